This is an optimization exercise on Yosys and OpenROAD, whose aim is small area, not a production implementation. Only simulation tests tie the RTL to the original design; equivalence was not proved. The runs stand in the order in which they began. Some may have run side by side, so a run need not build on the results above it, and the first need not be the original design. Some runs may be left out. An edit can pass the tests and still lose a function that they never use. No activity file was given, so power comes from the tool's default toggle rates.

`design/flow/run.sh`:
```
#!/bin/bash
# synth_recipe.tcl (not shown) runs the flow's synth.tcl, then flattens the netlist and writes it again
# the make line also repeats each setting of config.mk as NAME=value (left out here)
make -C /OpenROAD-flow-scripts/flow DESIGN_CONFIG=/design/flow/config.mk WORK_HOME=/design/flow/orfs CLKGATE_MAP_FILE= SYNTH_SCRIPT=/design/flow/synth_recipe.tcl finish
```
`design/flow/config.mk`:
```
export PLATFORM = sky130hd
export DESIGN_NAME = wavegen
export DESIGN_NICKNAME = wavegen
export VERILOG_FILES = /design/flow/design.v
export SDC_FILE = /design/flow/constraint.sdc
export NUM_CORES = 4
export LEC_CHECK = 0
export CAP_MARGIN = 20
export CORE_MARGIN = 2
export CORE_UTILIZATION = 40
export SLEW_MARGIN = 20
```
`design/flow/constraint.sdc`:
```
create_clock -name core_clock -period 8.0 [get_ports {clk}]
set_input_delay 1.6000 -clock core_clock [delete_from_list [all_inputs] [get_ports {clk}]]
set_output_delay 1.6000 -clock core_clock [all_outputs]
set_load 0.01 [all_outputs]
```
`design/flow/design.v`:
```
module wavegen (
    input  wire        clk,
    input  wire        rst,             
    input  wire [7:0]  cmd,
    input  wire        cmd_valid,
    output wire        cmd_ready,
    output reg         pin,
    output wire        running,
    output wire [31:0] freq_out,
    output wire [31:0] inc_out,
    output wire [7:0]  duty_high_out,
    output wire [7:0]  duty_low_out
);
    localparam [26:0] SYSTEM_CLOCK_HZ = 27'd125_000_000;
    localparam [23:0] FREQ_MIN   = 24'd1_000;
    localparam [23:0] FREQ_MAX   = 24'd10_000_000;
    localparam [23:0] INC_SMALL  = 24'd1_000;
    localparam [23:0] INC_LARGE  = 24'd10_000;
    localparam [23:0] RESET_FREQ = 24'd20_000;
    localparam [6:0]  RESET_DUTY = 7'd50;
    localparam        FIFO_DEPTH = 4;
    localparam [1:0] PH_IDLE    = 2'd0;
    localparam [1:0] PH_RUNNING = 2'd1;
    localparam [1:0] PH_STOPPED = 2'd2;
    reg [23:0] freq;         
    reg        inc_sel;      
    reg [6:0]  duty;         
    reg [1:0]  phase;
    reg [23:0] freq_seen;
    reg [6:0]  duty_seen;
    reg [15:0] clkdiv;       
    reg [9:0]  pattern;      
    reg [9:0]  fifo [0:FIFO_DEPTH-1];
    reg [2:0]  fifo_cnt;
    reg [9:0]  osr;
    reg [3:0]  osr_rem;
    reg [15:0] tick_cnt;
    wire [3:0] op   = cmd[7:4];
    wire       sel  = cmd[0];
    wire       zero = (cmd[3:1] == 3'b000);
    wire       accept = cmd_valid && cmd_ready;
    wire c_start = accept && zero && op == 4'h1 && !sel;
    wire c_inc   = accept && zero && op == 4'h2;
    wire c_dec   = accept && zero && op == 4'h3;
    wire c_sel   = accept && zero && op == 4'h4;
    wire c_step  = accept && zero && op == 4'h5 && !sel;
    wire c_sync  = accept && zero && op == 4'h6 && !sel;
    wire c_stop  = accept && zero && op == 4'h7 && !sel;
    wire [23:0] by = sel ? INC_LARGE : INC_SMALL;
    reg [23:0] freq_next;
    always @(*) begin
        if (c_inc)
            freq_next = (freq + by > FREQ_MAX) ? FREQ_MAX : freq + by;
        else if (freq >= by + FREQ_MIN)
            freq_next = freq - by;
        else
            freq_next = FREQ_MIN;
    end
    reg         div_busy;
    reg  [4:0]  div_step;
    reg  [26:0] div_rem;
    reg  [26:0] div_quo;
    reg  [26:0] divisor;
    reg  [15:0] div_int;
    wire [27:0] div_trial = {div_rem, SYSTEM_CLOCK_HZ[div_step]} - {1'b0, divisor};
    wire [26:0] quo_next  = {div_quo[25:0], !div_trial[27]};
    always @(posedge clk) begin
        if (rst) begin
            div_busy <= 1'b1;
            div_step <= 5'd26;
            div_rem  <= 27'd0;
            divisor  <= RESET_FREQ * 4'd10;
        end else if (c_inc || c_dec) begin
            div_busy <= 1'b1;
            div_step <= 5'd26;
            div_rem  <= 27'd0;
            divisor  <= freq_next * 4'd10;
        end else if (div_busy) begin
            if (div_trial[27])
                div_rem <= {div_rem[25:0], SYSTEM_CLOCK_HZ[div_step]};
            else
                div_rem <= div_trial[26:0];
            div_quo  <= quo_next;
            div_step <= div_step - 5'd1;
            if (div_step == 5'd0) begin
                div_busy <= 1'b0;
                div_int  <= quo_next[15:0] + 16'd1;
            end
        end
    end
    function [9:0] encode;
        input [6:0] d;
        begin
            case (d)
                7'd10:   encode = 10'b10_0000_0000;
                7'd20:   encode = 10'b11_0000_0000;
                7'd30:   encode = 10'b11_1000_0000;
                7'd40:   encode = 10'b11_1100_0000;
                7'd50:   encode = 10'b11_1110_0000;
                7'd60:   encode = 10'b11_1111_0000;
                7'd70:   encode = 10'b11_1111_1000;
                7'd80:   encode = 10'b11_1111_1100;
                7'd90:   encode = 10'b11_1111_1110;
                default: encode = 10'b00_0000_0000;
            endcase
        end
    endfunction
    wire [9:0] duty_pattern = encode(duty);
    always @(posedge clk) begin
        if (rst) begin
            freq    <= RESET_FREQ;
            inc_sel <= 1'b1;
            duty    <= RESET_DUTY;
            phase   <= PH_IDLE;
        end else begin
            if (c_inc || c_dec)
                freq <= freq_next;
            if (c_sel)
                inc_sel <= sel;
            if (c_step) begin
                if (duty == 7'd90)
                    duty <= 7'd10;
                else
                    duty <= duty + 7'd10;
            end
            if (c_start && phase != PH_RUNNING)
                phase <= PH_RUNNING;
            if (c_stop && phase == PH_RUNNING)
                phase <= PH_STOPPED;
        end
    end
    wire is_running = (phase == PH_RUNNING);
    wire do_start   = c_start && !is_running;
    wire do_sync    = c_sync && is_running;
    always @(posedge clk) begin
        if (do_start) begin
            clkdiv    <= div_int;
            freq_seen <= freq;
            pattern   <= duty_pattern;
            duty_seen <= duty;
        end else if (do_sync) begin
            if (freq != freq_seen) begin
                clkdiv    <= div_int;
                freq_seen <= freq;
            end
            if (duty != duty_seen) begin
                pattern   <= duty_pattern;
                duty_seen <= duty;
            end
        end
    end
    wire tick = is_running && (tick_cnt == 16'd0);
    wire pull = tick && (osr_rem == 4'd0) && (fifo_cnt != 3'd0);
    wire push = is_running && (fifo_cnt < FIFO_DEPTH);
    integer i;
    always @(posedge clk) begin
        if (rst) begin
            pin <= 1'b0;
        end else if (do_start) begin
            pin      <= 1'b1;
            osr_rem  <= 4'd0;
            fifo_cnt <= 3'd0;
            tick_cnt <= div_int - 16'd1;
        end else if (is_running && !c_stop) begin
            if (tick_cnt == 16'd0)
                tick_cnt <= clkdiv - 16'd1;
            else
                tick_cnt <= tick_cnt - 16'd1;
            if (tick) begin
                if (osr_rem == 4'd0) begin
                    if (fifo_cnt != 3'd0) begin
                        pin     <= fifo[0][0];
                        osr     <= {1'b0, fifo[0][9:1]};
                        osr_rem <= 4'd9;
                    end
                end else begin
                    pin     <= osr[0];
                    osr     <= {1'b0, osr[9:1]};
                    osr_rem <= osr_rem - 4'd1;
                end
            end
            if (pull) begin
                for (i = 0; i < FIFO_DEPTH - 1; i = i + 1)
                    fifo[i] <= fifo[i+1];
            end
            if (push)
                fifo[pull ? fifo_cnt - 3'd1 : fifo_cnt] <= pattern;
            fifo_cnt <= fifo_cnt + (push ? 3'd1 : 3'd0) - (pull ? 3'd1 : 3'd0);
        end
    end
    assign cmd_ready     = !div_busy;
    assign running       = is_running;
    assign freq_out      = {8'd0, freq};
    assign inc_out       = inc_sel ? 32'd10_000 : 32'd1_000;
    assign duty_high_out = {1'b0, duty};
    assign duty_low_out  = 8'd100 - {1'b0, duty};
endmodule
```
==> flow_summary.toml, run 1 <==
[run_status]
status = "complete, no violations"

[routing]
dr.first_iter.drc_count = 904
wire_per_inst_um = 18.14
num_vias = 12860
routed_wl_mm = 41.45
vias_per_cell = 5.627
drcViolationCount = 0
drtPass1Iterations = 5
ant_nets = 0

[worst_setup_path]
endpoint_kind = "flop"
path_common_cell = "o21ai_0"
start_kind = "primary input"
regToRegStartpoint = "freq[11]"
crit_chain = "clkdlybuf4s50_1 > inv_1 > buf_4 > ha_1 > o2111ai_1 > a31oi_1 > o21ai_0 > o221a_2 > nor2_1 > o21ai_0 > a21oi_2 > buf_4 > nor2_1 > ha_1 > ha_1 > and3_1 > and3_1 > a221oi_1 > o21ai_0 > a21oi_1 > o21ai_0 > o211ai_1 > mux2i_1 > o31ai_1"
arrival_ns = 7.61
critical_path_depth = 24
worst-path-max-fanout = 14
critPathLaunch = "cmd[0]"
cpMaxStageDelayCell = "ha_1"
r2r_slack_ns = 1.89
ff2ff_path_depth = 20
crit_end = "divisor[26]"
path_delay_family = "compound AO/OA/AOI/OAI gates"
cp_slowest_stage_delay_ns = 0.58
crit_type = "in -> reg"
required_ns = 8.44
critPathBufInv = 4
worstReg2RegEnd = "divisor[26]"

[sta]
fin_crit_sh_pct = 89.67
maxClockFrequency_mhz = 139.4
finalSetupViolations = 0
setup_tns_ns = 0
worst_slew_pin_slew_ns = 0.9160
finalHoldViolations = 0
rsz0062_at_grt = "no"
slew_violations = 0
period_minus_slack_ns = 7.173
maxSlewHeadroom_pct = 38.71
fin_skew_ns = 0.01224

[placed_design]
hpwl_mm = 29.89
routabilityCongestion = 0.9580
io_buffers = 57
dpl_cell_area_um2 = 17100
dp.cells = 2231

[global_route]
antenna_found_initial = 1
grt_pass1_wl_mm = 66.23
grt.total_usage_pct = 19.67
grt-ovfl-total = 0
grt_max_degree = 54
grt_pass1_vias = 12300

[finish]
utilization_pct = 45.31
drive_gt1_share_pct = 9.659
areaGrowthSynthToFinish_pct = 11.50
fin_area_um2 = 18080
finalNonFillerCells = 2285
final_nets = 1851
layout_common_cells = "154 x edfxtp_1, 132 x a21oi_1, 125 x nand2_1, 120 x nor2_1, 98 x ha_1"
antenna_cells = 0
final_common_cell = "edfxtp_1"

[pwr]
p_leak_nw = 6.775
power.density_nw_per_um2 = 209.3
switching_share_pct = 31.22
p_sw_w = 0.001182
ir_drop_mv = 0.1896
power_frac_seq_pct = 38.7
power_frac_clock_pct = 35.2
combPwrFrac_pct = 26.1
power_w = 0.003786
power.internal_w = 0.002604

[floorplan]
rows = 73
pin_count = 94
start_util_pct = 40.64
core-area_um2 = 39910
die_h_um = 205.4
fp.dieW_um = 205.4
die-area_um2 = 42170

[cts]
clkTransAtPathRegs_ns = 0.06
cts_resized = 0
htree_levels = 1
numCtsBuffers = 29
root_buffer = "clkbuf_16"
ctsHoldBuffers = 0
clockBufferDepth = 3
cts_setup_buffers = 0
worstSkewPairLatency_ns = 0.57
cts_tree = "built"
cts_sinks = 245

[synth]
netlist_area_um2 = 16220
ys_ff_latch = 245
synth_ff_type = "edfxtp_1"
async_flop_share_pct = 0
synth.avg_cell_area_um2 = 9.463
netlist_instances = 1714
ys_seq_area_share_pct = 39.74
yosys_warnings = 1
synth_edf_count = 154
ys_types = 102

[run]
maxCapViolCount = 0

[hold_path]
hp-class = "reg -> reg"
-- per-stage QoR --
| step | hold slack [ns] | setup slack [ns] |
|---|---|---|
| after floorplan | 0.4208 | 1.342 |
| after global placement | 0.4308 | 0.3821 |
| after detailed placement | 0.4330 | 0.3600 |
| after CTS | 0.4499 | 0.9591 |
| after global routing | 0.4634 | 0.4160 |
| final | 0.4487 | 0.8266 |
-- per-layer routing --
layer	track usage, %	share of wire, %	vias up
met2	32.41	46	326
met3	2.803	4.9	76
li1	-	-	6272
met5	0	0.022	-
met1	26.85	46	6181
met4	5.730	2.6	2
-- cells in the mapped netlist (5+ instances only) --
cell      count  area [µm²]
edfxtp_1    154        4624
a21oi_1     133       665.6
nand2_1     125       469.2
nor2_1      121       454.2
ha_1         98        1226
o21ai_0      92       460.4
dfxtp_1      91        1822
xnor2_1      77       674.4
inv_1        72       270.3
xor2_1       56       490.5
buf_4        52       390.4
clkbuf_1     51       191.4
nand3_1      51       255.2
nor3_1       43       215.2
mux2_2       37       416.7
nand4_1      28       175.2
a31oi_1      27       168.9
a21o_1       24       180.2
o211ai_1     24       180.2
nand2b_1     23       143.9
mux2i_1      19       190.2
o31ai_1      19       142.6
and3_1       18       112.6
nor2b_1      18       112.6
o21a_1       18       135.1
or3_1        17       106.4
buf_2        14       70.07
nor4_1       14       87.58
o22ai_1      13       81.33
a211oi_1     10       75.07
o21ai_1       9       45.04
and2_1        8       50.05
buf_1         6       22.52
nor3b_1       6       45.04
or2_2         6       37.54
a211o_1       5       43.79
fa_1          5       100.1
nor4b_1       5       43.79
o21bai_1      5       37.54
or4_1         5       37.54
-- cells by family after synthesis --
logic type / count (synthesis) / synth area share [%]
compound gates: 455 / 18.48
xor+xnor: 134 / 7.282
fa+ha+maj: 103 / 8.177
buf+inv: 203 / 6.194
flops: 245 / 39.74
mux: 56 / 3.741
other cells: 2 / 0.04630
simple gates: 516 / 16.33
-- power groups by stage --
stage               Clock, W  Sequential (W)  Combinational [W]
floorplan                  0         0.00147           0.000832
global placement           0         0.00149           0.000973
detailed placement         0         0.00149           0.000988
CTS                  0.00136         0.00147           0.000995
global route         0.00142         0.00147            0.00110
finish               0.00133         0.00147           0.000989
-- cell type report --
class                   instances  area (µm²)
clock buffers                  33       772.0
clock inverters                21       195.2
fillers                      3824       21830
inverters                      76       285.3
multi-input cells            1300        8952
flip-flops and latches        245        6447
well taps                     525       656.9
repair buffers                 85       775.7
-- worst min path at each step --
stage                      startpoint          to  slack, ns  cells after the start
after global placement    div_int[14]  clkdiv[14]       0.43                      0
after floorplan           div_int[13]  clkdiv[13]       0.42                      0
after global routing      div_int[14]  clkdiv[14]       0.46                      0
final                      div_int[7]   clkdiv[7]       0.45                      0
after detailed placement  div_int[11]  clkdiv[11]       0.43                      0
after CTS                  div_int[7]   clkdiv[7]       0.45                      0
-- flip-flops by register name (all words and copies together) (netlist names), 15 cells and up --
signal / count
freq: 24
fifo: 36
div_rem: 27
tick_cnt: 16
clkdiv: 16
freq_seen: 24
div_int: 16
divisor: 24
div_quo: 15
==> run 2, diff against run 1 <==
==> design/flow/design.v (replaced) <==
module wavegen (
    input  wire        clk,
    input  wire        rst,             
    input  wire [7:0]  cmd,
    input  wire        cmd_valid,
    output wire        cmd_ready,
    output wire        pin,
    output wire        running,
    output wire [31:0] freq_out,
    output wire [31:0] inc_out,
    output wire [7:0]  duty_high_out,
    output wire [7:0]  duty_low_out
);
    localparam [13:0] TICK_BASE = 14'd12500;    
    localparam [13:0] K_MAX     = 14'd10000;    
    localparam [13:0] K_RESET   = 14'd20;       
    localparam [3:0]  N_RESET   = 4'd5;         
    reg [13:0] k;            
    reg        inc_sel;      
    reg [3:0]  n;            
    reg        run;          
    reg [13:0] kp;           
    reg [13:0] kc;           
    reg [13:0] acc;          
    reg [3:0]  pat;          
    reg [3:0]  f0, f1, f2, f3;   
    reg [3:0]  cur;          
    reg [3:0]  rem;          
    wire [3:0] op   = cmd[7:4];
    wire       sel  = cmd[0];
    wire       zero = (cmd[3:1] == 3'b000);
    wire       acc_ok = cmd_valid && cmd_ready && zero;
    wire c_start = acc_ok && op == 4'h1 && !sel;
    wire c_inc   = acc_ok && op == 4'h2;
    wire c_dec   = acc_ok && op == 4'h3;
    wire c_sel   = acc_ok && op == 4'h4;
    wire c_step  = acc_ok && op == 4'h5 && !sel;
    wire c_sync  = acc_ok && op == 4'h6 && !sel;
    wire c_stop  = acc_ok && op == 4'h7 && !sel;
    wire [13:0] by = sel ? 14'd10 : 14'd1;
    wire [13:0] k_sum = k + (c_dec ? (sel ? 14'h3ff6 : 14'h3fff) : by);
    wire k_hi = sel ? (k > 14'd9990) : (k == K_MAX);
    wire k_lo = sel ? (k <= 14'd10) : (k == 14'd1);
    always @(posedge clk) begin
        if (rst) begin
            k       <= K_RESET;
            inc_sel <= 1'b1;
            n       <= N_RESET;
            run     <= 1'b0;
        end else begin
            if (c_inc)
                k <= k_hi ? K_MAX : k_sum;
            if (c_dec)
                k <= k_lo ? 14'd1 : k_sum;
            if (c_sel)
                inc_sel <= sel;
            if (c_step)
                n <= (n == 4'd9) ? 4'd1 : n + 4'd1;
            if (c_start)
                run <= 1'b1;
            if (c_stop)
                run <= 1'b0;
        end
    end
    wire do_start = c_start && !run;
    wire do_sync  = c_sync && run;
    wire adv      = run && !c_stop;
    wire [14:0] acc_sub = {1'b0, acc} - {1'b0, kc};
    wire        tick    = acc_sub[14];           
    wire        pull    = tick && (rem == 4'd0);
    reg  [1:0] rp;
    reg  [3:0] hold;          
    wire [3:0] pat_next = (do_start || do_sync) ? n : pat;
    always @(posedge clk) begin
        if (do_start || do_sync)
            kp <= k;
        pat <= pat_next;
        hold <= {do_start, hold[3:1] | {3{do_start}}};
    end
    always @(posedge clk) begin
        if (do_start || (pull && rp == 2'd0)) f0 <= pat_next;
        if (do_start || (pull && rp == 2'd1)) f1 <= pat_next;
        if (do_start || (pull && rp == 2'd2)) f2 <= pat_next;
        if (do_start || (pull && rp == 2'd3)) f3 <= pat_next;
        if (do_start)
            rp <= 2'd0;
        else if (pull)
            rp <= rp + 2'd1;
    end
    wire [3:0] head = (rp == 2'd0) ? f0 : (rp == 2'd1) ? f1 : (rp == 2'd2) ? f2 : f3;
    always @(posedge clk) begin
        if (do_start) begin
            kc  <= k;
            acc <= TICK_BASE;
        end else if (tick) begin
            acc <= TICK_BASE;
            kc  <= kp;
        end else begin
            acc <= acc_sub[13:0];
        end
    end
    always @(posedge clk) begin
        if (rst) begin
            cur <= 4'd0;
        end else if (do_start) begin
            rem <= 4'd0;
            cur <= n;
        end else if (adv && tick) begin
            if (rem == 4'd0) begin
                cur <= head;
                rem <= 4'd9;
            end else begin
                rem <= rem - 4'd1;
            end
        end
    end
    assign pin           = (cur != 4'd0) && (rem < cur);
    assign cmd_ready     = !hold[0];
    assign running       = run;
    wire [15:0] k3 = {2'b0,k} + {1'b0,k,1'b0}; wire [23:0] fq = {k,10'd0} - {5'd0,k3,3'd0}; assign freq_out = {8'd0,fq};
    assign inc_out       = inc_sel ? 32'd10_000 : 32'd1_000;
    assign duty_high_out = {n, 3'b0} + {3'b0, n, 1'b0};
    assign duty_low_out  = 8'd100 - duty_high_out;
endmodule
==> design/flow/flow/run.sh (new file) <==
#!/bin/bash
# Layout flow: the standard flow, with these changes in how the layout is
# made (the design, clock and constraints are the standard flow's own):
#  * synthesis maps the combinational logic with an area-oriented ABC script
#    (flow/abc_area.script) and without ORFS's separate half/full-adder
#    mapping; registers are mapped exactly as in the standard synthesis;
#  * port buffers are the smallest buffer cell.
# Each step's full output goes to a log file of its own in this folder.
set -euo pipefail
cd "$(dirname "$0")/.."
WORK=$PWD
rm -rf "$WORK/flow_scripts"
cp -r "$FLOW_HOME/scripts" "$WORK/flow_scripts"
cp "$WORK/flow/abc_area.script" "$WORK/flow_scripts/abc_speed.script"
KNOBS=(SCRIPTS_DIR="$WORK/flow_scripts" ADDER_MAP_FILE=)
bash standard.sh synth "${KNOBS[@]}" > "$WORK/flow_synth.log" 2>&1
bash standard.sh finish "${KNOBS[@]}" \
  SKIP_REPAIR_TIE_FANOUT=1 \
  BUFFER_PORTS_ARGS="-buffer_cell sky130_fd_sc_hd__buf_1" \
  CTS_ARGS="-sink_clustering_enable -repair_clock_nets -dont_use_dummy_load -buf_list {sky130_fd_sc_hd__clkbuf_8}" \
  > "$WORK/flow_finish.log" 2>&1
==> design/flow/flow/abc_area.script (new file) <==
strash
&get -n
&deepsyn -T 20
&put
dch -f
amap
topo
==> design/flow/standard.sh (new file) <==
#!/bin/bash
# synth_recipe.tcl (not shown) runs the flow's synth.tcl, then flattens the netlist and writes it again
# the make line also repeats each setting of config.mk as NAME=value (left out here)
make -C /OpenROAD-flow-scripts/flow DESIGN_CONFIG=/design/flow/config.mk WORK_HOME=/design/flow/orfs CLKGATE_MAP_FILE= SYNTH_SCRIPT=/design/flow/synth_recipe.tcl "${@:-finish}"
--- a/design/flow/config.mk
+++ b/design/flow/config.mk
@@ -7,5 +7,5 @@
 export LEC_CHECK = 0
 export CAP_MARGIN = 20
 export CORE_MARGIN = 2
-export CORE_UTILIZATION = 40
+export CORE_UTILIZATION = 70
 export SLEW_MARGIN = 20
removed: design/flow/run.sh
==> run 2 against run 1 <==
Compared with the run above:
- critical path depth is 4 higher
- largest cell class is now flip-flops and latches
- global-route usage rose by 8.4 points
- still clean on timing, DRC and antenna
- register-to-register slack better by 0.26 ns
- design area fell by 72%
==> flow_summary.toml, run 2 <==
[finish]
final_nets = 655
areaGrowthSynthToFinish_pct = 2.109
final_common_cell = "nor2_1"
n_fill_cell = 526
drive_gt1_share_pct = 1.869
antenna_cells = 0
finalNonFillerCells = 738
layout_common_cells = "124 x nor2_1, 75 x o21ai_0, 69 x clkinv_1, 56 x nand2_1, 55 x buf_1"

[synth]
yosysTopAreaCell = "edfxtp_1"
synth_edf_count = 48
synth.avg_cell_area_um2 = 8.068
yosys_warnings = 1
netlist_area_um2 = 5042
yosys-top-cells-area = "edfxtp_1 29%, dfxtp_1 19%, nor2_1 9.2%"
netlist_instances = 625
async_flop_share_pct = 0
synth_ff_type = "edfxtp_1"
ys_types = 37
synth_most_common_cell = "nor2_1"
synth.top_cell.area_share_pct = 28.59
ys_seq_area_share_pct = 47.64
synth_common_cells = "124 x nor2_1, 75 x o21ai_0, 69 x clkinv_1, 56 x nand2_1, 54 x a21oi_1"
ys_ff_latch = 96

[placed_design]
hpwl_mm = 8.136
dp.cells = 729
routabilityCongestion = 0.9537
io_buffers = 55

[global_route]
grt_pass1_wl_mm = 17.22
grt.total_usage_pct = 28.11
antenna_found_initial = 0
grt-ovfl-total = 0
grt_pass1_vias = 3701
grt_max_degree = 37

[worst_setup_path]
start_kind = "flop"
endpoint_kind = "output port"
path_common_cell = "nor2_1"
critPathLaunch = "k[2]"
arrival_ns = 5.03
path_delay_family = "compound AO/OA/AOI/OAI gates"
cp_slowest_stage_delay_ns = 0.47
required_ns = 6.40
critPathBufInv = 2
worst-path-max-fanout = 8
cpMaxStageDelayCell = "dfxtp_1"
regToRegStartpoint = "kc[0]"
crit_type = "reg -> out"

[sta]
finalSetupViolations = 0
maxSlewHeadroom_pct = 40.44
slew_violations = 0
setup_tns_ns = 0
worst_slew_pin_slew_ns = 0.8913
rsz0062_at_grt = "no"
period_minus_slack_ns = 6.632
fin_skew_ns = 0.02956
maxClockFrequency_mhz = 150.8
finalHoldViolations = 0
fin_crit_sh_pct = 82.90

[floorplan]
rows = 30
core-area_um2 = 6869
pin_count = 94
die_h_um = 88.87
start_util_pct = 73.41
die-area_um2 = 7898
fp.dieW_um = 88.87

[pwr]
combPwrFrac_pct = 28.0
p_leak_nw = 1.817
power_frac_clock_pct = 19.5
power.internal_w = 0.0008299
p_sw_w = 0.0004196
power.density_nw_per_um2 = 242.7
switching_share_pct = 33.58
ir_drop_mv = 0.1527
power_frac_seq_pct = 52.5

[routing]
drtPass1Iterations = 5
ant_nets = 0
dr.first_iter.drc_count = 289
num_vias = 4409
routed_wl_mm = 10.82
vias_per_cell = 5.974
wire_per_inst_um = 14.65
drcViolationCount = 0

[cts]
clockBufferDepth = 2
cts_setup_buffers = 0
cts_tree = "built"
htree_levels = 3
numCtsBuffers = 9
worstSkewPairLatency_ns = 0.35
clkTransAtPathRegs_ns = 0.09
ctsHoldBuffers = 0
cts_resized = 0
root_buffer = "clkbuf_8"
cts_sinks = 96

[run]
maxCapViolCount = 0

[run_status]
status = "complete, no violations"

[hold_path]
min-delay-start = "hold[3]"
hp-class = "reg -> reg"
[run 2: cell families after synthesis]
kind of cell	after synthesis	share of synthesized area, %
simple gates	221	18.04
compound gates	188	21.81
buf+inv	118	12.36
flops	96	47.64
other cells	2	0.1489
[run 2: worst paths after layout]
check	end	slack, ns	cells after the start
max	freq_out[23]	1.37	28
min	hold[2]	0.43	1
max reg2reg	rem[3]	2.15	29
min reg2reg	hold[2]	0.43	1
[run 2: worst register-to-register path: cells and delay by family (launching register included)]
kind / cells / cell delay (ns)
AO/OA/AOI/OAI: 11 / 1.54
buffers and inverters: 3 / 0.65
AND/OR/NAND/NOR: 15 / 2.97
flip-flops: 1 / 0.33
[run 2: layer usage]
layer,track usage (%),wire [µm],vias up,share of wire [%]
li1,-,-,2171,-
met1,40.68,4896,2019,45
met2,44.03,4898,202,45
met3,4.757,884,17,8.2
met4,7.713,136,0,1.3
met5,0,0,-,0
[run 2: area by class of cell]
class / instances / area, µm² / share of cell area, %
repair buffers: 57 / 221.5 / 4.301
inverters: 69 / 259.0 / 5.030
well taps: 96 / 120.1 / 2.333
multi-input cells: 411 / 2022 / 39.27
flip-flops and latches: 96 / 2402 / 46.66
clock buffers: 9 / 123.9 / 2.406
[run 2: power by group through the flow]
stage / clock network, W / logic (W) / registers, W
2_1_floorplan: 0 / 0.000288 / 0.000655
3_3_place_gp: 0 / 0.000322 / 0.000662
3_5_place_dp: 0 / 0.000348 / 0.000667
4_1_cts: 0.000245 / 0.000350 / 0.000656
5_1_grt: 0.000267 / 0.000399 / 0.000665
6_report: 0.000244 / 0.000349 / 0.000656
[run 2: metrics by stage]
stage	hold slack (ns)	utilization (%)	cell area (µm²)	power (W)	worst slack, ns
2_1_floorplan	0.3940	-	5042	0.0009434	2.583
4_1_cts	0.4352	74.95	5149	0.001251	1.445
6_report	0.4278	74.95	5149	0.001249	1.368
5_1_grt	0.4460	74.95	5149	0.001332	0.6148
3_5_place_dp	0.4138	73.15	5025	0.001014	1.829
3_3_place_gp	0.3961	73.15	5025	0.0009840	2.170
==> run 3, diff against run 2 <==
--- a/design/flow/design.v
+++ b/design/flow/design.v
@@ -64,16 +64,15 @@
     end
     wire do_start = c_start && !run;
     wire do_sync  = c_sync && run;
-    wire adv      = run && !c_stop;
     wire [14:0] acc_sub = {1'b0, acc} - {1'b0, kc};
     wire        tick    = acc_sub[14];           
     wire        pull    = tick && (rem == 4'd0);
     reg  [1:0] rp;
     reg  [3:0] hold;          
     wire [3:0] pat_next = (do_start || do_sync) ? n : pat;
+    wire [13:0] kp_next = (do_start || do_sync) ? k : kp;
     always @(posedge clk) begin
-        if (do_start || do_sync)
-            kp <= k;
+        kp  <= kp_next;
         pat <= pat_next;
         hold <= {do_start, hold[3:1] | {3{do_start}}};
     end
@@ -89,12 +88,9 @@
     end
     wire [3:0] head = (rp == 2'd0) ? f0 : (rp == 2'd1) ? f1 : (rp == 2'd2) ? f2 : f3;
     always @(posedge clk) begin
-        if (do_start) begin
-            kc  <= k;
+        if (do_start || tick) begin
             acc <= TICK_BASE;
-        end else if (tick) begin
-            acc <= TICK_BASE;
-            kc  <= kp;
+            kc  <= kp_next;
         end else begin
             acc <= acc_sub[13:0];
         end
@@ -105,7 +101,7 @@
         end else if (do_start) begin
             rem <= 4'd0;
             cur <= n;
-        end else if (adv && tick) begin
+        end else if (run && tick) begin
             if (rem == 4'd0) begin
                 cur <= head;
                 rem <= 4'd9;
@@ -114,10 +110,12 @@
             end
         end
     end
+    wire [15:0] k3   = {2'b0, k} + {1'b0, k, 1'b0};
+    wire [23:0] f_hz = {k, 10'd0} - {5'd0, k3, 3'd0};
     assign pin           = (cur != 4'd0) && (rem < cur);
-    assign cmd_ready     = !hold[0];
+    assign cmd_ready     = !hold[0] && !(run && tick);
     assign running       = run;
-    wire [15:0] k3 = {2'b0,k} + {1'b0,k,1'b0}; wire [23:0] fq = {k,10'd0} - {5'd0,k3,3'd0}; assign freq_out = {8'd0,fq};
+    assign freq_out      = {8'd0, f_hz};
     assign inc_out       = inc_sel ? 32'd10_000 : 32'd1_000;
     assign duty_high_out = {n, 3'b0} + {3'b0, n, 1'b0};
     assign duty_low_out  = 8'd100 - duty_high_out;
--- a/design/flow/flow/run.sh
+++ b/design/flow/flow/run.sh
@@ -4,7 +4,9 @@
 #  * synthesis maps the combinational logic with an area-oriented ABC script
 #    (flow/abc_area.script) and without ORFS's separate half/full-adder
 #    mapping; registers are mapped exactly as in the standard synthesis;
-#  * port buffers are the smallest buffer cell.
+#  * port buffers are the smallest buffer cell;
+#  * constant outputs share one tie cell per value (no tie fanout repair);
+#  * the clock tree uses clkbuf_8 buffers and no dummy loads.
 # Each step's full output goes to a log file of its own in this folder.
 set -euo pipefail
 cd "$(dirname "$0")/.."
==> run 3 against run 2 <==
Compared with the run above:
- still clean on timing, DRC and antenna
- hold slack worse by 0.0067 ns
- routed wire length is 1.2% lower
- via count decreased by 1.9%
- largest power group unchanged
- highest routed layer unchanged
==> flow_summary.toml, run 3 <==
[run_status]
status = "complete, no violations"

[worst_setup_path]
endpoint_kind = "output port"
path_common_cell = "nor2_1"
cpMaxStageDelayCell = "dfxtp_1"
path_delay_family = "compound AO/OA/AOI/OAI gates"
cp_slowest_stage_delay_ns = 0.46
critPathBufInv = 3
required_ns = 6.40
arrival_ns = 5.46
crit_type = "reg -> out"
worst-path-max-fanout = 10
start_kind = "flop"

[synth]
ys_types = 37
netlist_instances = 632
yosysTopAreaCell = "dfxtp_1"
ys_seq_area_share_pct = 45.40
synth_common_cells = "141 x nor2_1, 69 x a21oi_1, 69 x clkinv_1, 62 x dfxtp_1, 50 x o21ai_0"
synth_most_common_cell = "nor2_1"
ys_ff_latch = 96
async_flop_share_pct = 0
yosys_warnings = 1
netlist_area_um2 = 4982
synth_ff_type = "dfxtp_1"
synth_edf_count = 34
yosys-top-cells-area = "dfxtp_1 25%, edfxtp_1 20%, nor2_1 11%"
synth.top_cell.area_share_pct = 24.91
synth.avg_cell_area_um2 = 7.883

[sta]
fin_skew_ns = 0.01868
fin_crit_sh_pct = 88.21
period_minus_slack_ns = 7.057
slew_violations = 0
rsz0062_at_grt = "no"
worst_slew_pin_slew_ns = 0.7549
finalHoldViolations = 0
finalSetupViolations = 0
maxSlewHeadroom_pct = 49.14
maxClockFrequency_mhz = 141.7
setup_tns_ns = 0

[finish]
antenna_cells = 0
final_common_cell = "nor2_1"
area.sequential_um2 = 2262
layout_common_cells = "141 x nor2_1, 69 x clkinv_1, 69 x a21oi_1, 62 x dfxtp_1, 55 x buf_1"
finalNonFillerCells = 745
multi_input_area_um2 = 2100
areaGrowthSynthToFinish_pct = 2.084
n_fill_cell = 550
final_nets = 662
drive_gt1_share_pct = 1.849

[floorplan]
die-area_um2 = 7808
pin_count = 94
core-area_um2 = 6832
start_util_pct = 72.93
die_h_um = 88.37
rows = 30
fp.dieW_um = 88.37

[routing]
dr.first_iter.drc_count = 388
drcViolationCount = 0
routed_wl_mm = 10.68
drtPass1Iterations = 5
wire_per_inst_um = 14.34
ant_nets = 0
vias_per_cell = 5.807
num_vias = 4326

[cts]
cts_tree = "built"
cts_resized = 0
cts_setup_buffers = 0
htree_levels = 3
worstSkewPairLatency_ns = 0.36
cts_sinks = 96
clkTransAtPathRegs_ns = 0.08
clockBufferDepth = 2
ctsHoldBuffers = 0
root_buffer = "clkbuf_8"
numCtsBuffers = 9

[placed_design]
hpwl_mm = 7.947
routabilityCongestion = 0.9137
io_buffers = 55
dp.cells = 736

[global_route]
grt_pass1_vias = 3798
antenna_found_initial = 0
grt.total_usage_pct = 28.48
grt_pass1_wl_mm = 17.22
grt-ovfl-total = 0
grt_max_degree = 37

[pwr]
combPwrFrac_pct = 30.0
p_sw_w = 0.0004579
p_leak_nw = 1.841
power_frac_seq_pct = 51.8
power.internal_w = 0.0008757
power_frac_clock_pct = 18.2
switching_share_pct = 34.34
power.density_nw_per_um2 = 262.2
ir_drop_mv = 0.1311

[run]
maxCapViolCount = 0

[hold_path]
hp-class = "reg -> reg"
==> run 3: changes by cell type in the layout (fill, tap and decap cells not counted), moves of 4 or more <==
cell / previous run / this run
nand3_1: 1 / 7
nand2_1: 56 / 39
dfxtp_1: 48 / 62
edfxtp_1: 48 / 34
a22oi_1: 4 / 11
a21oi_1: 54 / 69
nor2_1: 124 / 141
nor3_1: 19 / 11
o21ai_0: 75 / 50
o21a_1: 4 / 10
o221a_1: 0 / 4
==> run 3: path summary, 6_finish.rpt <==
kind,slack [ns],cells after the start,to,from
max,0.94,34,freq_out[22],k[3]
min,0.42,1,hold[2],hold[3]
max reg2reg,1.48,34,k[8],kc[1]
min reg2reg,0.42,1,hold[2],hold[3]
==> run 3: cell type report <==
type / instances / area share [%]
multi-input combinational: 418 / 41.28
tap: 96 / 2.362
inverter: 69 / 5.092
clock buffer: 9 / 2.435
timing repair buffer: 57 / 4.354
sequential: 96 / 44.48
==> run 3: stage by stage <==
stage | utilization (%) | hold WS (ns) | power (W) | setup WS (ns) | cell area [µm²]
2_1_floorplan | - | 0.3940 | 0.001015 | 0.9892 | 4982
3_3_place_gp | 72.64 | 0.3976 | 0.001065 | 1.734 | 4962
3_5_place_dp | 72.64 | 0.4190 | 0.001095 | 1.354 | 4962
4_1_cts | 74.45 | 0.4244 | 0.001334 | 0.9539 | 5086
5_1_grt | 74.45 | 0.4340 | 0.001421 | 0.1702 | 5086
6_report | 74.45 | 0.4211 | 0.001334 | 0.9429 | 5086
==> run 3: layer usage <==
layer / routed length [µm] / track usage, %
met5: 0 / 0
met4: 183 / 10.47
met3: 1039 / 5.037
met2: 4751 / 43.81
met1: 4707 / 40.61
==> run 3: cell families (layout without fill, tap and decap cells) <==
logic type	after synthesis	in the layout	synth area share, %
simple gates	226	226	18.96
buf+inv	118	135	12.51
flops	96	96	45.40
other cells	2	2	0.1507
compound gates	190	190	22.98
==> run 3: power groups by stage <==
stage | Clock, W | Combinational [W] | Sequential (W)
final | 0.000243 | 0.000400 | 0.000691
after global routing | 0.000262 | 0.000457 | 0.000702
after CTS | 0.000245 | 0.000399 | 0.000691
after detailed placement | 0 | 0.000394 | 0.000701
after global placement | 0 | 0.000368 | 0.000697
after floorplan | 0 | 0.000325 | 0.000690
==> run 4, diff against run 3 <==
--- a/design/flow/design.v
+++ b/design/flow/design.v
@@ -67,7 +67,6 @@
     wire [14:0] acc_sub = {1'b0, acc} - {1'b0, kc};
     wire        tick    = acc_sub[14];           
     wire        pull    = tick && (rem == 4'd0);
-    reg  [1:0] rp;
     reg  [3:0] hold;          
     wire [3:0] pat_next = (do_start || do_sync) ? n : pat;
     wire [13:0] kp_next = (do_start || do_sync) ? k : kp;
@@ -77,16 +76,18 @@
         hold <= {do_start, hold[3:1] | {3{do_start}}};
     end
     always @(posedge clk) begin
-        if (do_start || (pull && rp == 2'd0)) f0 <= pat_next;
-        if (do_start || (pull && rp == 2'd1)) f1 <= pat_next;
-        if (do_start || (pull && rp == 2'd2)) f2 <= pat_next;
-        if (do_start || (pull && rp == 2'd3)) f3 <= pat_next;
-        if (do_start)
-            rp <= 2'd0;
-        else if (pull)
-            rp <= rp + 2'd1;
+        if (do_start) begin
+            f0 <= n;
+            f1 <= n;
+            f2 <= n;
+            f3 <= n;
+        end else if (pull) begin
+            f0 <= f1;
+            f1 <= f2;
+            f2 <= f3;
+            f3 <= pat;
+        end
     end
-    wire [3:0] head = (rp == 2'd0) ? f0 : (rp == 2'd1) ? f1 : (rp == 2'd2) ? f2 : f3;
     always @(posedge clk) begin
         if (do_start || tick) begin
             acc <= TICK_BASE;
@@ -103,7 +104,7 @@
             cur <= n;
         end else if (run && tick) begin
             if (rem == 4'd0) begin
-                cur <= head;
+                cur <= f0;
                 rem <= 4'd9;
             end else begin
                 rem <= rem - 4'd1;
==> run 4 against run 3 <==
Compared with the run above:
- sequential power shrank 3.2%
- power shrank 4.0%
- die area shrank 1.5%
- utilization shrank 0.64 points
- clock power is essentially flat
- maximum frequency grew 1.5%
- sequential share of layout area grew 0.63 points
- largest power group unchanged
- highest routed layer unchanged
==> flow_summary.toml, run 4 <==
[global_route]
grt_pass1_wl_mm = 16.40
grt_max_degree = 37
grt_pass1_vias = 3567
grt-ovfl-total = 0
grt.total_usage_pct = 26.97
antenna_found_initial = 0

[run]
maxCapViolCount = 0

[sta]
worst_slew_pin_slew_ns = 0.7464
finalSetupViolations = 0
setup_slack_ns = 1.048
period_minus_slack_ns = 6.952
setup_tns_ns = 0
fin_crit_sh_pct = 86.90
fin_skew_ns = 0.03349
hold_ws_ns = 0.4361
slew_violations = 0
maxClockFrequency_mhz = 143.9
rsz0062_at_grt = "no"
finalHoldViolations = 0
maxSlewHeadroom_pct = 49.93

[routing]
ant_nets = 0
vias_per_cell = 5.638
wire_per_inst_um = 13.57
dr.first_iter.drc_count = 255
num_vias = 4155
drtPass1Iterations = 5
drcViolationCount = 0
routed_wl_mm = 9.999

[synth]
netlist_instances = 623
synth_ff_type = "dfxtp_1"
synth_most_common_cell = "nor2_1"
netlist_area_um2 = 4903
yosysTopAreaCell = "edfxtp_1"
ys_ff_latch = 94
yosys-top-cells-area = "edfxtp_1 23%, dfxtp_1 23%, nor2_1 10%"
synth.top_cell.area_share_pct = 23.27
ys_types = 37
synth.avg_cell_area_um2 = 7.871
async_flop_share_pct = 0
synth_common_cells = "131 x nor2_1, 77 x clkinv_1, 66 x o21ai_0, 56 x dfxtp_1, 54 x a21oi_1"
synth_edf_count = 38
yosys_warnings = 1
ys_seq_area_share_pct = 46.13

[cts]
cts_resized = 0
worstSkewPairLatency_ns = 0.36
numCtsBuffers = 9
cts_setup_buffers = 0
cts_tree = "built"
clockBufferDepth = 2
root_buffer = "clkbuf_8"
htree_levels = 3
clkTransAtPathRegs_ns = 0.10
ctsHoldBuffers = 0
cts_sinks = 94

[floorplan]
start_util_pct = 72.17
fp.dieW_um = 87.70
rows = 30
core-area_um2 = 6794
pin_count = 94
die-area_um2 = 7690
die_h_um = 87.70

[placed_design]
hpwl_mm = 7.449
io_buffers = 55
routabilityCongestion = 0.9468
dp_slack_ns = 1.433

[run_status]
status = "complete, no violations"

[hold_path]
min_path_cells = 1
hp-class = "reg -> reg"

[finish]
utilization_pct = 73.81
final_common_cell = "nor2_1"
antenna_cells = 0
areaGrowthSynthToFinish_pct = 2.271
n_fill_cell = 541
layout_common_cells = "131 x nor2_1, 77 x clkinv_1, 65 x o21ai_0, 56 x dfxtp_1, 55 x buf_1"
drive_gt1_share_pct = 2.028
final_nets = 654

[worst_setup_path]
crit_type = "reg -> out"
start_kind = "flop"
cp_slowest_stage_delay_ns = 0.38
arrival_ns = 5.35
ff2ff_path_depth = 34
endpoint_kind = "output port"
path_common_cell = "nand2_1"
required_ns = 6.40
cpMaxStageDelayCell = "dfxtp_1"
worst-path-max-fanout = 7

[pwr]
p_leak_nw = 1.754
ir_drop_mv = 0.1336
power.density_nw_per_um2 = 255.3
run 4: layout make-up:
| cell class | instances | area, µm² | share of cell area (%) |
|---|---|---|---|
| timing repair buffer | 58 | 229.0 | 4.566 |
| clock buffer | 9 | 123.9 | 2.470 |
| inverter | 77 | 289.0 | 5.763 |
| multi-input combinational | 403 | 1991 | 39.70 |
| tap | 96 | 120.1 | 2.395 |
| sequential | 94 | 2262 | 45.11 |
run 4: power breakdown:
group	switching [W]	internal (W)	leakage [nW]
combinational	0.000248	0.000122	0.892
clock	0.000140	0.000101	0.0647
sequential	0.0000408	0.000628	0.797
run 4: logic make-up (layout without fill, tap and decap cells):
kind of cell	after synthesis	after routing	share of synthesized area, %
AO/OA/AOI/OAI	185	185	22.17
buffers and inverters	126	144	13.32
flip-flops	94	94	46.13
other	2	2	0.1532
AND/OR/NAND/NOR	216	216	18.22
run 4: worst max-delay path, delay by kind of cell, from the launching register on:
kind,cells,cell delay [ns]
flip-flops,1,0.38
AO/OA/AOI/OAI,11,2.08
AND/OR/NAND/NOR,17,1.84
buffers and inverters,5,0.71
run 4: stage by stage:
step / total power (W) / cell area, µm² / instances
finish: 0.001280 / 5015 / 737
floorplan: 0.0009769 / 4903 / 623
global route: 0.001368 / 5015 / 737
global placement: 0.001026 / 4891 / 728
CTS: 0.001284 / 5015 / 737
detailed placement: 0.001050 / 4891 / 728
run 4: worst paths after layout:
path	startpoint	endpoint	slack, ns
hold / removal	hold[1]	hold[0]	0.44
setup / recovery	k[1]	freq_out[22]	1.05
setup reg to reg	kc[0]	acc[1]	1.66
hold reg to reg	hold[1]	hold[0]	0.44
run 4: per-layer routing:
metal / global-route usage, % / vias up / routed length (µm)
met2: 42.15 / 150 / 4498
met5: 0 / - / 0
met1: 39.38 / 1866 / 4668
met3: 4.995 / 15 / 710
li1: - / 2124 / -
met4: 6.014 / 0 / 121
==> run 5, diff against run 4 <==
--- a/design/flow/design.v
+++ b/design/flow/design.v
@@ -55,7 +55,9 @@
             if (c_sel)
                 inc_sel <= sel;
             if (c_step)
-                n <= (n == 4'd9) ? 4'd1 : n + 4'd1;
+                n <= (n == 4'd1) ? 4'd2 : (n == 4'd2) ? 4'd3 : (n == 4'd3) ? 4'd4 :
+                     (n == 4'd4) ? 4'd5 : (n == 4'd5) ? 4'd6 : (n == 4'd6) ? 4'd7 :
+                     (n == 4'd7) ? 4'd8 : (n == 4'd8) ? 4'd9 : 4'd1;
             if (c_start)
                 run <= 1'b1;
             if (c_stop)
@@ -118,6 +120,12 @@
     assign running       = run;
     assign freq_out      = {8'd0, f_hz};
     assign inc_out       = inc_sel ? 32'd10_000 : 32'd1_000;
-    assign duty_high_out = {n, 3'b0} + {3'b0, n, 1'b0};
-    assign duty_low_out  = 8'd100 - duty_high_out;
+    assign duty_high_out = (n == 4'd1) ? 8'd10 : (n == 4'd2) ? 8'd20 :
+                           (n == 4'd3) ? 8'd30 : (n == 4'd4) ? 8'd40 :
+                           (n == 4'd5) ? 8'd50 : (n == 4'd6) ? 8'd60 :
+                           (n == 4'd7) ? 8'd70 : (n == 4'd8) ? 8'd80 : 8'd90;
+    assign duty_low_out  = (n == 4'd1) ? 8'd90 : (n == 4'd2) ? 8'd80 :
+                           (n == 4'd3) ? 8'd70 : (n == 4'd4) ? 8'd60 :
+                           (n == 4'd5) ? 8'd50 : (n == 4'd6) ? 8'd40 :
+                           (n == 4'd7) ? 8'd30 : (n == 4'd8) ? 8'd20 : 8'd10;
 endmodule
==> run 5 against run 4 <==
Compared with the run above:
- maximum frequency is 8.0% lower
- sequential share of layout area is 1.2 points lower
- clock skew is 0.0023 ns lower
- clock-buffer cell count stayed put
- via count is 3.2% higher
- cell count is 0.41% higher
==> flow_summary.toml, run 5 <==
[cts]
worstSkewPairLatency_ns = 0.35
htree_levels = 3
clockBufferDepth = 2
ctsHoldBuffers = 0
cts_sinks = 94
root_buffer = "clkbuf_8"
numCtsBuffers = 9
cts_tree = "built"
clkTransAtPathRegs_ns = 0.10

[worst_setup_path]
required_ns = 6.40
critPathBufInv = 3
path_delay_family = "simple AND/OR/NAND/NOR gates"
crit_type = "reg -> out"
arrival_ns = 5.95
endpoint_kind = "output port"
path_common_cell = "nand2_1"
worst-path-max-fanout = 10
start_kind = "flop"
cpMaxStageDelayCell = "dfxtp_1"
cp_slowest_stage_delay_ns = 0.32

[floorplan]
core-area_um2 = 6794
start_util_pct = 72.06
die_h_um = 87.63
fp.dieW_um = 87.63
pin_count = 94
die-area_um2 = 7679
rows = 30

[finish]
area.sequential_um2 = 2268
final_common_cell = "nor2_1"
multi_input_area_um2 = 2072
antenna_cells = 0
finalNonFillerCells = 740
n_fill_cell = 516
areaGrowthSynthToFinish_pct = 5.546
layout_common_cells = "124 x nor2_1, 74 x clkinv_1, 57 x o21ai_0, 54 x a21oi_1, 53 x dfxtp_1"
final_nets = 657
drive_gt1_share_pct = 7.764
fin_area_um2 = 5167

[routing]
num_vias = 4289
routed_wl_mm = 10.70
drcViolationCount = 0
ant_nets = 0
vias_per_cell = 5.796
wire_per_inst_um = 14.46
dr.first_iter.drc_count = 350
drtPass1Iterations = 5

[pwr]
switching_share_pct = 31.19
power_frac_seq_pct = 53.4
power.internal_w = 0.0007743
power.density_nw_per_um2 = 217.7
p_leak_nw = 1.861
p_sw_w = 0.0003509
combPwrFrac_pct = 25.2
ir_drop_mv = 0.09717
power_frac_clock_pct = 21.4

[synth]
yosysTopAreaCell = "edfxtp_1"
async_flop_share_pct = 0
synth.top_cell.area_share_pct = 23.31
yosys-top-cells-area = "edfxtp_1 23%, dfxtp_1 23%, nor2_1 10%"
yosys_warnings = 1
ys_types = 37
ys_seq_area_share_pct = 46.20
synth_ff_type = "dfxtp_1"
synth_common_cells = "131 x nor2_1, 80 x clkinv_1, 61 x o21ai_0, 58 x a21oi_1, 56 x dfxtp_1"
synth_most_common_cell = "nor2_1"
synth.avg_cell_area_um2 = 7.871
netlist_area_um2 = 4896
netlist_instances = 622
ys_ff_latch = 94
synth_edf_count = 38

[sta]
maxSlewHeadroom_pct = 35.50
fin_crit_sh_pct = 94.41
period_minus_slack_ns = 7.553
finalSetupViolations = 0
worst_slew_pin_slew_ns = 0.9553
slew_violations = 0
fin_skew_ns = 0.03124
maxClockFrequency_mhz = 132.4
finalHoldViolations = 0

[global_route]
grt.met1_usage_pct = 38.34
grt_pass1_vias = 3692
met3_usage_pct = 5.655
grt_pass1_wl_mm = 16.84
antenna_found_initial = 0
grt-ovfl-total = 0
grt_most_used_layer = "met2"
grt.total_usage_pct = 27.86
grt_max_degree = 39
met2_usage_pct = 44.42

[run]
maxCapViolCount = 0

[placed_design]
routabilityCongestion = 0.9834
hpwl_mm = 8.028
dp.cells = 727
io_buffers = 53
dpl_cell_area_um2 = 4896

[run_status]
status = "complete, no violations"

[hold_path]
hp-class = "reg -> reg"
## run 5: cell types whose count changed in the layout (fill, tap and decap cells not counted), moves of 4 or more
| cell | delta |
|---|---|
| o21ai_0 | -8 |
| a22oi_1 | -7 |
| a21oi_2 | +4 |
| o22ai_1 | -5 |
| nor3_1 | -5 |
| nor2_1 | -7 |
| nor2_2 | +4 |
| buf_4 | +7 |
| a31oi_1 | +4 |
## run 5: what timing repair did
action	in CTS	in global routing
setup endpoints to repair	4	6
resized for setup	6	34
setup buffers	0	4
pin swaps	0	4
cloned	0	0
## run 5: path summary, 6_finish.rpt
check,start,endpoint,slack (ns),depth (start not counted)
min reg2reg,hold[2],hold[1],0.40,1
min,hold[2],hold[1],0.40,1
max,k[1],freq_out[22],0.45,43
max reg2reg,kc[1],k[1],1.31,36
## run 5: cell families after synthesis
kind of cell / Yosys count / share of synthesized area [%]
AOI/OAI and AO/OA: 179 / 21.42
buffers and inverters: 130 / 13.72
DFF: 94 / 46.20
other: 2 / 0.1534
and+or+nand+nor: 217 / 18.50
## run 5: metrics by stage
stage / hold slack (ns) / power (W) / TNS (ns) / setup WS [ns] / utilization (%)
6_report: 0.4014 / 0.001125 / 0 / 0.4475 / 76.06
3_5_place_dp: 0.4102 / 0.0008901 / 0 / 0.1459 / 72.06
3_3_place_gp: 0.3959 / 0.0008666 / 0 / 0.6314 / 72.06
4_1_cts: 0.4044 / 0.001127 / 0 / 0.02184 / 74.13
5_1_grt: 0.4540 / 0.001191 / -0.1901 / -0.08073 / 76.06
2_1_floorplan: 0.3940 / 0.0008352 / 0 / 1.029 / -
## run 5: power by group through the flow
| stage | Sequential [W] | Clock, W | Combinational, W |
|---|---|---|---|
| 6_report | 0.000601 | 0.000241 | 0.000284 |
| 5_1_grt | 0.000607 | 0.000261 | 0.000324 |
| 4_1_cts | 0.000600 | 0.000244 | 0.000282 |
| 3_5_place_dp | 0.000611 | 0 | 0.000279 |
| 3_3_place_gp | 0.000608 | 0 | 0.000258 |
| 2_1_floorplan | 0.000605 | 0 | 0.000230 |
## run 5: routing by layer
layer,vias to the layer above,share of wire (%)
met4,0,1.4
met3,16,7.9
met1,1966,44
li1,2126,-
met2,181,47
met5,-,0
## run 5: layout make-up
cell class | instances | share of cell area [%]
Inverter | 80 | 5.956
Tap cell | 96 | 2.324
Multi-Input combinational cell | 398 | 40.10
Clock buffer | 9 | 2.397
Timing Repair Buffer | 63 | 5.327
Sequential cell | 94 | 43.90
==> run 6, diff against run 5 <==
--- a/design/flow/design.v
+++ b/design/flow/design.v
@@ -39,8 +39,12 @@
     wire c_stop  = acc_ok && op == 4'h7 && !sel;
     wire [13:0] by = sel ? 14'd10 : 14'd1;
     wire [13:0] k_sum = k + (c_dec ? (sel ? 14'h3ff6 : 14'h3fff) : by);
-    wire k_hi = sel ? (k > 14'd9990) : (k == K_MAX);
-    wire k_lo = sel ? (k <= 14'd10) : (k == 14'd1);
+    wire k_top  = k[13] & k[10] & k[9] & k[8];             
+    wire k_hi   = sel ? (k_top & (k[4] | k[3] | (k[2] & k[1] & k[0])))    
+                      : (k_top & k[4]);                                   
+    wire k_low4 = ~|k[13:4];                               
+    wire k_lo   = sel ? (k_low4 & (~k[3] | (~k[2] & ~(k[1] & k[0]))))    
+                      : ~|k[13:1];                                        
     always @(posedge clk) begin
         if (rst) begin
             k       <= K_RESET;
==> run 6 against run 5 <==
Compared with the run above:
- largest power group unchanged
- non-clock buffer count fell by 5
- utilization fell by 2.7 points
- synthesized cell count fell by 2.4%
- power fell by 9.7%
- worst setup slack improved by 0.24 ns
- sequential cell count did not move
- maximum frequency rose by 3.3%
==> flow_summary.toml, run 6 <==
[run_status]
status = "complete, no violations"

[synth]
synth_common_cells = "101 x nor2_1, 80 x clkinv_1, 61 x o21ai_0, 56 x a21oi_1, 56 x dfxtp_1"
yosysTopAreaCell = "edfxtp_1"
ys_types = 37
netlist_instances = 607
ys_seq_area_share_pct = 46.63
yosys_warnings = 1
yosys-top-cells-area = "edfxtp_1 24%, dfxtp_1 23%, nor2_1 7.8%"
synth.avg_cell_area_um2 = 7.992
netlist_area_um2 = 4851
ys_ff_latch = 94
synth_edf_count = 38
async_flop_share_pct = 0
synth_most_common_cell = "nor2_1"
synth.top_cell.area_share_pct = 23.52
synth_ff_type = "dfxtp_1"

[global_route]
grt.total_usage_pct = 26.60
antenna_found_initial = 0
grt_pass1_vias = 3481
grt-ovfl-total = 0
grt_max_degree = 39
grt_pass1_wl_mm = 15.90

[worst_setup_path]
cpMaxStageDelayCell = "dfxtp_1"
required_ns = 6.40
crit_type = "reg -> out"
start_kind = "flop"
cp_slowest_stage_delay_ns = 0.44
worst-path-max-fanout = 11
path_common_cell = "nand2_1"
endpoint_kind = "output port"
ff2ff_path_depth = 42
arrival_ns = 5.71

[routing]
ant_nets = 0
wl_met1_mm = 4.765
dr.first_iter.drc_count = 279
wire_per_inst_um = 14.00
dr_wl_met2_mm = 4.235
vias_per_cell = 5.882
drtPass1Iterations = 5
routed_wl_mm = 9.854
drcViolationCount = 0
wl_met3_um = 700
highest_layer = "met4"
num_vias = 4141

[cts]
cts_sinks = 94
cts_tree = "built"
clkTransAtPathRegs_ns = 0.07
clockBufferDepth = 2
root_buffer = "clkbuf_8"
numCtsBuffers = 9
worstSkewPairLatency_ns = 0.37
htree_levels = 3

[run]
maxCapViolCount = 0

[sta]
finalHoldViolations = 0
rsz0062_at_grt = "no"
maxSlewHeadroom_pct = 44.40
period_minus_slack_ns = 7.312
worst_slew_pin_slew_ns = 0.8340
finalSetupViolations = 0
setup_tns_ns = 0
maxClockFrequency_mhz = 136.8
slew_violations = 0
fin_skew_ns = 0.03219
fin_crit_sh_pct = 91.40

[finish]
utilization_pct = 73.37
area.sequential_um2 = 2262
final_nets = 637
drive_gt1_share_pct = 3.205
multi_input_area_um2 = 1934
antenna_cells = 0
areaGrowthSynthToFinish_pct = 2.192
final_common_cell = "nor2_1"
n_fill_cell = 546
layout_common_cells = "100 x nor2_1, 78 x clkinv_1, 60 x o21ai_0, 56 x a21oi_1, 56 x dfxtp_1"

[floorplan]
fp.dieW_um = 87.25
pin_count = 94
start_util_pct = 71.80
core-area_um2 = 6756
die_h_um = 87.25
rows = 30
die-area_um2 = 7612

[hold_path]
min_path_cells = 1
hp-class = "reg -> reg"

[placed_design]
routabilityCongestion = 0.8891
io_buffers = 53
hpwl_mm = 7.189

[pwr]
p_leak_nw = 1.736
ir_drop_mv = 0.09769
power.density_nw_per_um2 = 205.1
run 6: what timing repair did:
item                       4_1_cts  5_1_grt
hold buffers                     0        0
setup endpoints to repair        0        4
setup buffers                    0        0
resized for setup                0        5
run 6: final timing paths:
path | startpoint | to | slack (ns)
min | hold[1] | hold[0] | 0.42
max reg2reg | kc[0] | k[12] | 1.27
max | k[3] | freq_out[22] | 0.69
min reg2reg | hold[1] | hold[0] | 0.42
run 6: logic make-up after synthesis:
| family | count (synthesis) | synth area share (%) |
|---|---|---|
| buffers and inverters | 130 | 13.85 |
| flip-flops | 94 | 46.63 |
| AND/OR/NAND/NOR | 200 | 17.46 |
| AO/OA/AOI/OAI | 181 | 21.90 |
| other | 2 | 0.1548 |
run 6: power by group:
part,switching [W],internal (W)
Clock,0.000141,0.000101
Sequential,0.0000211,0.000554
Combinational,0.000125,0.0000747
run 6: final cells by class:
type                       count  area share (%)
sequential                    94           45.63
multi-input combinational    383           39.02
clock buffer                   9           2.499
timing repair buffer          58           4.770
inverter                      80           6.058
tap                           80           2.019
run 6: per-stage QoR:
step           total power (W)  area, µm²  std cells  hold WS [ns]  setup WS [ns]
2_1_floorplan        0.0007541       4851        607        0.3940          1.683
3_3_place_gp         0.0007720       4820        695        0.3963          1.297
3_5_place_dp         0.0007860       4820        695        0.4066          1.084
4_1_cts               0.001020       4943        704        0.4241         0.6754
5_1_grt               0.001073       4957        704        0.4643        0.02537
6_report              0.001017       4957        704        0.4200         0.6876
run 6: per-layer routing:
| metal | vias to the layer above | track usage, % |
|---|---|---|
| li1 | 2088 | - |
| met1 | 1875 | 40.21 |
| met2 | 160 | 38.77 |
| met3 | 18 | 4.739 |
| met4 | 0 | 8.531 |
| met5 | - | 0 |
run 6: worst max-delay path: cells and delay by family (launching register included):
| kind | cells | cell delay, ns |
|---|---|---|
| simple gates | 16 | 2.51 |
| compound gates | 11 | 1.83 |
| flops | 1 | 0.44 |
| buf+inv | 3 | 0.56 |
==> run 7, diff against run 6 <==
--- a/design/flow/flow/run.sh
+++ b/design/flow/flow/run.sh
@@ -2,8 +2,10 @@
 # Layout flow: the standard flow, with these changes in how the layout is
 # made (the design, clock and constraints are the standard flow's own):
 #  * synthesis maps the combinational logic with an area-oriented ABC script
-#    (flow/abc_area.script) and without ORFS's separate half/full-adder
-#    mapping; registers are mapped exactly as in the standard synthesis;
+#    (flow/abc_area.script: deep AIG optimisation, area mapping, then gate
+#    sizing only where ABC's delay estimate exceeds 4.2 ns) and without
+#    ORFS's separate half/full-adder mapping; registers are mapped exactly as
+#    in the standard synthesis;
 #  * port buffers are the smallest buffer cell;
 #  * constant outputs share one tie cell per value (no tie fanout repair);
 #  * the clock tree uses clkbuf_8 buffers and no dummy loads.
==> design/flow/flow/abc_area.script (replaced) <==
strash
&get -n
&deepsyn -J 50 -T 120
&put
dch -f
amap
topo
upsize -D 4200
dnsize -D 4200
==> run 7 against run 6 <==
Compared with the run above:
- die area fell by 0.10%
- power rose by 7.6%
- sequential power rose by 4.5%
- first-iteration DRC count rose by 13%
- highest routed layer unchanged
- largest power group unchanged
- register-to-register slack improved by 0.77 ns
- design area fell by 1.2%
- sequential share of layout area rose by 0.56 points
- clock power barely moved
- critical path type unchanged
==> flow_summary.toml, run 7 <==
[worst_setup_path]
endpoint_kind = "output port"
r2r_slack_ns = 2.04
arrival_ns = 4.95
worst-path-max-fanout = 7
crit_type = "reg -> out"
regToRegStartpoint = "kc[1]"
crit_end = "freq_out[22]"
ff2ff_path_depth = 39
path_common_cell = "nand2_1"
cpMaxStageDelayCell = "dfxtp_1"
worstReg2RegEnd = "k[12]"
start_kind = "flop"
critPathLaunch = "k[1]"
required_ns = 6.40
cp_slowest_stage_delay_ns = 0.44

[floorplan]
die-area_um2 = 7604
rows = 30
fp.dieW_um = 87.20
start_util_pct = 71.72
core-area_um2 = 6756
die_h_um = 87.20
pin_count = 94

[placed_design]
io_buffers = 53
dp.cells = 673
dp_slack_ns = 1.895
hpwl_mm = 7.326
routabilityCongestion = 0.9701

[synth]
synth_ff_type = "dfxtp_1"
yosysTopAreaCell = "edfxtp_1"
synth_most_common_cell = "nor2_1"
synth.top_cell.area_share_pct = 23.55
yosys_warnings = 1
ys_types = 40
netlist_area_um2 = 4846
synth.avg_cell_area_um2 = 8.213
async_flop_share_pct = 0
ys_ff_latch = 94
yosys-top-cells-area = "edfxtp_1 24%, dfxtp_1 23%, nor2_1 8.0%"
synth_common_cells = "103 x nor2_1, 62 x a21oi_1, 60 x nand2_1, 56 x clkinv_1, 56 x dfxtp_1"
synth_edf_count = 38
ys_seq_area_share_pct = 46.68
netlist_instances = 590

[routing]
wire_per_inst_um = 14.78
dr.first_iter.drc_count = 316
drcViolationCount = 0
num_vias = 4006
routed_wl_mm = 10.08
ant_nets = 0
drtPass1Iterations = 5
vias_per_cell = 5.874

[sta]
fin_skew_ns = 0.03164
setup_tns_ns = 0
slew_violations = 0
finalHoldViolations = 0
setup_slack_ns = 1.449
finalSetupViolations = 0
hold_ws_ns = 0.4286
fin_crit_sh_pct = 81.88
maxClockFrequency_mhz = 152.7
rsz0062_at_grt = "no"
maxSlewHeadroom_pct = 33.83
worst_slew_pin_slew_ns = 0.9901
period_minus_slack_ns = 6.551

[hold_path]
hp-class = "reg -> reg"

[cts]
htree_levels = 3
numCtsBuffers = 9
worstSkewPairLatency_ns = 0.36
cts_setup_buffers = 0
cts_tree = "built"
root_buffer = "clkbuf_8"
clockBufferDepth = 2
cts_resized = 0
ctsHoldBuffers = 0
cts_sinks = 94
clkTransAtPathRegs_ns = 0.10

[global_route]
grt-ovfl-total = 0
grt_pass1_wl_mm = 16.11
grt.total_usage_pct = 27.04
grt_max_degree = 39
antenna_found_initial = 0
grt_pass1_vias = 3373

[run_status]
status = "complete, no violations"

[finish]
drive_gt1_share_pct = 2.159
finalNonFillerCells = 682
final_common_cell = "nor2_1"
layout_common_cells = "103 x nor2_1, 62 x a21oi_1, 60 x nand2_1, 56 x clkinv_1, 56 x dfxtp_1"
utilization_pct = 72.48
antenna_cells = 0
areaGrowthSynthToFinish_pct = 1.059
final_nets = 615

[run]
maxCapViolCount = 0

[pwr]
power.density_nw_per_um2 = 223.4
ir_drop_mv = 0.1103
p_leak_nw = 1.738
run 7: changes by cell type after synthesis, sizes merged, moves of 6 or more:
cell / change
a22oi: -9
nor3: -8
nand2: +7
o21ai: -16
o21a: +29
clkinv: -24
a21oi: +6
run 7: kinds of logic (layout without fill, tap and decap cells):
group	after synthesis	after routing	synth area share, %
AO/OA/AOI/OAI	193	193	24.68
buffers and inverters	108	120	12.16
flip-flops	94	94	46.68
other	2	2	0.1550
AND/OR/NAND/NOR	193	193	16.32
run 7: routing by layer:
metal  global-route usage, %  share of wire [%]  up-vias
li1                        -                  -     2061
met1                   41.48                 47     1763
met2                   38.24                 43      165
met3                   5.877                8.3       17
met4                   8.392                1.4        0
met5                       0                  0        -
run 7: per-stage QoR:
stage	power, W	cell area [µm²]
2_1_floorplan	0.0008199	4846
4_1_cts	0.001099	4897
5_1_grt	0.001158	4897
3_3_place_gp	0.0008412	4773
6_report	0.001094	4897
3_5_place_dp	0.0008597	4773
run 7: worst min-delay path by stage:
stage	from	end	slack [ns]	cells past startpoint
final	hold[2]	hold[1]	0.43	1
after detailed placement	hold[3]	hold[2]	0.41	1
after global placement	hold[3]	hold[2]	0.40	1
after floorplan	hold[1]	hold[0]	0.39	1
after global routing	hold[2]	hold[1]	0.44	1
after CTS	hold[3]	hold[2]	0.43	1
run 7: report_power, final:
group | leakage (nW) | internal (W) | switching (W)
logic | 0.848 | 0.0000895 | 0.000159
registers | 0.825 | 0.000573 | 0.0000277
clock network | 0.0647 | 0.000101 | 0.000143
total | 1.74 | 0.000764 | 0.000330
run 7: critical path: cells and delay by family, from the launching register on:
kind / cells / cell delay, ns
simple gates: 16 / 1.72
buf+inv: 6 / 0.71
flops: 1 / 0.44
compound gates: 10 / 1.72
run 7: layout make-up:
type | instances | area, µm²
clock buffers | 9 | 123.9
fillers | 539 | 1859
inverters | 58 | 217.7
multi-input cells | 388 | 1994
flip-flops and latches | 94 | 2262
well taps | 80 | 100.1
repair buffers | 53 | 198.9
==> run 8, diff against run 7 <==
--- a/design/flow/design.v
+++ b/design/flow/design.v
@@ -82,12 +82,7 @@
         hold <= {do_start, hold[3:1] | {3{do_start}}};
     end
     always @(posedge clk) begin
-        if (do_start) begin
-            f0 <= n;
-            f1 <= n;
-            f2 <= n;
-            f3 <= n;
-        end else if (pull) begin
+        if (pull || hold[0]) begin
             f0 <= f1;
             f1 <= f2;
             f2 <= f3;
@@ -107,10 +102,10 @@
             cur <= 4'd0;
         end else if (do_start) begin
             rem <= 4'd0;
-            cur <= n;
+            cur <= 4'd15;
         end else if (run && tick) begin
             if (rem == 4'd0) begin
-                cur <= f0;
+                cur <= hold[0] ? pat : f0;
                 rem <= 4'd9;
             end else begin
                 rem <= rem - 4'd1;
==> run 8 against run 7 <==
Compared with the run above:
- sequential cell count stayed put
- critical path type unchanged
- via count is 0.90% lower
- non-clock buffer count stayed put
- combinational power is 22% higher
- critical endpoint unchanged
- highest routed layer unchanged
==> flow_summary.toml, run 8 <==
[global_route]
grt_pass1_vias = 3489
grt_pass1_wl_mm = 16.00
grt.total_usage_pct = 26.66
grt-ovfl-total = 0
antenna_found_initial = 0
grt_max_degree = 39

[cts]
root_buffer = "clkbuf_8"
htree_levels = 3
clockBufferDepth = 2
cts_tree = "built"
ctsHoldBuffers = 0
worstSkewPairLatency_ns = 0.36
cts_resized = 0
clkTransAtPathRegs_ns = 0.07
cts_sinks = 94
numCtsBuffers = 9
cts_setup_buffers = 0

[placed_design]
dpl_cell_area_um2 = 4855
routabilityCongestion = 0.8662
hpwl_mm = 7.439
io_buffers = 53

[hold_path]
hp-class = "reg -> reg"

[synth]
synth_simple_gate_area_share_pct = 18.82
synth_fa_ha_area_share_pct = 0
synth-xor-area-share_pct = 0
ys_types = 52
synth_comb_area_leader = "compound AO/OA/AOI/OAI gates"
ys_ff_latch = 94
synth.top_cell.area_share_pct = 23.25
synth_edf_count = 38
synth_ff_type = "dfxtp_1"
synth_compound_gate_area_share_pct = 22.62
yosys_warnings = 1
ys_seq_area_share_pct = 46.10
netlist_area_um2 = 4907
yosys-top-cells-area = "edfxtp_1 23%, dfxtp_1 23%, nor2_1 8.3%"
async_flop_share_pct = 0
yosysTopAreaCell = "edfxtp_1"
synthMuxAreaShare_pct = 0
netlist_instances = 587
synth_common_cells = "109 x nor2_1, 57 x clkinv_1, 56 x dfxtp_1, 50 x a21oi_1, 49 x buf_4"
synth_most_common_cell = "nor2_1"
synth.avg_cell_area_um2 = 8.360

[worst_setup_path]
endpoint_kind = "output port"
cp_slowest_stage_delay_ns = 0.54
arrival_ns = 5.16
path_delay_family = "compound AO/OA/AOI/OAI gates"
start_kind = "flop"
path_common_cell = "nand2_1"
crit_type = "reg -> out"
worst-path-max-fanout = 10
required_ns = 6.40
critPathBufInv = 2
cpMaxStageDelayCell = "dfxtp_1"

[finish]
n_fill_cell = 527
layout_common_cells = "109 x nor2_1, 57 x clkinv_1, 56 x dfxtp_1, 53 x buf_1, 50 x a21oi_1"
fin_area_um2 = 4979
final_common_cell = "nor2_1"
multi_input_area_um2 = 2041
drive_gt1_share_pct = 6.845
antenna_cells = 0
final_nets = 612
area.sequential_um2 = 2262
areaGrowthSynthToFinish_pct = 1.453

[routing]
vias_per_cell = 5.712
routed_wl_mm = 9.978
ant_nets = 0
drcViolationCount = 0
num_vias = 3970
dr.first_iter.drc_count = 273
wire_per_inst_um = 14.36
drtPass1Iterations = 5

[sta]
worst_slew_pin_slew_ns = 1.004
period_minus_slack_ns = 6.761
finalSetupViolations = 0
slew_violations = 0
setup_tns_ns = 0
fin_crit_sh_pct = 84.51
maxClockFrequency_mhz = 147.9
rsz0062_at_grt = "no"
maxSlewHeadroom_pct = 32.92
fin_skew_ns = 0.03574
finalHoldViolations = 0

[floorplan]
core-area_um2 = 6794
die_h_um = 87.73
rows = 30
fp.dieW_um = 87.73
die-area_um2 = 7696
pin_count = 94
start_util_pct = 72.23

[pwr]
ir_drop_mv = 0.1226
p_leak_nw = 1.707
power.density_nw_per_um2 = 232.2

[run]
maxCapViolCount = 0

[run_status]
status = "complete, no violations"
[run 8: cell count changes in the layout (fill, tap and decap cells not counted), sizes merged, moves of 4 or more]
| cell | change |
|---|---|
| a21oi | -10 |
| a31oi | +4 |
| and2 | +5 |
| nand2 | -7 |
| nor2 | +9 |
| nor3 | +5 |
| o21a | -25 |
| o22ai | +5 |
| or2 | +4 |
[run 8: worst paths after layout]
| path | cells past startpoint | slack [ns] | startpoint | to |
|---|---|---|---|---|
| setup / recovery | 34 | 1.24 | k[1] | freq_out[22] |
| hold / removal | 0 | 0.41 | f3[0] | f2[0] |
| setup reg to reg | 34 | 1.83 | kc[1] | rem[2] |
| hold reg to reg | 0 | 0.41 | f3[0] | f2[0] |
[run 8: stage by stage]
step	setup slack (ns)	std cells	total power (W)	hold WS, ns	util, %
floorplan	2.360	587	0.0008740	0.3940	-
global placement	1.919	686	0.0009012	0.3955	71.45
detailed placement	1.712	686	0.0009234	0.4045	71.45
CTS	1.293	695	0.001161	0.4133	73.28
global route	0.5960	695	0.001220	0.4101	73.28
finish	1.239	695	0.001156	0.4117	73.28
[run 8: where the power goes]
part           leakage (nW)  switching [W]  total, W  internal (W)
Clock                0.0647       0.000140  0.000241      0.000101
Combinational         0.852       0.000198  0.000302      0.000104
Sequential            0.790      0.0000325  0.000613      0.000581
[run 8: layout make-up]
type                       count  area share (%)
sequential                    94           45.44
multi-input combinational    381           40.99
inverter                      62           4.675
timing repair buffer          53           3.996
clock buffer                   9           2.488
tap                           96           2.413
[run 8: cells by family after synthesis]
family                 Yosys count
AND/OR/NAND/NOR                208
AO/OA/AOI/OAI                  171
other                            2
buffers and inverters          112
flip-flops                      94
[run 8: per-layer routing]
metal / vias to the layer above / global-route usage, % / share of wire, %
li1: 2032 / - / -
met1: 1802 / 37.57 / 48
met2: 119 / 41.80 / 45
met3: 17 / 5.090 / 5.4
met4: 0 / 8.671 / 1.7
met5: - / 0 / 0
==> run 9, diff against run 8 <==
--- a/design/flow/flow/run.sh
+++ b/design/flow/flow/run.sh
@@ -5,7 +5,10 @@
 #    (flow/abc_area.script: deep AIG optimisation, area mapping, then gate
 #    sizing only where ABC's delay estimate exceeds 4.2 ns) and without
 #    ORFS's separate half/full-adder mapping; registers are mapped exactly as
-#    in the standard synthesis;
+#    in the standard synthesis. The AIG optimisation is randomised, so the
+#    synthesis is run with several ABC seeds and the one with the smallest
+#    cell area (not counting the pass-through buffers placement removes) is
+#    kept;
 #  * port buffers are the smallest buffer cell;
 #  * constant outputs share one tie cell per value (no tie fanout repair);
 #  * the clock tree uses clkbuf_8 buffers and no dummy loads.
@@ -13,11 +16,59 @@
 set -euo pipefail
 cd "$(dirname "$0")/.."
 WORK=$PWD
-rm -rf "$WORK/flow_scripts"
-cp -r "$FLOW_HOME/scripts" "$WORK/flow_scripts"
-cp "$WORK/flow/abc_area.script" "$WORK/flow_scripts/abc_speed.script"
+SEEDS="1 2 3 4 5 6 7 8"
+JOBS=${NUM_CORES:-4}
+
+# The ORFS scripts, with flow/abc_area.script (seed filled in) as ABC script.
+make_scripts() {
+  rm -rf "$2"
+  cp -r "$FLOW_HOME/scripts" "$2"
+  sed "s/@SEED@/$1/" "$WORK/flow/abc_area.script" > "$2/abc_speed.script"
+}
+
+# Synthesis cell area without the buf_4 pass-through buffers.
+synth_area() {
+  awk '/Chip area for module/ {a = $NF}
+       $NF == "sky130_fd_sc_hd__buf_4" {b = $2}
+       END {printf "%.4f\n", a - b}' "$1"
+}
+
+# Trial syntheses, one per seed.
+rm -rf "$WORK/synth_trials"
+mkdir -p "$WORK/synth_trials"
+n=0
+for s in $SEEDS; do
+  d="$WORK/synth_trials/seed$s"
+  mkdir -p "$d"
+  make_scripts "$s" "$d/scripts"
+  bash standard.sh synth SCRIPTS_DIR="$d/scripts" ADDER_MAP_FILE= \
+    WORK_HOME="$d/orfs" > "$d/synth.log" 2>&1 &
+  n=$((n + 1))
+  if (( n % JOBS == 0 )); then wait; fi
+done
+wait
+
+best=""
+best_area=""
+for s in $SEEDS; do
+  rpt="$WORK/synth_trials/seed$s/orfs/reports/sky130hd/wavegen/base/synth_stat.txt"
+  [[ -f $rpt ]] || continue
+  a=$(synth_area "$rpt")
+  echo "seed $s: $a" >> "$WORK/flow_seeds.log"
+  if [[ -z $best ]] || awk -v a="$a" -v b="$best_area" 'BEGIN {exit !(a < b)}'; then
+    best=$s
+    best_area=$a
+  fi
+done
+echo "best seed $best: $best_area" >> "$WORK/flow_seeds.log"
+
+# The layout, from the chosen seed's synthesis (run again, deterministically).
+make_scripts "$best" "$WORK/flow_scripts"
 KNOBS=(SCRIPTS_DIR="$WORK/flow_scripts" ADDER_MAP_FILE=)
 bash standard.sh synth "${KNOBS[@]}" > "$WORK/flow_synth.log" 2>&1
+echo "final synthesis: $(synth_area "$WORK/orfs/reports/sky130hd/wavegen/base/synth_stat.txt")" \
+  >> "$WORK/flow_seeds.log"
+rm -rf "$WORK/synth_trials"/seed*/scripts
 bash standard.sh finish "${KNOBS[@]}" \
   SKIP_REPAIR_TIE_FANOUT=1 \
   BUFFER_PORTS_ARGS="-buffer_cell sky130_fd_sc_hd__buf_1" \
==> design/flow/flow/abc_area.script (replaced) <==
strash
&get -n
&deepsyn -J 50 -T 120 -S @SEED@
&put
dch -f
amap
topo
upsize -D 4200
dnsize -D 4200
==> run 9 against run 8 <==
Compared with the run above:
- register-to-register slack better by 0.17 ns
- maximum frequency shrank 3.9%
- via count decreased by 2.7%
- die area is 3.5% lower
- combinational power decreased by 11%
- largest power group unchanged
- clock skew decreased by 0.0089 ns
- routed wire length decreased by 1.6%
- cell count shrank 5.5%
- largest cell class unchanged
- first-iteration DRC count down 37%
- worst setup slack got worse by 0.27 ns
- utilization rose by 0.67 points
- synthesized cell count shrank 3.2%
==> flow_summary.toml, run 9 <==
[worst_setup_path]
path_common_cell = "nand2_1"
worst-path-max-fanout = 8
endpoint_kind = "output port"
start_kind = "flop"
cpMaxStageDelayCell = "dfxtp_1"
required_ns = 6.40
cp_slowest_stage_delay_ns = 0.52
crit_type = "reg -> out"
arrival_ns = 5.43

[placed_design]
routabilityCongestion = 0.9512
dp.cells = 648
io_buffers = 53
hpwl_mm = 7.247

[synth]
yosys-top-cells-area = "edfxtp_1 24%, dfxtp_1 24%, nor2_1 8.1%"
synth.avg_cell_area_um2 = 8.324
netlist_area_um2 = 4728
synth_common_cells = "102 x nor2_1, 67 x clkinv_1, 57 x a21oi_1, 56 x dfxtp_1, 49 x buf_4"
ys_ff_latch = 94
synth-xor-area-share_pct = 0
synth_most_common_cell = "nor2_1"
synthMuxAreaShare_pct = 0
async_flop_share_pct = 0
synth_compound_gate_area_share_pct = 22.44
synth_simple_gate_area_share_pct = 16.30
yosysTopAreaCell = "edfxtp_1"
synth_fa_ha_area_share_pct = 0
synth.top_cell.area_share_pct = 24.13
ys_seq_area_share_pct = 47.84
ys_types = 39
synth_comb_area_leader = "compound AO/OA/AOI/OAI gates"
yosys_warnings = 1
netlist_instances = 568
synth_ff_type = "dfxtp_1"
synth_edf_count = 38

[sta]
rsz0062_at_grt = "no"
finalHoldViolations = 0
slew_violations = 0
fin_crit_sh_pct = 87.93
maxClockFrequency_mhz = 142.2
setup_tns_ns = 0
maxSlewHeadroom_pct = 51.61
fin_skew_ns = 0.02684
finalSetupViolations = 0
period_minus_slack_ns = 7.034
worst_slew_pin_slew_ns = 0.7203

[cts]
ctsHoldBuffers = 0
cts_tree = "built"
worstSkewPairLatency_ns = 0.36
numCtsBuffers = 9
clkTransAtPathRegs_ns = 0.08
htree_levels = 3
root_buffer = "clkbuf_8"
cts_resized = 0
cts_setup_buffers = 0
clockBufferDepth = 2
cts_sinks = 94

[floorplan]
rows = 29
die_h_um = 86.19
pin_count = 94
die-area_um2 = 7428
fp.dieW_um = 86.19
start_util_pct = 73.21
core-area_um2 = 6459

[global_route]
grt-ovfl-total = 0
grt_pass1_vias = 3601
grt_max_degree = 39
grt_pass1_wl_mm = 16.31
antenna_found_initial = 0
grt.total_usage_pct = 27.77

[hold_path]
hp-class = "reg -> reg"

[finish]
layout_common_cells = "102 x nor2_1, 67 x clkinv_1, 57 x a21oi_1, 56 x dfxtp_1, 53 x buf_1"
utilization_pct = 73.94
finalNonFillerCells = 657
antenna_cells = 0
final_common_cell = "nor2_1"
drive_gt1_share_pct = 2.586
areaGrowthSynthToFinish_pct = 1.006
final_nets = 593

[routing]
vias_per_cell = 5.881
num_vias = 3864
drtPass1Iterations = 5
routed_wl_mm = 9.816
dr.first_iter.drc_count = 172
wire_per_inst_um = 14.94
drcViolationCount = 0
ant_nets = 0

[pwr]
power.density_nw_per_um2 = 236.1
ir_drop_mv = 0.1091
power_w = 0.001128
p_leak_nw = 1.653

[run]
maxCapViolCount = 0

[run_status]
status = "complete, no violations"
[run 9: cell count changes in the layout (fill, tap and decap cells not counted), sizes merged, moves of 4 or more]
cell	delta
a211oi	+7
a21oi	+5
a31oi	-4
and2	-4
clkinv	+10
inv	-4
nand2	-13
nor2	-10
[run 9: through the flow]
stage,setup slack [ns],hold slack (ns),area [µm²]
finish,0.9655,0.4057,4776
global route,0.2560,0.4180,4776
CTS,1.044,0.4057,4776
detailed placement,1.452,0.4054,4652
global placement,1.699,0.3958,4652
floorplan,2.294,0.3940,4728
[run 9: path summary, 6_finish.rpt]
check	from	cells after the start	to	slack (ns)
min reg2reg	hold[3]	1	hold[2]	0.41
max reg2reg	kc[0]	35	acc[11]	2.00
max	k[1]	31	freq_out[22]	0.97
min	hold[3]	1	hold[2]	0.41
[run 9: cells by family (layout without fill, tap and decap cells)]
group           after synthesis  after routing
compound gates              174            174
buf+inv                     118            130
flops                        94             94
other cells                   2              2
simple gates                180            180
[run 9: metal layers]
metal  routed length [µm]  global-route usage (%)  part of all wire, %
met1                 4526                   38.73                   46
met2                 4442                   43.34                   45
met3                  623                   5.238                  6.3
met4                  223                   10.80                  2.3
met5                    0                       0                    0
[run 9: power by group]
part	switching (W)	internal [W]
logic	0.000186	0.0000838
clock network	0.000144	0.000101
registers	0.0000311	0.000582
[run 9: area by class of cell]
class,count,area (µm²)
sequential,94,2262
multi-input combinational,356,1839
fill,509,1683
inverter,68,255.2
timing repair buffer,53,198.9
clock buffer,9,123.9
tap,77,96.34
[run 9: critical path: cells and delay by family, from the launching register on]
kind,cells,cell delay (ns)
DFF,1,0.52
and+or+nand+nor,14,1.79
buffers and inverters,4,0.62
AOI/OAI and AO/OA,13,2.15

==> re-timing with driven ports <==
In the flow no input, the clock included, has a driving cell. The finished layouts below were timed again as built, in two steps.
Step 1, drivers: a clkbuf_16 drives clk and a buf_2 each remaining input, both assumed.
Step 2 also shifts input and output timing later by t, the mid clock arrival at the registers, as if the neighbouring blocks saw the same clock.
Slacks: ideal ports / drivers / drivers and shift; pairs: ideal ports / drivers.
run | t, ns | setup slack, ns | hold WS [ns] | cell pins on the clock port's net
run 1 | 0.621 | 0.827 / 0.855 / 0.234 | 0.449 / 0.449 / 0.449 | 1
run 2 | 0.368 | 1.368 / 1.337 / 1.705 | 0.428 / 0.428 / 0.428 | 1
run 3 | 0.381 | 0.943 / 0.912 / 1.293 | 0.421 / 0.421 / 0.421 | 1
run 4 | 0.366 | 1.048 / 1.025 / 1.391 | 0.436 / 0.436 / 0.436 | 1
run 5 | 0.369 | 0.447 / 0.415 / 0.784 | 0.401 / 0.401 / 0.401 | 1
run 6 | 0.379 | 0.688 / 0.657 / 1.036 | 0.420 / 0.420 / 0.420 | 1
run 7 | 0.371 | 1.449 / 1.419 / 1.790 | 0.429 / 0.429 / 0.429 | 1
run 8 | 0.372 | 1.239 / 1.210 / 1.582 | 0.412 / 0.412 / 0.412 | 1
run 9 | 0.375 | 0.966 / 0.933 / 1.308 | 0.406 / 0.406 / 0.406 | 1
After both steps every run listed still meets setup and hold. The setup slack of run 1, which loses most, moves by +0.028 ns with the drivers and by -0.593 ns with both steps.
